This is an optimization exercise on Yosys and OpenROAD, whose aim is small area, a short achievable clock period and few clock cycles, not a production implementation. Only simulation tests tie the RTL to the original design; equivalence was not proved. Runs are listed by start time; runs that overlapped did not see each other's results, and the first one shown may already differ from the original design. Not every run is shown, and edits may drop behaviour that the tests do not exercise. Power and IR drop assume default switching activity.

==> flow/design.v <==
module ccdm_div (
    input  wire        clk,
    input  wire        rst,
    input  wire        start,
    input  wire [31:0] a,
    input  wire [31:0] d,
    output reg         busy,
    output reg         done,
    output reg  [31:0] q
);
    reg [31:0] rem;      
    reg [31:0] dr;       
    reg        nbit;     
    reg [5:0]  cnt;
    wire [32:0] shifted = {rem, nbit};
    wire [33:0] diff    = {1'b0, shifted} - {2'b00, dr};
    always @(posedge clk) begin
        done <= 1'b0;
        if (rst) begin
            busy <= 1'b0;
            cnt  <= 6'd0;
        end else if (start) begin
            rem  <= {1'b0, a[31:1]};
            nbit <= a[0];
            dr   <= d;
            q    <= 32'd0;
            cnt  <= 6'd32;
            busy <= 1'b1;
        end else if (busy) begin
            if (!diff[33]) begin
                rem <= diff[31:0];
                q   <= {q[30:0], 1'b1};
            end else begin
                rem <= shifted[31:0];
                q   <= {q[30:0], 1'b0};
            end
            nbit <= 1'b0;
            cnt  <= cnt - 6'd1;
            if (cnt == 6'd1) begin
                busy <= 1'b0;
                done <= 1'b1;
            end
        end
    end
endmodule
module ccdm_enc (
    input  wire         clk,
    input  wire         rst,
    input  wire         cmd_valid,
    output wire         cmd_ready,
    input  wire [1:0]   cmd_op,       
    input  wire         cmd_bit,
    input  wire [3:0]   cfg_k,        
    input  wire [127:0] cfg_comp,     
    output wire         sym_valid,
    input  wire         sym_ready,
    output wire [3:0]   sym_data,
    output reg          resp_valid,
    output reg  [15:0]  resp_result,
    output reg  [2:0]   mode,
    output reg  [7:0]   err
);
    localparam K_MAX     = 8;
    localparam SYM_DEPTH = 4096;
    localparam [31:0] ONE = 32'h8000_0000;
    localparam [2:0] M_IDLE = 3'd0, M_ENC = 3'd1, M_ENC_DONE = 3'd2, M_FAULT = 3'd7;
    localparam [7:0] ERR_MODE = 8'h02, ERR_COMPOSITION = 8'h03;
    localparam [1:0] OP_INIT = 2'd0, OP_BIT = 2'd1, OP_FINAL = 2'd2, OP_SRESET = 2'd3;
    localparam [3:0] S_IDLE      = 4'd0,
                     S_CASC      = 4'd1,    
                     S_BUILD     = 4'd2,    
                     S_FIND      = 4'd3,
                     S_EMIT      = 4'd4,
                     S_RESC_LO   = 4'd5,
                     S_RESC_HI   = 4'd6,
                     S_FSEL      = 4'd7,
                     S_FEMIT     = 4'd8,
                     S_FLUSH     = 4'd9,
                     S_RESP      = 4'd10;
    reg [3:0]  state;
    reg        in_final;           
    reg [3:0]  ka;                 
    reg [12:0] cnt [1:K_MAX];      
    reg [12:0] ntot;               
    reg [31:0] s_lo, s_hi;         
    reg [31:0] bnd [1:K_MAX-1];    
    reg [3:0]  bs;                 
    reg [12:0] acc;                
    reg        div_wait;
    reg [3:0]  sel;                
    reg [12:0] emitted;            
    reg [15:0] result;
    reg [15:0] total;
    integer i;
    always @(*) begin
        total = 16'd0;
        for (i = 1; i <= K_MAX; i = i + 1)
            total = total + {3'b000, cnt[i]};
    end
    reg [31:0] cb [0:K_MAX];
    always @(*) begin
        cb[0] = 32'd0;
        for (i = 1; i < K_MAX; i = i + 1)
            cb[i] = ({28'd0, ka} <= i) ? ONE : bnd[i];
        cb[K_MAX] = ONE;
    end
    reg  [3:0]  scan;
    wire [31:0] scan_lo = cb[scan - 4'd1];
    wire [31:0] scan_hi = cb[scan];
    wire [31:0] scan_w  = scan_hi - scan_lo;
    wire        scan_pos = (cnt[scan] != 13'd0);
    wire        scan_holds = (scan_lo <= s_lo) && (s_hi <= scan_hi);
    wire        scan_in_e = scan_pos && (s_lo <= scan_lo) && (scan_lo < s_hi);
    wire        scan_in_a = scan_in_e && (s_lo < scan_lo) && (scan_hi < s_hi);
    reg  [3:0]  best_a, best_e, first_pos;
    reg  [31:0] wid_a, wid_e;
    reg [19:0] comp_sum;
    always @(*) begin
        comp_sum = 20'd0;
        for (i = 1; i <= K_MAX; i = i + 1)
            if (i <= cfg_k)
                comp_sum = comp_sum + {4'd0, cfg_comp[16*(i-1) +: 16]};
    end
    wire comp_ok = (cfg_k >= 4'd1) && (cfg_k <= K_MAX) &&
                   (comp_sum != 20'd0) && (comp_sum <= SYM_DEPTH);
    wire [31:0] s_mid = s_lo + ((s_hi - s_lo) >> 1);
    reg         div_start;
    reg  [31:0] div_a, div_d;
    wire        div_busy, div_done;
    wire [31:0] div_q;
    ccdm_div u_div (
        .clk(clk), .rst(rst), .start(div_start), .a(div_a), .d(div_d),
        .busy(div_busy), .done(div_done), .q(div_q)
    );
    wire [31:0] sel_lo = cb[sel - 4'd1];
    wire [31:0] sel_w  = cb[sel] - cb[sel - 4'd1];
    always @(*) begin
        div_start = 1'b0;
        div_a     = 32'd0;
        div_d     = 32'd1;
        case (state)
            S_BUILD: begin
                div_start = !div_wait && (bs < ka);
                div_a     = {19'd0, acc + cnt[bs]};
                div_d     = {16'd0, total};
            end
            S_RESC_LO: begin
                div_start = !div_wait;
                div_a     = s_lo - sel_lo;
                div_d     = sel_w;
            end
            S_RESC_HI: begin
                div_start = !div_wait;
                div_a     = s_hi - sel_lo;
                div_d     = sel_w;
            end
            default: ;
        endcase
    end
    assign cmd_ready = (state == S_IDLE);
    assign sym_valid = (state == S_EMIT) || (state == S_FEMIT) ||
                       (state == S_FLUSH && sel <= ka && cnt[sel] != 13'd0);
    assign sym_data  = sel;
    always @(posedge clk) begin
        resp_valid <= 1'b0;
        if (rst) begin
            state    <= S_IDLE;
            mode     <= M_IDLE;
            err      <= 8'd0;
            result   <= 16'd0;
            resp_result <= 16'd0;
            ka       <= 4'd0;
            ntot     <= 13'd0;
            s_lo     <= 32'd0;
            s_hi     <= 32'd0;
            in_final <= 1'b0;
            div_wait <= 1'b0;
            sel      <= 4'd0;
            bs       <= 4'd0;
            acc      <= 13'd0;
            emitted  <= 13'd0;
            scan     <= 4'd1;
            best_a   <= 4'd0;
            best_e   <= 4'd0;
            first_pos <= 4'd0;
            wid_a    <= 32'd0;
            wid_e    <= 32'd0;
            for (i = 1; i <= K_MAX; i = i + 1) cnt[i] <= 13'd0;
            for (i = 1; i < K_MAX; i = i + 1) bnd[i] <= 32'd0;
        end else begin
            case (state)
            S_IDLE: if (cmd_valid) begin
                state <= S_RESP;
                if (cmd_op == OP_SRESET) begin
                    mode   <= M_IDLE;
                    err    <= 8'd0;
                    result <= 16'd0;
                    ka     <= 4'd0;
                    ntot   <= 13'd0;
                    s_lo   <= 32'd0;
                    s_hi   <= 32'd0;
                    for (i = 1; i <= K_MAX; i = i + 1) cnt[i] <= 13'd0;
                end else if (mode == M_FAULT) begin
                end else if (cmd_op == OP_INIT) begin
                    if (comp_ok) begin
                        ka   <= cfg_k;
                        ntot <= comp_sum[12:0];
                        for (i = 1; i <= K_MAX; i = i + 1)
                            cnt[i] <= (i <= cfg_k) ? cfg_comp[16*(i-1) +: 13] : 13'd0;
                        s_lo   <= 32'd0;
                        s_hi   <= ONE;
                        result <= 16'd0;
                        mode   <= M_ENC;
                    end else begin
                        mode   <= M_FAULT;
                        err    <= ERR_COMPOSITION;
                        result <= 16'd0;
                        ka     <= 4'd0;
                        ntot   <= 13'd0;
                        s_lo   <= 32'd0;
                        s_hi   <= 32'd0;
                        for (i = 1; i <= K_MAX; i = i + 1) cnt[i] <= 13'd0;
                    end
                end else if (mode != M_ENC) begin
                    mode   <= M_FAULT;
                    err    <= ERR_MODE;
                    result <= 16'd0;
                    ka     <= 4'd0;
                    ntot   <= 13'd0;
                    s_lo   <= 32'd0;
                    s_hi   <= 32'd0;
                    for (i = 1; i <= K_MAX; i = i + 1) cnt[i] <= 13'd0;
                end else if (cmd_op == OP_BIT) begin
                    if (cmd_bit) s_lo <= s_mid;
                    else         s_hi <= s_mid;
                    emitted  <= 13'd0;
                    in_final <= 1'b0;
                    state    <= S_CASC;
                end else begin
                    if (total == 16'd0) begin
                        result <= {3'b000, ntot};
                        mode   <= M_ENC_DONE;
                    end else begin
                        in_final <= 1'b1;
                        bs       <= 4'd1;
                        acc      <= 13'd0;
                        div_wait <= 1'b0;
                        state    <= S_BUILD;
                    end
                end
            end
            S_CASC: begin
                if (total == 16'd0) begin
                    result <= {3'b000, emitted};
                    state  <= S_RESP;
                end else begin
                    bs       <= 4'd1;
                    acc      <= 13'd0;
                    div_wait <= 1'b0;
                    state    <= S_BUILD;
                end
            end
            S_BUILD: begin
                if (bs >= ka) begin
                    scan      <= 4'd1;
                    best_a    <= 4'd0;
                    best_e    <= 4'd0;
                    first_pos <= 4'd0;
                    wid_a     <= 32'd0;
                    wid_e     <= 32'd0;
                    state     <= in_final ? S_FSEL : S_FIND;
                end else if (div_start) begin
                    div_wait <= 1'b1;
                end else if (div_done) begin
                    bnd[bs]  <= div_q;
                    acc      <= acc + cnt[bs];
                    bs       <= bs + 4'd1;
                    div_wait <= 1'b0;
                end
            end
            S_FIND: begin
                if (scan > ka) begin
                    result <= {3'b000, emitted};
                    state  <= S_RESP;
                end else if (scan_holds) begin
                    sel   <= scan;
                    state <= S_EMIT;
                end else begin
                    scan <= scan + 4'd1;
                end
            end
            S_EMIT: if (sym_ready) begin
                cnt[sel] <= cnt[sel] - 13'd1;
                emitted  <= emitted + 13'd1;
                div_wait <= 1'b0;
                state    <= S_RESC_LO;
            end
            S_RESC_LO: begin
                if (div_start) begin
                    div_wait <= 1'b1;
                end else if (div_done) begin
                    s_lo     <= div_q;
                    div_wait <= 1'b0;
                    state    <= S_RESC_HI;
                end
            end
            S_RESC_HI: begin
                if (div_start) begin
                    div_wait <= 1'b1;
                end else if (div_done) begin
                    s_hi     <= div_q;
                    div_wait <= 1'b0;
                    state    <= S_CASC;
                end
            end
            S_FSEL: begin
                if (scan > ka) begin
                    if (best_a != 4'd0)      sel <= best_a;
                    else if (best_e != 4'd0) sel <= best_e;
                    else                     sel <= first_pos;
                    state <= S_FEMIT;
                end else begin
                    if (scan_in_e && (best_e == 4'd0 || scan_w > wid_e)) begin
                        best_e <= scan; wid_e <= scan_w;
                    end
                    if (scan_in_a && (best_a == 4'd0 || scan_w > wid_a)) begin
                        best_a <= scan; wid_a <= scan_w;
                    end
                    if (scan_pos && first_pos == 4'd0)
                        first_pos <= scan;
                    scan <= scan + 4'd1;
                end
            end
            S_FEMIT: if (sym_ready) begin
                cnt[sel] <= cnt[sel] - 13'd1;
                sel      <= 4'd1;
                state    <= S_FLUSH;
            end
            S_FLUSH: begin
                if (sel > ka) begin
                    result <= {3'b000, ntot};
                    mode   <= M_ENC_DONE;
                    state  <= S_RESP;
                end else if (cnt[sel] == 13'd0) begin
                    sel <= sel + 4'd1;
                end else if (sym_ready) begin
                    cnt[sel] <= cnt[sel] - 13'd1;
                end
            end
            S_RESP: begin
                resp_valid  <= 1'b1;
                resp_result <= result;
                state       <= S_IDLE;
            end
            default: state <= S_IDLE;
            endcase
        end
    end
endmodule
==> flow/run.sh <==
#!/bin/bash
# synth_recipe.tcl (not shown) runs the flow's synth.tcl, then flattens the netlist and writes it again
# the make line also repeats each setting of config.mk as NAME=value (left out here)
make -C /OpenROAD-flow-scripts/flow DESIGN_CONFIG=/design/flow/config.mk WORK_HOME=/design/flow/orfs CLKGATE_MAP_FILE= SYNTH_SCRIPT=/design/flow/synth_recipe.tcl finish
==> flow/config.mk <==
export PLATFORM = sky130hd
export DESIGN_NAME = ccdm_enc
export DESIGN_NICKNAME = ccdm_enc
export VERILOG_FILES = /design/flow/design.v
export SDC_FILE = /design/flow/constraint.sdc
export NUM_CORES = 4
export LEC_CHECK = 0
export CAP_MARGIN = 20
export CORE_MARGIN = 2
export CORE_UTILIZATION = 40
export PLACE_DENSITY = 0.6
export SLEW_MARGIN = 20
==> flow/constraint.sdc <==
create_clock -name core_clock -period 14.0 [get_ports {clk}]
set_input_delay 2.8000 -clock core_clock [delete_from_list [all_inputs] [get_ports {clk}]]
set_output_delay 2.8000 -clock core_clock [all_outputs]
set_load 0.01 [all_outputs]
==> key figures, run 1 <==
Placement
  • Place WS: -0.4923 ns
  • Hpwl dp: 199.6 mm
  • Gp weighted congestion: 1.005
  • Placed Instance Area: 71410 um^2
  • Port bufs: 163

Detailed routing
  • DRC viols: 0
  • Via/cell ratio: 6.297
  • Post-route ant nets: 0
  • Wirelength per Cell: 28.01 um
  • Initial DRC count: 7190
  • Via Count: 61430
  • Drt first pass iters: 7
  • Routed WL: 273.2 mm

Die
  • Die area: 165800 um^2
  • Core Box Area: 160900 um^2
  • Die width: 407.2 um
  • Die height: 407.2 um
  • Num ports: 173
  • # rows: 147
  • Initial core utilization: 40.41%

Finish
  • Share of cells above drive strength 1: 12.84%
  • Final Cell Area: 75290 um^2
  • Utilization after layout: 46.78%
  • Synth-to-layout area growth: 15.76%
  • Nets: 8257
  • Most frequent cells in the layout: 679 x nand2_1, 550 x inv_1, 529 x edfxtp_1
  • Commonest non-fill, non-tap cell in the layout: nand2_1

Pwr
  • Seq pwr share: 18.2%
  • NetSw: 8.607 mW
  • Sw frac: 48.48%
  • P_leak: 29.96 nW
  • Internal Power: 9.145 mW
  • Power Dens Cells: 235.8 nW/um^2
  • Worst IR Drop VDD: 0.3037 mV
  • Clk network pwr share: 15.0%
  • Combinational power share: 66.8%

Clock network
  • CTS Hold Bufs: 0
  • CTS clk-pin slew, worst paths: 0.06 ns
  • TritonCTS buffer count: 95
  • Worst skew pair latency: 0.76 ns
  • Longest Clk Path Bufs: 3
  • CTS Sinks: 782
  • Root buffer cell: clkbuf_16
  • H-tree levels: 3
  • TritonCTS clock tree: done

Timing
  • Fin crit share: 96.95%
  • Tmin final: 13.57 ns
  • Final hold slack: 0.4508 ns
  • Final Hold Viols: 0
  • Final setup fails: 0
  • Max Slew Vio Count: 0
  • Setup TNS: 0 ns
  • Final worst slack: 0.4271 ns
  • Clock Skews: 0.05196 ns
  • RSZ-0062 raised after global routing: no
  • Rel. slew slack: 16.39%
  • FMAX: 73.68 MHz
  • Worst Tran Pin Value: 1.241 ns

Yosys
  • Synth cell types: 101
  • FF+latch count, synth: 782
  • Cells after synthesis: 7162
  • Post-synth top flop: edfxtp_1
  • Async S/R FF share, synth: 0%
  • EDFF count, synth: 529
  • Share of the yosys chip area belonging to registers: 32.21%
  • Synthesis Warnings: 3
  • Syn avg cell area: 9.081 um^2
  • Syn Std Cell Area: 65040 um^2

Global routing
  • Global route total overflow: 0
  • GR Util met3: 6.546%
  • Initial antenna violation count: 12
  • Vias in the first global route: 59100
  • Gr busiest metal: met2
  • Gr usage total: 31.81%
  • Global-route wire length before repair: 394.7 mm
  • Largest net degree at the start of global routing: 160
  • M2 GR Usage: 49.91%
  • Met1 Usage GRT: 39.06%

Worst setup path
  • CP dominant cell by count: ha_1
  • Reg2reg start: ka[3]
  • CP Max Fanout: 8
  • Crit path buffers/inverters: 8
  • CP Launch Type: primary input
  • Reg2reg end: wid_e[17]
  • R2R setup slack: 2.84 ns
  • CP peak stage delay: 0.43 ns
  • Crit path kind: in -> reg
  • WP data arrival: 14.12 ns
  • Worst-case reg-to-reg path depth: 34
  • CP endpoint kind: flip-flop
  • Crit path max-delay family: compound AO/OA/AOI/OAI gates
  • WP data required: 14.55 ns
  • Critical Path Slowest Stage Cell: clkdlybuf4s50_1

Worst hold path
  • Hold Path End: wid_e[21]
  • Worst Hold Class: reg -> reg
  • Hold path start: wid_e[21]
  • Worst Hold Depth: 2

Flow run
  • Maxcap violations: 0

Status
  • Status: complete, no violations
[registers in the layout (all words and copies together) (netlist names), 32 cells and up, named ones only]
signal,count
u_div.rem,32
u_div.dr,32
s_lo,32
wid_e,32
s_hi,32
u_div.q,32
cnt,208
wid_a,32
bnd,224
[area by class of cell]
| cell class | instances | area (um^2) |
|---|---|---|
| diodes | 5 | 12.51 |
| clock buffers | 117 | 2540 |
| clock inverters | 61 | 782.0 |
| fillers | 15510 | 85640 |
| inverters | 551 | 2068 |
| multi-input cells | 5478 | 41190 |
| flip-flops and latches | 782 | 20960 |
| well taps | 2160 | 2703 |
| repair buffers | 602 | 5035 |
[timing repair]
| item | 4_1_cts | 5_1_grt |
|---|---|---|
| resized for setup | 0 | 95 |
| endpoints found under the setup margin | 0 | 126 |
| setup buffers | 0 | 5 |
| hold endpoints to repair | 0 | 0 |
[worst reg2reg max path, delay by kind of cell, from the launching register on]
family | cells | cell delay, ns
fa+ha+maj | 2 | 0.60
simple gates | 10 | 2.93
mux | 1 | 0.26
buf+inv | 5 | 1.94
flops | 1 | 0.33
compound gates | 16 | 4.93
[logic make-up after synthesis]
family,share of synthesized area [%]
AO/OA/AOI/OAI,21.83
XOR/XNOR,3.751
adder cells (fa/ha/maj),12.79
buffers and inverters,5.544
flip-flops,32.21
multiplexers,6.462
other,0.005766
AND/OR/NAND/NOR,17.40
[cells in the mapped netlist (131+ instances only)]
| cell type | number | share of area (%) |
|---|---|---|
| a21o_1 | 168 | 1.9 |
| a21oi_1 | 374 | 2.9 |
| a221oi_1 | 131 | 1.8 |
| and2_1 | 324 | 3.1 |
| clkbuf_1 | 277 | 1.6 |
| dfxtp_1 | 253 | 7.8 |
| edfxtp_1 | 529 | 24 |
| ha_1 | 517 | 9.9 |
| inv_1 | 550 | 3.2 |
| nand2_1 | 681 | 3.9 |
| nand3_1 | 150 | 1.2 |
| nor2_1 | 521 | 3.0 |
| nor3_1 | 164 | 1.3 |
| o21ai_0 | 274 | 2.1 |
| xnor2_1 | 161 | 2.2 |
[routing by layer]
layer  part of all wire, %  vias up
li1                      -    27290
met1                    38    29650
met2                    44     3569
met3                   9.8      911
met4                   8.4       10
met5                 0.025        -
[power groups by stage]
| stage | Combinational [mW] | Sequential [mW] | Clock [mW] |
|---|---|---|---|
| global placement | 11.2 | 3.26 | 0 |
| global route | 12.7 | 3.25 | 2.77 |
| CTS | 11.4 | 3.21 | 2.68 |
| finish | 11.9 | 3.23 | 2.67 |
| detailed placement | 11.4 | 3.26 | 0 |
| floorplan | 7.24 | 3.06 | 0 |
[how the worst max path moves through the flow]
stage	slack, ns	to	startpoint	depth (start not counted)
floorplan	0.16	cnt[5][4]	cfg_k[3]	56
global placement	-0.35	cnt[2][12]	cfg_k[0]	57
detailed placement	-0.49	cnt[7][1]	cfg_k[0]	56
CTS	0.17	cnt[7][1]	cfg_k[0]	56
global route	0.008	cnt[2][12]	cfg_k[2]	58
finish	0.43	cnt[4][12]	cfg_k[0]	55
[per-stage QoR]
stage	cells	total power, mW
after floorplan	7170	10.29
after global placement	9564	14.49
after detailed placement	9565	14.63
after CTS	9743	17.33
after global routing	9752	18.75
final	9756	17.75
Testbench counts, summed over its fixed seeds: cycles 3,479,037.
==> inputs of run 2 (changes only) <==
==> flow/design.v (replaced) <==
module ccdm_div (
    input  wire        clk,
    input  wire        rst,
    input  wire        start,
    input  wire [31:0] a,
    input  wire [31:0] d,
    output reg         busy,
    output reg         done,
    output reg  [31:0] q
);
    reg [31:0] rem;      
    reg [31:0] dr;       
    reg        nbit;     
    reg [5:0]  cnt;
    wire [32:0] shifted = {rem, nbit};
    wire [33:0] diff    = {1'b0, shifted} - {2'b00, dr};
    always @(posedge clk) begin
        done <= 1'b0;
        if (rst) begin
            busy <= 1'b0;
            cnt  <= 6'd0;
        end else if (start) begin
            rem  <= {1'b0, a[31:1]};
            nbit <= a[0];
            dr   <= d;
            q    <= 32'd0;
            cnt  <= 6'd32;
            busy <= 1'b1;
        end else if (busy) begin
            if (!diff[33]) begin
                rem <= diff[31:0];
                q   <= {q[30:0], 1'b1};
            end else begin
                rem <= shifted[31:0];
                q   <= {q[30:0], 1'b0};
            end
            nbit <= 1'b0;
            cnt  <= cnt - 6'd1;
            if (cnt == 6'd1) begin
                busy <= 1'b0;
                done <= 1'b1;
            end
        end
    end
endmodule
module ccdm_enc (
    input  wire         clk,
    input  wire         rst,
    input  wire         cmd_valid,
    output wire         cmd_ready,
    input  wire [1:0]   cmd_op,       
    input  wire         cmd_bit,
    input  wire [3:0]   cfg_k,        
    input  wire [127:0] cfg_comp,     
    output wire         sym_valid,
    input  wire         sym_ready,
    output wire [3:0]   sym_data,
    output reg          resp_valid,
    output wire [15:0]  resp_result,
    output wire [2:0]   mode,
    output wire [7:0]   err
);
    localparam KT = 4;                  
    localparam KR = 2;                  
    localparam NT = 32 / KT;            
    localparam NR = 32 / KR;            
    localparam [2:0] M_IDLE = 3'd0, M_ENC = 3'd1, M_ENC_DONE = 3'd2, M_FAULT = 3'd7;
    localparam [1:0] OP_INIT = 2'd0, OP_BIT = 2'd1, OP_FINAL = 2'd2, OP_SRESET = 2'd3;
    localparam [3:0] S_IDLE  = 4'd0,
                     S_PREF  = 4'd1,    
                     S_IVAL  = 4'd2,    
                     S_FIND  = 4'd3,    
                     S_TLOAD = 4'd4,    
                     S_TDIV  = 4'd5,    
                     S_SETUP = 4'd6,    
                     S_RESC  = 4'd7,    
                     S_RLAST = 4'd8,    
                     S_FTEST = 4'd9,    
                     S_FC    = 4'd10,   
                     S_FCMP  = 4'd11,   
                     S_FEND  = 4'd12,   
                     S_FDEC  = 4'd13,   
                     S_FLUSH = 4'd14;
    reg [3:0]  st;
    reg        fin;             
    reg [2:0]  md;
    reg        ecomp;           
    reg [12:0] R;               
    reg [12:0] ntot;
    reg [12:0] A [1:8];         
    reg [31:0] SL, SH;          
    reg [42:0] PL;              
    reg [43:0] PH;              
    reg [31:0] W;               
    reg [30:0] RL, RH;          
    reg        nbL, nbH;        
    reg [3:0]  sel;
    reg        pend;            
    reg [3:0]  cnt;
    reg        fa;              
    reg [3:0]  best_a, best_e;
    reg        ovf, kbad;
    integer i;
    wire [12:0] T = A[8];
    assign cmd_ready   = (st == S_IDLE);
    assign sym_valid   = pend;
    assign sym_data    = sel;
    assign resp_result = {3'b000, R};
    assign mode        = md;
    assign err         = {6'd0, md[2], ecomp};
    wire [43:0] X    = {1'b0, PL} + {31'd0, T};           
    wire [13:0] keyX = {X[43:31], |X[30:0]};
    wire [13:0] keyH = {PH[43:31], |PH[30:0]};
    wire [13:0] keyL = {1'b0, PL[42:31], |PL[30:0]};
    wire        flushm = (st == S_FEND) || (st == S_FLUSH);
    wire [13:0] keyG = flushm ? {R, 1'b1} : keyH;
    reg  [8:1]  ge;
    always @(*) begin
        for (i = 1; i <= 8; i = i + 1)
            ge[i] = ({A[i], 1'b0} >= keyG);
    end
    reg  [3:0]  sf;
    reg  [12:0] af;             
    always @(*) begin
        sf = 4'd8;
        for (i = 7; i >= 1; i = i - 1)
            if (ge[i]) sf = i[3:0];
        case (sf)
            4'd2: af = A[1];
            4'd3: af = A[2];
            4'd4: af = A[3];
            4'd5: af = A[4];
            4'd6: af = A[5];
            4'd7: af = A[6];
            4'd8: af = A[7];
            default: af = 13'd0;
        endcase
    end
    wire contain = ({af, 1'b0} < keyX);
    reg [12:0] am1, as0;
    always @(*) begin
        case (sel)
            4'd2: am1 = A[1];
            4'd3: am1 = A[2];
            4'd4: am1 = A[3];
            4'd5: am1 = A[4];
            4'd6: am1 = A[5];
            4'd7: am1 = A[6];
            4'd8: am1 = A[7];
            default: am1 = 13'd0;
        endcase
        case (sel)
            4'd1: as0 = A[1];
            4'd2: as0 = A[2];
            4'd3: as0 = A[3];
            4'd4: as0 = A[4];
            4'd5: as0 = A[5];
            4'd6: as0 = A[6];
            4'd7: as0 = A[7];
            default: as0 = A[8];
        endcase
    end
    wire [13:0] pre_sum = {1'b0, as0} + {1'b0, am1};
    wire [12:0] nsel    = as0 - am1;
    wire        ge_sel  = ({as0, 1'b0} >= keyH);
    wire        in_e    = (nsel != 13'd0) && (keyL <= {am1, 1'b0}) && ({am1, 1'b0} < keyH);
    wire        in_a    = (keyX <= {am1, 1'b0}) && !ge_sel;
    reg [11:0] tl, th;
    reg [12:0] txl, txh;
    reg [13:0] tdl, tdh;
    reg [KT-1:0] tql, tqh;
    always @(*) begin
        tl = RL[11:0];
        th = RH[11:0];
        for (i = KT - 1; i >= 0; i = i - 1) begin
            txl = {tl, (i == KT - 1) ? nbL : 1'b0};
            txh = {th, (i == KT - 1) ? nbH : 1'b0};
            tdl = {1'b0, txl} - {1'b0, T};
            tdh = {1'b0, txh} - {1'b0, T};
            tql[i] = !tdl[13];
            tqh[i] = !tdh[13];
            tl = tdl[13] ? txl[11:0] : tdl[11:0];
            th = tdh[13] ? txh[11:0] : tdh[11:0];
        end
    end
    wire [12:0] rsum = {1'b0, RL[11:0]} + {1'b0, RH[11:0]};
    wire        wc   = (rsum >= T);
    reg [30:0] rl, rh;
    reg [31:0] rxl, rxh;
    reg [32:0] rdl, rdh;
    reg [KR-1:0] rql, rqh;
    always @(*) begin
        rl = RL;
        rh = RH;
        for (i = KR - 1; i >= 0; i = i - 1) begin
            rxl = {rl, (i == KR - 1) ? nbL : 1'b0};
            rxh = {rh, (i == KR - 1) ? nbH : 1'b0};
            rdl = {1'b0, rxl} - {1'b0, W};
            rdh = {1'b0, rxh} - {1'b0, W};
            rql[i] = !rdl[32];
            rqh[i] = !rdh[32];
            rl = rdl[32] ? rxl[30:0] : rdl[30:0];
            rh = rdh[32] ? rxh[30:0] : rdh[30:0];
        end
    end
    wire [31:0] qlo = fin ? 32'd0 : PL[31:0];
    wire [31:0] nl  = SL - qlo;
    wire [31:0] nh  = SH - qlo;
    wire [14:0] hl = (SL[1] ? {1'b0, T, 1'b0} : 15'd0) + (SL[0] ? {2'b00, T} : 15'd0);
    wire [14:0] hh = (SH[1] ? {1'b0, T, 1'b0} : 15'd0) + (SH[0] ? {2'b00, T} : 15'd0);
    wire [42:0] pl_h = {PL[40:0], 2'b00} + {28'd0, hl};
    wire [43:0] ph_h = {PH[41:0], 2'b00} + {29'd0, hh};
    wire [32:0] smid = {1'b0, SL} + {1'b0, SH};
    wire [44:0] pmid = {2'b00, PL} + {1'b0, PH} - ((SL[0] ^ SH[0]) ? {32'd0, T} : 45'd0);
    reg [12:0] cin [1:8];
    reg        hi_in;
    always @(*) begin
        hi_in = 1'b0;
        for (i = 1; i <= 8; i = i + 1) begin
            cin[i] = (i <= cfg_k) ? cfg_comp[16*(i-1) +: 13] : 13'd0;
            if (i <= cfg_k && cfg_comp[16*(i-1)+13 +: 3] != 3'd0) hi_in = 1'b1;
        end
    end
    wire sym_free = !pend || sym_ready;      
    always @(posedge clk) begin
        resp_valid <= 1'b0;
        if (pend && sym_ready) pend <= 1'b0;
        if (rst) begin
            st     <= S_IDLE;
            md     <= M_IDLE;
            ecomp  <= 1'b0;
            R      <= 13'd0;
            pend   <= 1'b0;
            fin    <= 1'b0;
        end else begin
            case (st)
            S_IDLE: if (cmd_valid) begin
                resp_valid <= 1'b1;
                if (cmd_op == OP_SRESET) begin
                    md    <= M_IDLE;
                    ecomp <= 1'b0;
                    R     <= 13'd0;
                end else if (md == M_FAULT) begin
                end else if (cmd_op == OP_INIT) begin
                    resp_valid <= 1'b0;
                    for (i = 1; i <= 8; i = i + 1) A[i] <= cin[i];
                    ovf  <= hi_in;
                    kbad <= (cfg_k == 4'd0) || (cfg_k > 4'd8);
                    sel  <= 4'd2;
                    st   <= S_PREF;
                end else if (md != M_ENC) begin
                    md    <= M_FAULT;
                    ecomp <= 1'b0;
                    R     <= 13'd0;
                end else if (cmd_op == OP_BIT) begin
                    resp_valid <= 1'b0;
                    if (cmd_bit) begin
                        SL <= smid[32:1];
                        PL <= pmid[43:1];
                    end else begin
                        SH <= smid[32:1];
                        PH <= pmid[44:1];
                    end
                    R  <= 13'd0;
                    st <= S_FIND;
                end else begin
                    if (T == 13'd0) begin
                        R  <= ntot;
                        md <= M_ENC_DONE;
                    end else begin
                        resp_valid <= 1'b0;
                        R      <= 13'd0;
                        SL     <= 32'd0;
                        SH     <= 32'd0;
                        best_a <= 4'd0;
                        best_e <= 4'd0;
                        sel    <= 4'd1;
                        fin    <= 1'b1;
                        st     <= S_FTEST;
                    end
                end
            end
            S_PREF: begin
                A[sel] <= pre_sum[12:0];
                if (pre_sum[13]) ovf <= 1'b1;
                sel <= sel + 4'd1;
                if (sel == 4'd8) st <= S_IVAL;
            end
            S_IVAL: begin
                resp_valid <= 1'b1;
                st <= S_IDLE;
                if (kbad || ovf || T == 13'd0 || T > 13'd4096) begin
                    md    <= M_FAULT;
                    ecomp <= 1'b1;
                    R     <= 13'd0;
                end else begin
                    md   <= M_ENC;
                    R    <= 13'd0;
                    ntot <= T;
                    SL   <= 32'd0;
                    SH   <= 32'h8000_0000;
                    PL   <= 43'd0;
                    PH   <= {T, 31'd0};
                end
            end
            S_FIND: if (sym_free) begin
                if (T != 13'd0 && contain) begin
                    sel  <= sf;
                    pend <= 1'b1;
                    R    <= R + 13'd1;
                    fin  <= 1'b0;
                    st   <= S_TLOAD;
                end else begin
                    resp_valid <= 1'b1;
                    st <= S_IDLE;
                end
            end
            S_TLOAD: begin
                RL  <= {19'd0, am1[12:1]};
                nbL <= am1[0];
                RH  <= {19'd0, nsel[12:1]};
                nbH <= nsel[0];
                cnt <= 4'd0;
                st  <= S_TDIV;
            end
            S_TDIV: begin
                RL  <= {19'd0, tl};
                RH  <= {19'd0, th};
                nbL <= 1'b0;
                nbH <= 1'b0;
                W   <= {W[31-KT:0], tqh};
                if (!fin) PL[31:0] <= {PL[31-KT:0], tql};
                cnt <= cnt + 4'd1;
                if (cnt == NT - 1) st <= fin ? S_FC : S_SETUP;
            end
            S_SETUP: begin
                W   <= W + {31'd0, wc};
                RL  <= nl[31:1];
                nbL <= nl[0];
                RH  <= nh[31:1];
                nbH <= nh[0];
                for (i = 1; i <= 8; i = i + 1)
                    if (i >= sel) A[i] <= A[i] - 13'd1;
                cnt <= 4'd0;
                st  <= S_RESC;
            end
            S_RESC: begin
                RL  <= rl;
                RH  <= rh;
                nbL <= 1'b0;
                nbH <= 1'b0;
                SL  <= {SL[31-KR:0], rql};
                SH  <= {SH[31-KR:0], rqh};
                PL  <= (cnt == 4'd0) ? 43'd0 : pl_h;
                PH  <= (cnt == 4'd0) ? 44'd0 : ph_h;
                cnt <= cnt + 4'd1;
                if (cnt == NR - 1) st <= S_RLAST;
            end
            S_RLAST: begin
                PL <= pl_h;
                PH <= ph_h;
                st <= S_FIND;
            end
            S_FTEST: begin
                RL  <= {19'd0, am1[12:1]};
                nbL <= am1[0];
                RH  <= {19'd0, nsel[12:1]};
                nbH <= nsel[0];
                cnt <= 4'd0;
                fa  <= in_a;
                if (in_e) st <= S_TDIV;
                else if (sel == 4'd8) st <= S_FEND;
                else sel <= sel + 4'd1;
            end
            S_FC: begin
                W   <= W + {31'd0, wc};
                RL  <= nl[31:1];
                nbL <= nl[0];
                RH  <= nh[31:1];
                nbH <= nh[0];
                st  <= S_FCMP;
            end
            S_FCMP: begin
                if (fa && !rql[KR-1]) begin
                    SL     <= W;
                    best_a <= sel;
                end
                if (!rqh[KR-1]) begin
                    SH     <= W;
                    best_e <= sel;
                end
                if (sel == 4'd8) st <= S_FEND;
                else begin
                    sel <= sel + 4'd1;
                    st  <= S_FTEST;
                end
            end
            S_FEND: begin
                if (best_a != 4'd0)      sel <= best_a;
                else if (best_e != 4'd0) sel <= best_e;
                else                     sel <= sf;
                pend <= 1'b1;
                st   <= S_FDEC;
            end
            S_FDEC: begin
                for (i = 1; i <= 8; i = i + 1)
                    if (i >= sel) A[i] <= A[i] - 13'd1;
                st <= S_FLUSH;
            end
            S_FLUSH: if (sym_free) begin
                if (R != T) begin
                    sel  <= sf;
                    pend <= 1'b1;
                    R    <= R + 13'd1;
                end else begin
                    R  <= ntot;
                    md <= M_ENC_DONE;
                    resp_valid <= 1'b1;
                    st <= S_IDLE;
                end
            end
            default: st <= S_IDLE;
            endcase
        end
    end
endmodule
==> key figures, run 2 <==
Finish
  • Share of cells above drive strength 1: 6.084% (was 12.84%)
  • Synth-to-layout area growth: 10.59% (was 15.76%)
  • Most frequent cells in the layout: 644 x nand2_1, 629 x ha_1, 469 x a21oi_1 (was 679 x nand2_1, 550 x inv_1, 529 x edfxtp_1)
  • Nets: 7380 (was 8257)
  • Max reg flops: 104 (was 224)
  • Commonest non-fill, non-tap cell in the layout: nand2_1 (unchanged)
  • Register area: 11980 um^2 (was 20960 um^2)
  • Biggest regs: A: 104 flops, PH: 44 flops, PL: 43 flops (was bnd: 224 flops, cnt: 208 flops)
  • Final Non-Filler Cells: 8367 (was 9756)
  • Largest reg by FF count: A (was bnd)
  • Final Cell Area: 58680 um^2 (was 75290 um^2)
  • Fillers: 13050 (was 15510)
  • Multi-input logic area: 38380 um^2 (was 41190 um^2)

Timing
  • Max Slew Vio Count: 0 (unchanged)
  • Setup TNS: 0 ns (unchanged)
  • Final Hold Viols: 0 (unchanged)
  • Worst Tran Pin Value: 1.226 ns (was 1.241 ns)
  • Fin crit share: 79.67% (was 96.95%)
  • FMAX: 89.66 MHz (was 73.68 MHz)
  • Clock Skews: 0.04716 ns (was 0.05196 ns)
  • Final setup fails: 0 (unchanged)
  • Rel. slew slack: 17.57% (was 16.39%)
  • Tmin final: 11.15 ns (was 13.57 ns)
  • RSZ-0062 raised after global routing: no (unchanged)

Yosys
  • FF+latch count, synth: 407 (was 782)
  • Post-synth top flop: edfxtp_1 (unchanged)
  • Top cells by count, synth: 644 x nand2_1, 629 x ha_1, 473 x a21oi_1, 466 x nor2_1, 441 x inv_1 (was 681 x nand2_1, 550 x inv_1, 529 x edfxtp_1, 521 x nor2_1, 517 x ha_1)
  • Cells after synthesis: 6524 (was 7162)
  • Post-synth top area share: 21.68% (was 24.42%)
  • Most frequent cell after synthesis: nand2_1 (unchanged)
  • Cell taking the most area after synthesis: edfxtp_1 (unchanged)
  • EDFF count, synth: 383 (was 529)
  • Syn avg cell area: 8.132 um^2 (was 9.081 um^2)
  • Share of the yosys chip area belonging to registers: 22.58% (was 32.21%)
  • Async S/R FF share, synth: 0% (unchanged)
  • Syn Std Cell Area: 53060 um^2 (was 65040 um^2)
  • Synthesis Warnings: 2 (was 3)
  • Synth cell types: 111 (was 101)
  • Synth top area cells: edfxtp_1 22%, ha_1 15%, xnor2_1 6.6% (was edfxtp_1 24%, ha_1 9.9%, dfxtp_1 7.8%)

Detailed routing
  • Via/cell ratio: 6.367 (was 6.297)
  • Wirelength per Cell: 27.32 um (was 28.01 um)
  • DRC viols: 0 (unchanged)
  • Drt first pass iters: 11 (was 7)
  • Post-route ant nets: 0 (unchanged)
  • Routed WL: 228.6 mm (was 273.2 mm)
  • Initial DRC count: 6237 (was 7190)
  • Via Count: 53270 (was 61430)

Placement
  • Gp weighted congestion: 1.013 (was 1.005)
  • Dpl cells: 8258 (was 9565)
  • Port bufs: 163 (unchanged)
  • Placed Instance Area: 56700 um^2 (was 71410 um^2)
  • Hpwl dp: 179.9 mm (was 199.6 mm)

Worst setup path
  • CP Launch Type: flip-flop (was primary input)
  • WP data required: 14.45 ns (was 14.55 ns)
  • R2R setup slack: 2.85 ns (was 2.84 ns)
  • Crit path kind: reg -> reg (was in -> reg)
  • CP peak stage delay: 0.77 ns (was 0.43 ns)
  • WP data arrival: 11.61 ns (was 14.12 ns)
  • CP endpoint kind: flip-flop (unchanged)
  • CP Max Fanout: 16 (was 8)
  • Critical Path Slowest Stage Cell: a21oi_1 (was clkdlybuf4s50_1)

Die
  • Die height: 368.2 um (was 407.2 um)
  • Die width: 368.2 um (was 407.2 um)
  • Num ports: 173 (unchanged)
  • Initial core utilization: 40.31% (was 40.41%)
  • # rows: 133 (was 147)
  • Core Box Area: 131600 um^2 (was 160900 um^2)
  • Die area: 135600 um^2 (was 165800 um^2)

Clock network
  • TritonCTS buffer count: 55 (was 95)
  • Post-CTS setup buffer count: 0 (unchanged)
  • H-tree levels: 2 (was 3)
  • CTS Hold Bufs: 0 (unchanged)
  • CTS clk-pin slew, worst paths: 0.07 ns (was 0.06 ns)
  • Longest Clk Path Bufs: 3 (unchanged)
  • Root buffer cell: clkbuf_16 (unchanged)
  • Post-CTS Resized: 0 (unchanged)
  • CTS Sinks: 407 (was 782)
  • Worst skew pair latency: 0.71 ns (was 0.76 ns)
  • TritonCTS clock tree: done (unchanged)

Flow run
  • Maxcap violations: 0 (unchanged)

Global routing
  • Global-route wire length before repair: 332.5 mm (was 394.7 mm)
  • Vias in the first global route: 49560 (was 59100)
  • Largest net degree at the start of global routing: 98 (was 160)
  • Gr usage total: 32.45% (was 31.81%)
  • Initial antenna violation count: 5 (was 12)
  • Global route total overflow: 0 (unchanged)

Status
  • Status: complete, no violations (unchanged)

Worst hold path
  • Worst Hold Class: reg -> reg (unchanged)
## run 2: cell types whose count changed in the layout (fill, tap and decap cells not counted), moves of 106 or more
| cell | change |
|---|---|
| o21ai_0 | +168 |
| a21oi_1 | +106 |
| and2_1 | -272 |
| edfxtp_1 | -146 |
| xnor2_1 | +241 |
| dfxtp_1 | -224 |
| buf_4 | -319 |
| ha_1 | +117 |
| inv_1 | -109 |
| mux4_2 | -130 |
| a221oi_1 | -108 |
## run 2: kinds of logic (layout without fill, tap and decap cells)
group	count (synthesis)	in the layout	share of synthesized area [%]
fa+ha+maj	689	689	16.95
compound gates	1992	1992	25.07
buf+inv	748	823	5.537
xor+xnor	551	551	9.096
mux	133	133	2.764
flops	407	407	22.58
simple gates	2003	2003	18.00
other cells	1	14	0.007068
## run 2: layout make-up
cell class | instances | share of cell area (%)
well taps | 1755 | 3.742
inverters | 444 | 2.840
clock buffers | 62 | 2.442
flip-flops and latches | 407 | 20.42
clock inverters | 42 | 0.9041
diodes | 5 | 0.02132
multi-input cells | 5377 | 65.40
repair buffers | 275 | 4.226
## run 2: routing by layer
metal | share of wire [%] | GRT usage (%) | vias to the layer above
li1 | - | - | 24220
met1 | 42 | 44.13 | 25740
met2 | 43 | 49.79 | 2838
met3 | 9.8 | 5.795 | 469
met4 | 5.2 | 14.94 | 4
met5 | 0.026 | 0 | -
## run 2: critical path: cells and delay by family (launching register included)
| family | cells | cell delay [ns] |
|---|---|---|
| flops | 1 | 0.70 |
| fa+ha+maj | 4 | 1.25 |
| mux | 1 | 0.30 |
| buf+inv | 4 | 0.72 |
| compound gates | 25 | 6.59 |
| simple gates | 6 | 1.35 |
## run 2: path summary, 6_finish.rpt
path / startpoint / end / cells after the start
worst max-delay path: A[8][2] / RH[5] / 40
worst min-delay path: ntot[11] / R[11] / 2
worst max register to register: A[8][2] / RH[5] / 40
worst min register to register: ntot[11] / R[11] / 2
## run 2: per-stage QoR
stage	setup slack [ns]	hold WS (ns)	util [%]
2_1_floorplan	4.224	0.4523	-
3_3_place_gp	3.005	0.5711	43.06
3_5_place_dp	2.769	0.5832	43.08
4_1_cts	2.729	0.6002	44.57
5_1_grt	1.828	0.6126	44.57
6_report	2.846	0.5972	44.58
Testbench counts for the RTL of run 2, summed over its fixed seeds: cycles 204,442.
Power of run 2 is not shown: the default activity estimate is doubtful for this run.
==> inputs of run 3 (changes only) <==
--- a/flow/design.v
+++ b/flow/design.v
@@ -61,8 +61,4 @@
     output wire [7:0]   err
 );
-    localparam KT = 4;                  
-    localparam KR = 2;                  
-    localparam NT = 32 / KT;            
-    localparam NR = 32 / KR;            
     localparam [2:0] M_IDLE = 3'd0, M_ENC = 3'd1, M_ENC_DONE = 3'd2, M_FAULT = 3'd7;
     localparam [1:0] OP_INIT = 2'd0, OP_BIT = 2'd1, OP_FINAL = 2'd2, OP_SRESET = 2'd3;
@@ -77,9 +73,8 @@
                      S_RLAST = 4'd8,    
                      S_FTEST = 4'd9,    
-                     S_FC    = 4'd10,   
-                     S_FCMP  = 4'd11,   
-                     S_FEND  = 4'd12,   
-                     S_FDEC  = 4'd13,   
-                     S_FLUSH = 4'd14;
+                     S_FCMP  = 4'd10,   
+                     S_FEND  = 4'd11,   
+                     S_FDEC  = 4'd12,   
+                     S_FLUSH = 4'd13;
     reg [3:0]  st;
     reg        fin;             
@@ -93,4 +88,5 @@
     reg [43:0] PH;              
     reg [31:0] W;               
+    reg        c;               
     reg [30:0] RL, RH;          
     reg        nbL, nbH;        
@@ -109,9 +105,23 @@
     assign mode        = md;
     assign err         = {6'd0, md[2], ecomp};
-    wire [43:0] X    = {1'b0, PL} + {31'd0, T};           
-    wire [13:0] keyX = {X[43:31], |X[30:0]};
+    function [12:0] dec13(input [12:0] a);
+        integer k;
+        reg b;
+        begin
+            b = 1'b1;
+            for (k = 0; k < 13; k = k + 1) begin
+                dec13[k] = a[k] ^ b;
+                b = b & ~a[k];
+            end
+        end
+    endfunction
+    reg  [12:0] Tm1;                                   
+    always @(posedge clk) Tm1 <= dec13(T);
+    wire [42:0] Y    = PL + {30'd0, Tm1};                 
+    wire [43:0] Z    = PH + {31'd0, Tm1};                 
+    wire [12:0] Yhi  = {1'b0, Y[42:31]};
     wire [13:0] keyH = {PH[43:31], |PH[30:0]};
     wire [13:0] keyL = {1'b0, PL[42:31], |PL[30:0]};
-    wire        flushm = (st == S_FEND) || (st == S_FLUSH);
+    reg         flushm;         
     wire [13:0] keyG = flushm ? {R, 1'b1} : keyH;
     reg  [8:1]  ge;
@@ -121,5 +131,5 @@
     end
     reg  [3:0]  sf;
-    reg  [12:0] af;             
+    reg  [12:0] af;
     always @(*) begin
         sf = 4'd8;
@@ -137,5 +147,5 @@
         endcase
     end
-    wire contain = ({af, 1'b0} < keyX);
+    wire contain = (af <= Yhi);
     reg [12:0] am1, as0;
     always @(*) begin
@@ -165,52 +175,86 @@
     wire        ge_sel  = ({as0, 1'b0} >= keyH);
     wire        in_e    = (nsel != 13'd0) && (keyL <= {am1, 1'b0}) && ({am1, 1'b0} < keyH);
-    wire        in_a    = (keyX <= {am1, 1'b0}) && !ge_sel;
-    reg [11:0] tl, th;
-    reg [12:0] txl, txh;
-    reg [13:0] tdl, tdh;
-    reg [KT-1:0] tql, tqh;
-    always @(*) begin
-        tl = RL[11:0];
-        th = RH[11:0];
-        for (i = KT - 1; i >= 0; i = i - 1) begin
-            txl = {tl, (i == KT - 1) ? nbL : 1'b0};
-            txh = {th, (i == KT - 1) ? nbH : 1'b0};
-            tdl = {1'b0, txl} - {1'b0, T};
-            tdh = {1'b0, txh} - {1'b0, T};
-            tql[i] = !tdl[13];
-            tqh[i] = !tdh[13];
-            tl = tdl[13] ? txl[11:0] : tdl[11:0];
-            th = tdh[13] ? txh[11:0] : tdh[11:0];
+    wire        in_a    = (Yhi < am1) && !ge_sel;
+    wire [12:0] dnl     = Yhi - am1;              
+    wire [12:0] dnh     = Z[43:31] - am1;         
+    function [13:0] tstep(input [11:0] r, input b, input [12:0] t);
+        reg [12:0] x;
+        reg [13:0] d;
+        begin
+            x = {r, b};
+            d = {1'b0, x} - {1'b0, t};
+            tstep = d[13] ? {1'b0, 1'b0, x[11:0]} : {1'b1, 1'b0, d[11:0]};
         end
-    end
-    wire [12:0] rsum = {1'b0, RL[11:0]} + {1'b0, RH[11:0]};
+    endfunction
+    wire [13:0] l1  = tstep(RL[23:12], nbL, T);
+    wire [13:0] l2  = tstep(l1[11:0], 1'b0, T);
+    wire [13:0] w1  = tstep(RH[23:12], nbH, T);
+    wire [13:0] w2  = tstep(w1[11:0], 1'b0, T);
+    wire [13:0] nl1 = tstep(RL[11:0], PL[31], T);
+    wire [13:0] nl2 = tstep(nl1[11:0], PL[30], T);
+    wire [13:0] nh1 = tstep(RH[11:0], PH[31], T);
+    wire [13:0] nh2 = tstep(nh1[11:0], PH[30], T);
+    wire [12:0] rsum = {1'b0, RL[23:12]} + {1'b0, RH[23:12]};
     wire        wc   = (rsum >= T);
-    reg [30:0] rl, rh;
-    reg [31:0] rxl, rxh;
-    reg [32:0] rdl, rdh;
-    reg [KR-1:0] rql, rqh;
-    always @(*) begin
-        rl = RL;
-        rh = RH;
-        for (i = KR - 1; i >= 0; i = i - 1) begin
-            rxl = {rl, (i == KR - 1) ? nbL : 1'b0};
-            rxh = {rh, (i == KR - 1) ? nbH : 1'b0};
-            rdl = {1'b0, rxl} - {1'b0, W};
-            rdh = {1'b0, rxh} - {1'b0, W};
-            rql[i] = !rdl[32];
-            rqh[i] = !rdh[32];
-            rl = rdl[32] ? rxl[30:0] : rdl[30:0];
-            rh = rdh[32] ? rxh[30:0] : rdh[30:0];
+    function [31:0] rstep(input [30:0] r, input b, input [31:0] w, input cin);
+        reg [31:0] x;
+        reg [32:0] d;
+        reg [33:0] e;
+        begin
+            x = {r, b};
+            e = {1'b0, x, 1'b0} - {1'b0, w, cin};
+            d = e[33:1];
+            rstep = d[32] ? {1'b0, x[30:0]} : {1'b1, d[30:0]};
         end
-    end
-    wire [31:0] qlo = fin ? 32'd0 : PL[31:0];
-    wire [31:0] nl  = SL - qlo;
-    wire [31:0] nh  = SH - qlo;
-    wire [14:0] hl = (SL[1] ? {1'b0, T, 1'b0} : 15'd0) + (SL[0] ? {2'b00, T} : 15'd0);
-    wire [14:0] hh = (SH[1] ? {1'b0, T, 1'b0} : 15'd0) + (SH[0] ? {2'b00, T} : 15'd0);
-    wire [42:0] pl_h = {PL[40:0], 2'b00} + {28'd0, hl};
-    wire [43:0] ph_h = {PH[41:0], 2'b00} + {29'd0, hh};
+    endfunction
+    wire [31:0] rl1 = rstep(RL, nbL, W, c);
+    wire [31:0] rl2 = rstep(rl1[30:0], 1'b0, W, c);
+    wire [31:0] rh1 = rstep(RH, nbH, W, c);
+    wire [31:0] rh2 = rstep(rh1[30:0], 1'b0, W, c);
+    function [28:0] inc29(input [28:0] p, input ci);
+        reg [28:0] a, cc;
+        integer l, k;
+        begin
+            a = p;
+            for (l = 1; l < 29; l = l * 2)
+                for (k = 2*l - 1; k < 29; k = k + 2*l)
+                    a[k] = a[k] & a[k-l];
+            for (l = 16; l >= 1; l = l / 2)
+                for (k = 3*l - 1; k < 29; k = k + 2*l)
+                    a[k] = a[k] & a[k-l];
+            cc[0] = ci;
+            for (k = 1; k < 29; k = k + 1) cc[k] = ci & a[k-1];
+            inc29 = p ^ cc;
+        end
+    endfunction
+    wire [14:0] t3 = {2'b00, T} + {1'b0, T, 1'b0};
+    function [43:0] horner(input [43:0] p, input [1:0] q, input [12:0] t);
+        reg [14:0] v;
+        reg [15:0] lo;
+        reg        cy;
+        integer k;
+        begin
+            case (q)
+                2'd0: v = 15'd0;
+                2'd1: v = {2'b00, t};
+                2'd2: v = {1'b0, t, 1'b0};
+                default: v = t3;
+            endcase
+            lo = {1'b0, p[12:0], 2'b00} + {1'b0, v};
+            horner[14:0] = lo[14:0];
+            horner[43:15] = inc29(p[41:13], lo[15]);
+        end
+    endfunction
+    wire [43:0] pl_hx = horner({1'b0, PL}, SL[1:0], T);
+    wire [42:0] pl_h  = pl_hx[42:0];
+    wire [43:0] ph_h  = horner(PH, SH[1:0], T);
     wire [32:0] smid = {1'b0, SL} + {1'b0, SH};
-    wire [44:0] pmid = {2'b00, PL} + {1'b0, PH} - ((SL[0] ^ SH[0]) ? {32'd0, T} : 45'd0);
+    wire [44:0] pa   = {2'b00, PL};
+    wire [44:0] pb   = {1'b0, PH};
+    wire [44:0] pm   = (SL[0] ^ SH[0]) ? ~{32'd0, T} : {45{1'b1}};
+    wire [44:0] psx  = pa ^ pb ^ pm;
+    wire [44:0] pcy  = (pa & pb) | (pa & pm) | (pb & pm);
+    wire [46:0] psum = {1'b0, psx, 1'b1} + {pcy, 1'b0, 1'b1};
+    wire [44:0] pmid = psum[45:1];
     reg [12:0] cin [1:8];
     reg        hi_in;
@@ -222,5 +266,21 @@
         end
     end
+    wire take      = (st == S_IDLE) && cmd_valid;
+    wire take_init = take && (cmd_op == OP_INIT) && (md != M_FAULT);
+    wire dec_now   = (st == S_SETUP) || (st == S_FDEC);
+    always @(posedge clk) begin
+        for (i = 1; i <= 8; i = i + 1) begin
+            if (take_init)
+                A[i] <= cin[i];
+            else if (st == S_PREF && sel == i)
+                A[i] <= pre_sum[12:0];
+            else if (dec_now && i >= sel)
+                A[i] <= dec13(A[i]);
+        end
+    end
     wire sym_free = !pend || sym_ready;      
+    wire [13:0] key = {nsel, wc};
+    always @(posedge clk)
+        flushm <= !rst && (st == S_FTEST || st == S_FCMP || st == S_FEND || st == S_FDEC || st == S_FLUSH);
     always @(posedge clk) begin
         resp_valid <= 1'b0;
@@ -244,5 +304,4 @@
                 end else if (cmd_op == OP_INIT) begin
                     resp_valid <= 1'b0;
-                    for (i = 1; i <= 8; i = i + 1) A[i] <= cin[i];
                     ovf  <= hi_in;
                     kbad <= (cfg_k == 4'd0) || (cfg_k > 4'd8);
@@ -282,5 +341,4 @@
             end
             S_PREF: begin
-                A[sel] <= pre_sum[12:0];
                 if (pre_sum[13]) ovf <= 1'b1;
                 sel <= sel + 4'd1;
@@ -317,43 +375,50 @@
             end
             S_TLOAD: begin
-                RL  <= {19'd0, am1[12:1]};
-                nbL <= am1[0];
-                RH  <= {19'd0, nsel[12:1]};
-                nbH <= nsel[0];
-                cnt <= 4'd0;
-                st  <= S_TDIV;
+                RL[11:0]  <= dnl[12:1];
+                PL        <= {Y[42:32], dnl[0], Y[30:0]};
+                RH[11:0]  <= dnh[12:1];
+                PH        <= {Z[43:32], dnh[0], Z[30:0]};
+                RL[23:12] <= am1[12:1];
+                nbL       <= am1[0];
+                RH[23:12] <= nsel[12:1];
+                nbH       <= nsel[0];
+                cnt       <= 4'd0;
+                st        <= S_TDIV;
             end
             S_TDIV: begin
-                RL  <= {19'd0, tl};
-                RH  <= {19'd0, th};
+                RL[23:12] <= l2[11:0];
+                RH[23:12] <= w2[11:0];
+                RL[11:0]  <= nl2[11:0];
+                RH[11:0]  <= nh2[11:0];
                 nbL <= 1'b0;
                 nbH <= 1'b0;
-                W   <= {W[31-KT:0], tqh};
-                if (!fin) PL[31:0] <= {PL[31-KT:0], tql};
+                W   <= {W[29:0], w1[13], w2[13]};
+                if (!fin) begin
+                    PL[31:0] <= {PL[29:0], nl1[13], nl2[13]};
+                    PH[31:0] <= {PH[29:0], nh1[13], nh2[13]};
+                end
                 cnt <= cnt + 4'd1;
-                if (cnt == NT - 1) st <= fin ? S_FC : S_SETUP;
+                if (cnt == 4'd15) st <= fin ? S_FCMP : S_SETUP;
             end
             S_SETUP: begin
-                W   <= W + {31'd0, wc};
-                RL  <= nl[31:1];
-                nbL <= nl[0];
-                RH  <= nh[31:1];
-                nbH <= nh[0];
-                for (i = 1; i <= 8; i = i + 1)
-                    if (i >= sel) A[i] <= A[i] - 13'd1;
+                c   <= wc;
+                RL  <= PL[31:1];
+                nbL <= PL[0];
+                RH  <= PH[31:1];
+                nbH <= PH[0];
                 cnt <= 4'd0;
                 st  <= S_RESC;
             end
             S_RESC: begin
-                RL  <= rl;
-                RH  <= rh;
+                RL  <= rl2[30:0];
+                RH  <= rh2[30:0];
                 nbL <= 1'b0;
                 nbH <= 1'b0;
-                SL  <= {SL[31-KR:0], rql};
-                SH  <= {SH[31-KR:0], rqh};
+                SL  <= {SL[29:0], rl1[31], rl2[31]};
+                SH  <= {SH[29:0], rh1[31], rh2[31]};
                 PL  <= (cnt == 4'd0) ? 43'd0 : pl_h;
                 PH  <= (cnt == 4'd0) ? 44'd0 : ph_h;
                 cnt <= cnt + 4'd1;
-                if (cnt == NR - 1) st <= S_RLAST;
+                if (cnt == 4'd15) st <= S_RLAST;
             end
             S_RLAST: begin
@@ -363,8 +428,8 @@
             end
             S_FTEST: begin
-                RL  <= {19'd0, am1[12:1]};
-                nbL <= am1[0];
-                RH  <= {19'd0, nsel[12:1]};
-                nbH <= nsel[0];
+                RL[23:12] <= am1[12:1];
+                nbL       <= am1[0];
+                RH[23:12] <= nsel[12:1];
+                nbH       <= nsel[0];
                 cnt <= 4'd0;
                 fa  <= in_a;
@@ -373,20 +438,12 @@
                 else sel <= sel + 4'd1;
             end
-            S_FC: begin
-                W   <= W + {31'd0, wc};
-                RL  <= nl[31:1];
-                nbL <= nl[0];
-                RH  <= nh[31:1];
-                nbH <= nh[0];
-                st  <= S_FCMP;
-            end
             S_FCMP: begin
-                if (fa && !rql[KR-1]) begin
-                    SL     <= W;
-                    best_a <= sel;
+                if (fa && key > SL[13:0]) begin
+                    SL[13:0] <= key;
+                    best_a   <= sel;
                 end
-                if (!rqh[KR-1]) begin
-                    SH     <= W;
-                    best_e <= sel;
+                if (key > SH[13:0]) begin
+                    SH[13:0] <= key;
+                    best_e   <= sel;
                 end
                 if (sel == 4'd8) st <= S_FEND;
@@ -404,6 +461,4 @@
             end
             S_FDEC: begin
-                for (i = 1; i <= 8; i = i + 1)
-                    if (i >= sel) A[i] <= A[i] - 13'd1;
                 st <= S_FLUSH;
             end
==> key figures, run 3 <==
Detailed routing
  • Via Count: 51960 (was 53270)
  • DRC viols: 0 (unchanged)
  • Routed WL: 232.6 mm (was 228.6 mm)
  • Via/cell ratio: 6.324 (was 6.367)
  • Initial DRC count: 6663 (was 6237)
  • Drt first pass iters: 12 (was 11)
  • Post-route ant nets: 0 (unchanged)
  • Wirelength per Cell: 28.32 um (was 27.32 um)

Yosys
  • Cell taking the most area after synthesis: edfxtp_1 (unchanged)
  • Cells after synthesis: 6303 (was 6524)
  • Synth top area cells: edfxtp_1 22%, ha_1 18%, xnor2_1 5.4% (was edfxtp_1 22%, ha_1 15%, xnor2_1 6.6%)
  • Compound-Gate Fraction of Synth Area: 26.03% (was 25.07%)
  • Top cells by count, synth: 750 x ha_1, 650 x nand2_1, 507 x a21oi_1, 499 x inv_1, 440 x o21ai_0 (was 644 x nand2_1, 629 x ha_1, 473 x a21oi_1, 466 x nor2_1, 441 x inv_1)
  • Area share of and/or/nand/nor cells after synthesis: 15.71% (was 18.00%)
  • Async S/R FF share, synth: 0% (unchanged)
  • Post-synth top flop: edfxtp_1 (unchanged)
  • Syn Std Cell Area: 52150 um^2 (was 53060 um^2)
  • Post-synth top area share: 22.11% (was 21.68%)
  • Synth cell types: 97 (was 111)
  • Most frequent cell after synthesis: ha_1 (was nand2_1)
  • FF+latch count, synth: 422 (was 407)
  • Multiplexer area fraction after synthesis: 2.301% (was 2.764%)
  • Share of the yosys chip area belonging to registers: 23.57% (was 22.58%)
  • Largest family of logic cells by synthesized area: compound AO/OA/AOI/OAI gates (unchanged)
  • EDFF count, synth: 384 (was 383)
  • Post-synthesis xor/xnor area fraction: 7.473% (was 9.096%)
  • Syn avg cell area: 8.274 um^2 (was 8.132 um^2)
  • Area share of fa/ha/maj cells after synthesis: 19.37% (was 16.95%)
  • Synthesis Warnings: 3 (was 2)

Timing
  • Fin crit share: 58.71% (was 79.67%)
  • Final Hold Viols: 0 (unchanged)
  • Worst Tran Pin Value: 1.213 ns (was 1.226 ns)
  • Tmin final: 8.220 ns (was 11.15 ns)
  • RSZ-0062 raised after global routing: no (unchanged)
  • FMAX: 121.7 MHz (was 89.66 MHz)
  • Setup TNS: 0 ns (unchanged)
  • Max Slew Vio Count: 0 (unchanged)
  • Clock Skews: 0.02698 ns (was 0.04716 ns)
  • Final setup fails: 0 (unchanged)
  • Rel. slew slack: 19.03% (was 17.57%)

Worst hold path
  • Hold path start: W[14] (was ntot[11])
  • Worst Hold Class: reg -> reg (unchanged)

Die
  • Die width: 365.1 um (was 368.2 um)
  • Core Box Area: 129500 um^2 (was 131600 um^2)
  • Initial core utilization: 40.28% (was 40.31%)
  • # rows: 132 (was 133)
  • Die area: 133300 um^2 (was 135600 um^2)
  • Die height: 365.1 um (was 368.2 um)
  • Num ports: 173 (unchanged)

Pwr
  • NetSw: 6.831 mW
  • Combinational power share: 69.6%
  • Sw frac: 53.20%
  • Power Dens Cells: 220.7 nW/um^2
  • P_leak: 24.71 nW
  • Clk network pwr share: 11.9%
  • Internal Power: 6.008 mW
  • Worst IR Drop VDD: 0.1959 mV
  • Seq pwr share: 18.5%

Clock network
  • TritonCTS clock tree: done (unchanged)
  • Root buffer cell: clkbuf_16 (unchanged)
  • Post-CTS Resized: 0 (unchanged)
  • Post-CTS setup buffer count: 0 (unchanged)
  • CTS Hold Bufs: 0 (unchanged)
  • Worst skew pair latency: 0.70 ns (was 0.71 ns)
  • CTS Sinks: 422 (was 407)
  • Longest Clk Path Bufs: 3 (unchanged)
  • TritonCTS buffer count: 55 (unchanged)
  • CTS clk-pin slew, worst paths: 0.06 ns (was 0.07 ns)
  • H-tree levels: 2 (unchanged)

Status
  • Status: complete, no violations (unchanged)

Worst setup path
  • Reg2reg start: W[0] (was A[8][2])
  • WP data required: 14.47 ns (was 14.45 ns)
  • WP data arrival: 8.69 ns (was 11.61 ns)
  • CP endpoint kind: flip-flop (unchanged)
  • CP Max Fanout: 42 (was 16)
  • Crit path kind: reg -> reg (unchanged)
  • Crit path from: W[0] (was A[8][2])
  • CP Launch Type: flip-flop (unchanged)

Finish
  • Synth-to-layout area growth: 11.53% (was 10.59%)
  • Max reg flops: 104 (unchanged)
  • Final Non-Filler Cells: 8215 (was 8367)
  • Fillers: 12850 (was 13050)
  • Largest reg by FF count: A (unchanged)
  • Nets: 7348 (was 7380)
  • Share of cells above drive strength 1: 5.982% (was 6.084%)
  • Biggest regs: A: 104 flops, PH: 44 flops, PL: 43 flops (unchanged)
  • Commonest non-fill, non-tap cell in the layout: ha_1 (was nand2_1)
  • Most frequent cells in the layout: 750 x ha_1, 650 x nand2_1, 503 x a21oi_1 (was 644 x nand2_1, 629 x ha_1, 469 x a21oi_1)

Placement
  • Hpwl dp: 184.4 mm (was 179.9 mm)
  • Gp weighted congestion: 1.050 (was 1.013)
  • Dpl cells: 8108 (was 8258)
  • Port bufs: 163 (unchanged)

Global routing
  • Global-route wire length before repair: 334.0 mm (was 332.5 mm)
  • Largest net degree at the start of global routing: 56 (was 98)
  • Vias in the first global route: 49020 (was 49560)
  • Global route total overflow: 0 (unchanged)
  • Gr usage total: 33.89% (was 32.45%)
  • Initial antenna violation count: 13 (was 5)

Flow run
  • Maxcap violations: 0 (unchanged)
## run 3: changes by cell type in the layout (fill, tap and decap cells not counted), sizes merged, moves of 27 or more
cell / before / now
xnor2: 399 / 319
a311oi: 42 / 5
o221ai: 41 / 93
a22oi: 104 / 43
o211ai: 35 / 74
o22ai: 42 / 14
a31oi: 75 / 47
nand3: 189 / 134
ha: 629 / 750
mux2: 82 / 55
buf: 113 / 146
nor2: 467 / 401
inv: 449 / 503
a21oi: 477 / 508
## run 3: logic make-up after synthesis
family | count (synthesis)
other cells | 1
mux | 113
compound gates | 2019
xor+xnor | 445
fa+ha+maj | 787
simple gates | 1765
buf+inv | 751
flops | 422
## run 3: layer usage
layer | share of wire, % | up-vias | GRT usage, %
met2 | 42 | 2735 | 50.63
met4 | 5.8 | 12 | 16.90
met5 | 0.037 | - | 0
met3 | 11 | 574 | 8.244
met1 | 42 | 24970 | 45.40
li1 | - | 23670 | -
## run 3: critical path, cell delays in order, from the launching register on
cell and delay (ns):
edfxtp_1 0.54, inv_1 0.15, ha_1 0.30, nor2b_1 0.12, o21ai_0 0.31, o221ai_1 0.33, nand4_1 0.27, nand3_1 0.28
a2111oi_2 0.88, nor2_4 0.05, buf_4 0.33, mux2_2 0.42, ha_1 0.48, and4_1 0.35, nand4_1 0.17, o21ai_0 0.26
o21ai_0 0.13, nand3b_1 0.18, a311oi_1 0.30, o41a_1 0.49, buf_4 0.21, nor2_1 0.79, nand2_1 0.26, a31oi_1 0.36
## run 3: cell type report
type | instances | area [um^2] | share of cell area (%)
Tap cell | 1742 | 2180 | 3.747
Clock inverter | 38 | 412.9 | 0.7098
Multi-Input combinational cell | 5138 | 37260 | 64.05
Timing Repair Buffer | 308 | 2733 | 4.698
Sequential cell | 422 | 12290 | 21.13
Inverter | 499 | 1873 | 3.220
Clock buffer | 64 | 1410 | 2.424
Antenna cell | 4 | 10.01 | 0.01721
## run 3: through the flow
stage | hold slack (ns) | instance area, um^2 | setup WS, ns | utilization, % | total power, mW
5_1_grt | 0.4481 | 58160 | 5.421 | 44.92 | 13.55
6_report | 0.4435 | 58170 | 5.780 | 44.92 | 12.84
3_3_place_gp | 0.4290 | 56220 | 5.945 | 43.42 | 10.85
4_1_cts | 0.4465 | 58140 | 5.815 | 44.90 | 12.58
2_1_floorplan | 0.4264 | 52180 | 7.430 | - | 7.756
3_5_place_dp | 0.4323 | 56320 | 5.878 | 43.49 | 11.01
## run 3: path summary, 6_finish.rpt
kind	endpoint	cells past startpoint	slack (ns)
setup / recovery	RL[0]	23	5.78
hold / removal	W[16]	0	0.44
setup reg to reg	RL[0]	23	5.78
hold reg to reg	W[16]	0	0.44
## run 3: power groups by stage
stage | clock (mW) | combinational, mW | sequential [mW]
CTS | 1.53 | 8.69 | 2.35
finish | 1.53 | 8.94 | 2.37
detailed placement | 0 | 8.64 | 2.37
global placement | 0 | 8.48 | 2.37
global route | 1.57 | 9.60 | 2.38
floorplan | 0 | 5.61 | 2.14
Testbench counts for the RTL of run 3, summed over its fixed seeds: cycles 256,074.
==> inputs of run 4 (changes only) <==
--- a/flow/design.v
+++ b/flow/design.v
@@ -91,4 +91,6 @@
     reg [30:0] RL, RH;          
     reg        nbL, nbH;        
+    reg        nbL2, nbH2;      
+    reg        tdvq;            
     reg [3:0]  sel;
     reg        pend;            
@@ -187,13 +189,9 @@
         end
     endfunction
-    wire [13:0] l1  = tstep(RL[23:12], nbL, T);
+    wire [13:0] l1  = tstep(SL[25:14], nbL2, T);
     wire [13:0] l2  = tstep(l1[11:0], 1'b0, T);
-    wire [13:0] w1  = tstep(RH[23:12], nbH, T);
+    wire [13:0] w1  = tstep(SH[25:14], nbH2, T);
     wire [13:0] w2  = tstep(w1[11:0], 1'b0, T);
-    wire [13:0] nl1 = tstep(RL[11:0], PL[31], T);
-    wire [13:0] nl2 = tstep(nl1[11:0], PL[30], T);
-    wire [13:0] nh1 = tstep(RH[11:0], PH[31], T);
-    wire [13:0] nh2 = tstep(nh1[11:0], PH[30], T);
-    wire [12:0] rsum = {1'b0, RL[23:12]} + {1'b0, RH[23:12]};
+    wire [12:0] rsum = {1'b0, SL[25:14]} + {1'b0, SH[25:14]};
     wire        wc   = (rsum >= T);
     function [31:0] rstep(input [30:0] r, input b, input [31:0] w, input cin);
@@ -208,8 +206,10 @@
         end
     endfunction
-    wire [31:0] rl1 = rstep(RL, nbL, W, c);
-    wire [31:0] rl2 = rstep(rl1[30:0], 1'b0, W, c);
-    wire [31:0] rh1 = rstep(RH, nbH, W, c);
-    wire [31:0] rh2 = rstep(rh1[30:0], 1'b0, W, c);
+    wire [31:0] rl1 = rstep(RL, (tdvq & PL[31]) | nbL, W, c);
+    wire [31:0] rl2 = rstep(rl1[30:0], tdvq & PL[30], W, c);
+    wire [31:0] rh1 = rstep(RH, (tdvq & PH[31]) | nbH, W, c);
+    wire [31:0] rh2 = rstep(rh1[30:0], tdvq & PH[30], W, c);
+    wire [39:0] QW  = {SL[31:26], SL[13:0], SH[31:26], SH[13:0]};
+    wire [39:0] QWn = {QW[37:0], w1[13], w2[13]};
     function [28:0] inc29(input [28:0] p, input ci);
         reg [28:0] a, cc;
@@ -293,4 +293,5 @@
             pend   <= 1'b0;
             fin    <= 1'b0;
+            tdvq   <= 1'b0;
         end else begin
             case (st)
@@ -375,32 +376,41 @@
             end
             S_TLOAD: begin
-                RL[11:0]  <= dnl[12:1];
+                RL        <= {19'd0, dnl[12:1]};
                 PL        <= {Y[42:32], dnl[0], Y[30:0]};
-                RH[11:0]  <= dnh[12:1];
+                RH        <= {18'd0, dnh[12:1]};
                 PH        <= {Z[43:32], dnh[0], Z[30:0]};
-                RL[23:12] <= am1[12:1];
-                nbL       <= am1[0];
-                RH[23:12] <= nsel[12:1];
-                nbH       <= nsel[0];
+                SL[25:14] <= am1[12:1];
+                nbL2      <= am1[0];
+                SH[25:14] <= nsel[12:1];
+                nbH2      <= nsel[0];
+                nbL       <= 1'b0;
+                nbH       <= 1'b0;
+                W         <= {19'd0, T};
+                c         <= 1'b0;
+                tdvq      <= 1'b1;
                 cnt       <= 4'd0;
                 st        <= S_TDIV;
             end
             S_TDIV: begin
-                RL[23:12] <= l2[11:0];
-                RH[23:12] <= w2[11:0];
-                RL[11:0]  <= nl2[11:0];
-                RH[11:0]  <= nh2[11:0];
-                nbL <= 1'b0;
-                nbH <= 1'b0;
-                W   <= {W[29:0], w1[13], w2[13]};
+                SL[25:14] <= l2[11:0];
+                SH[25:14] <= w2[11:0];
+                RL  <= rl2[30:0];
+                RH  <= rh2[30:0];
+                nbL2 <= 1'b0;
+                nbH2 <= 1'b0;
                 if (!fin) begin
-                    PL[31:0] <= {PL[29:0], nl1[13], nl2[13]};
-                    PH[31:0] <= {PH[29:0], nh1[13], nh2[13]};
+                    {SL[31:26], SL[13:0], SH[31:26], SH[13:0]} <= QWn;
+                    PL[31:0] <= {PL[29:0], rl1[31], rl2[31]};
+                    PH[31:0] <= {PH[29:0], rh1[31], rh2[31]};
                 end
                 cnt <= cnt + 4'd1;
-                if (cnt == 4'd15) st <= fin ? S_FCMP : S_SETUP;
+                if (cnt == 4'd15) begin
+                    tdvq <= 1'b0;
+                    st   <= fin ? S_FCMP : S_SETUP;
+                end
             end
             S_SETUP: begin
                 c   <= wc;
+                W   <= QW[31:0];
                 RL  <= PL[31:1];
                 nbL <= PL[0];
@@ -428,11 +438,18 @@
             end
             S_FTEST: begin
-                RL[23:12] <= am1[12:1];
-                nbL       <= am1[0];
-                RH[23:12] <= nsel[12:1];
-                nbH       <= nsel[0];
+                SL[25:14] <= am1[12:1];
+                nbL2      <= am1[0];
+                SH[25:14] <= nsel[12:1];
+                nbH2      <= nsel[0];
+                nbL       <= 1'b0;
+                nbH       <= 1'b0;
+                W         <= {19'd0, T};
+                c         <= 1'b0;
                 cnt <= 4'd0;
                 fa  <= in_a;
-                if (in_e) st <= S_TDIV;
+                if (in_e) begin
+                    tdvq <= 1'b1;
+                    st   <= S_TDIV;
+                end
                 else if (sel == 4'd8) st <= S_FEND;
                 else sel <= sel + 4'd1;
==> key figures, run 4 <==
Worst hold path
  • Hold Path End: R[5] (was W[16])
  • Worst Hold Depth: 2 (was 0)
  • Worst Hold Class: reg -> reg (unchanged)
  • Hold path start: ntot[5] (was W[14])

Detailed routing
  • Initial DRC count: 6210 (was 6663)
  • DRC viols: 0 (unchanged)
  • Drt first pass iters: 12 (unchanged)
  • Wirelength per Cell: 27.48 um (was 28.32 um)
  • Wl on met1: 85.50 mm (was 96.56 mm)
  • Via Count: 48710 (was 51960)
  • Post-route ant nets: 0 (unchanged)
  • Routed WL: 210.2 mm (was 232.6 mm)
  • DR WL met3: 17.56 mm (was 25.04 mm)
  • Max layer used: met5 (unchanged)
  • WL met2: 91.73 mm (was 97.40 mm)
  • Via/cell ratio: 6.366 (was 6.324)

Placement
  • Gp weighted congestion: 1.014 (was 1.050)
  • Port bufs: 163 (unchanged)
  • Place WS: 5.320 ns (was 5.878 ns)
  • Hpwl dp: 162.1 mm (was 184.4 mm)

Die
  • Core Box Area: 123800 um^2 (was 129500 um^2)
  • Die height: 357.4 um (was 365.1 um)
  • Die width: 357.4 um (was 365.1 um)
  • # rows: 129 (was 132)
  • Initial core utilization: 40.35% (was 40.28%)
  • Num ports: 173 (unchanged)
  • Die area: 127700 um^2 (was 133300 um^2)

Clock network
  • Longest Clk Path Bufs: 3 (unchanged)
  • Root buffer cell: clkbuf_16 (unchanged)
  • CTS Hold Bufs: 0 (unchanged)
  • Post-CTS setup buffer count: 0 (unchanged)
  • H-tree levels: 2 (unchanged)
  • CTS clk-pin slew, worst paths: 0.07 ns (was 0.06 ns)
  • Post-CTS Resized: 0 (unchanged)
  • TritonCTS buffer count: 56 (was 55)
  • Worst skew pair latency: 0.71 ns (was 0.70 ns)
  • TritonCTS clock tree: done (unchanged)
  • CTS Sinks: 425 (was 422)

Yosys
  • EDFF count, synth: 386 (was 384)
  • Syn Std Cell Area: 49950 um^2 (was 52150 um^2)
  • Cell taking the most area after synthesis: edfxtp_1 (unchanged)
  • Most frequent cell after synthesis: ha_1 (unchanged)
  • Async S/R FF share, synth: 0% (unchanged)
  • Cells after synthesis: 5890 (was 6303)
  • Synthesis Warnings: 3 (unchanged)
  • Post-synth top flop: edfxtp_1 (unchanged)
  • FF+latch count, synth: 425 (was 422)
  • Synth top area cells: edfxtp_1 23%, ha_1 17%, xnor2_1 4.8% (was edfxtp_1 22%, ha_1 18%, xnor2_1 5.4%)
  • Synth cell types: 98 (was 97)
  • Syn avg cell area: 8.480 um^2 (was 8.274 um^2)
  • Post-synth top area share: 23.21% (was 22.11%)
  • Top cells by count, synth: 687 x ha_1, 498 x inv_1, 469 x nand2_1, 386 x edfxtp_1, 361 x nor2_1 (was 750 x ha_1, 650 x nand2_1, 507 x a21oi_1, 499 x inv_1, 440 x o21ai_0)
  • Share of the yosys chip area belonging to registers: 24.77% (was 23.57%)

Timing
  • Final setup fails: 0 (unchanged)
  • RSZ-0062 raised after global routing: no (unchanged)
  • Final Hold Viols: 0 (unchanged)
  • Worst Tran Pin Value: 1.184 ns (was 1.213 ns)
  • Rel. slew slack: 18.83% (was 19.03%)
  • Fin crit share: 63.00% (was 58.71%)
  • Clock Skews: 0.05455 ns (was 0.02698 ns)
  • Final worst slack: 5.181 ns (was 5.780 ns)
  • Max Slew Vio Count: 0 (unchanged)
  • Tmin final: 8.819 ns (was 8.220 ns)
  • Setup TNS: 0 ns (unchanged)
  • FMAX: 113.4 MHz (was 121.7 MHz)

Global routing
  • Global route total overflow: 0 (unchanged)
  • Largest net degree at the start of global routing: 64 (was 56)
  • Gr usage total: 31.92% (was 33.89%)
  • Initial antenna violation count: 3 (was 13)
  • Global-route wire length before repair: 306.1 mm (was 334.0 mm)
  • Vias in the first global route: 46440 (was 49020)

Worst setup path
  • WP data arrival: 9.26 ns (was 8.69 ns)
  • R2R setup slack: 5.18 ns (was 5.78 ns)
  • CP endpoint kind: flip-flop (unchanged)
  • CP Max Fanout: 14 (was 42)
  • WP data required: 14.44 ns (was 14.47 ns)
  • Reg2reg start: PL[31] (was W[0])
  • Crit path kind: reg -> reg (unchanged)
  • Worst-case reg-to-reg path depth: 25 (was 23)
  • CP Launch Type: flip-flop (unchanged)
  • Reg2reg end: RL[9] (was RL[0])

Finish
  • Nets: 6821 (was 7348)
  • Biggest regs: A: 104 flops, PH: 44 flops, PL: 43 flops (unchanged)
  • Share of cells above drive strength 1: 5.740% (was 5.982%)
  • Synth-to-layout area growth: 11.36% (was 11.53%)
  • Largest reg by FF count: A (unchanged)
  • Most frequent cells in the layout: 687 x ha_1, 498 x inv_1, 468 x nand2_1 (was 750 x ha_1, 650 x nand2_1, 503 x a21oi_1)
  • Commonest non-fill, non-tap cell in the layout: ha_1 (unchanged)
  • Max reg flops: 104 (unchanged)

Pwr
  • Power Dens Cells: 247.8 nW/um^2 (was 220.7 nW/um^2)
  • P_leak: 23.41 nW (was 24.71 nW)
  • Worst IR Drop VDD: 0.1729 mV (was 0.1959 mV)

Status
  • Status: complete, no violations (unchanged)

Flow run
  • Maxcap violations: 0 (unchanged)
run 4: cell count changes in the layout (fill, tap and decap cells not counted), sizes merged, moves of 45 or more:
cell	delta
nand2	-180
a21oi	-149
a221o	+117
o21ai	-108
nor3	+103
a22oi	+78
o221ai	-65
ha	-63
xnor2	-45
run 4: how the worst max path moves through the flow:
stage | startpoint | to | slack, ns | depth (start not counted)
CTS | PL[31] | RL[9] | 5.31 | 25
global placement | W[0] | RL[4] | 5.58 | 25
global route | W[0] | RL[9] | 4.55 | 25
floorplan | flushm | sel[0] | 7.04 | 26
finish | PL[31] | RL[9] | 5.18 | 25
detailed placement | W[0] | RL[9] | 5.32 | 25
run 4: through the flow:
stage               utilization [%]  instances  power [mW]  hold WS, ns  instance area, um^2
global route                  44.92       7647       14.57       0.5807                55610
global placement              43.31       7540       11.76       0.5465                53620
finish                        44.93       7652       13.78       0.5427                55620
floorplan                         -       5898       8.645       0.4822                49980
detailed placement            43.33       7541       11.84       0.5534                53640
CTS                           44.91       7647       13.51       0.5451                55590
run 4: layer usage:
layer  vias up  GRT usage [%]
li1      22320              -
met1     23310          40.91
met2      2492          49.74
met3       585          5.219
met4         2          20.64
met5         -              0
run 4: logic make-up (layout without fill, tap and decap cells):
family	Yosys count	in the layout	share of synthesized area, %
AO/OA/AOI/OAI	1802	1802	25.45
flip-flops	425	425	24.77
XOR/XNOR	401	401	7.031
adder cells (fa/ha/maj)	722	722	18.57
AND/OR/NAND/NOR	1669	1669	16.09
multiplexers	103	103	2.184
other	1	14	0.007508
buffers and inverters	767	879	5.894
run 4: where the power goes:
group | switching, mW | internal, mW | leakage [nW]
clock | 0.672 | 0.934 | 0.961
sequential | 0.575 | 1.98 | 3.88
combinational | 6.02 | 3.61 | 18.6
total | 7.27 | 6.52 | 23.4
run 4: area by class of cell:
class / count / area [um^2]
Multi-Input combinational cell: 4706 / 34910
Inverter: 501 / 1881
Tap cell: 1637 / 2048
Timing Repair Buffer: 272 / 2445
Clock inverter: 36 / 481.7
Antenna cell: 5 / 12.51
Sequential cell: 425 / 12370
Fill cell: 12150 / 68170
Clock buffer: 70 / 1474
run 4: critical path, stage by stage, from the launching register on:
cell	delay (ns)
edfxtp_1	0.45
a21o_1	0.27
ha_1	0.29
nor2b_1	0.14
o31ai_1	0.39
a21oi_1	0.22
a2111oi_0	0.68
or2_2	0.27
o21ai_0	0.13
o221ai_1	0.26
a21o_1	0.42
nand2_1	0.49
buf_4	0.37
mux2_2	0.32
ha_1	0.35
a21oi_1	0.16
o22ai_1	0.12
o41ai_1	0.43
nand2_1	0.12
a2111oi_2	0.47
o31ai_1	0.20
a21o_1	0.25
a221o_1	0.36
a31oi_2	0.55
nor2_1	0.40
a221o_1	0.44
Testbench counts for the RTL of run 4, summed over its fixed seeds: cycles 256,074.
==> inputs of run 5 (changes only) <==
--- a/flow/design.v
+++ b/flow/design.v
@@ -88,9 +88,6 @@
     reg [43:0] PH;              
     reg [31:0] W;               
-    reg        c;               
     reg [30:0] RL, RH;          
     reg        nbL, nbH;        
-    reg        nbL2, nbH2;      
-    reg        tdvq;            
     reg [3:0]  sel;
     reg        pend;            
@@ -121,5 +118,4 @@
     always @(posedge clk) Tm1 <= dec13(T);
     wire [42:0] Y    = PL + {30'd0, Tm1};                 
-    wire [43:0] Z    = PH + {31'd0, Tm1};                 
     wire [12:0] Yhi  = {1'b0, Y[42:31]};
     wire [13:0] keyH = {PH[43:31], |PH[30:0]};
@@ -178,6 +174,4 @@
     wire        in_e    = (nsel != 13'd0) && (keyL <= {am1, 1'b0}) && ({am1, 1'b0} < keyH);
     wire        in_a    = (Yhi < am1) && !ge_sel;
-    wire [12:0] dnl     = Yhi - am1;              
-    wire [12:0] dnh     = Z[43:31] - am1;         
     function [13:0] tstep(input [11:0] r, input b, input [12:0] t);
         reg [12:0] x;
@@ -189,9 +183,13 @@
         end
     endfunction
-    wire [13:0] l1  = tstep(SL[25:14], nbL2, T);
+    wire [13:0] l1  = tstep(RL[11:0], nbL, T);
     wire [13:0] l2  = tstep(l1[11:0], 1'b0, T);
-    wire [13:0] w1  = tstep(SH[25:14], nbH2, T);
+    wire [13:0] l3  = tstep(l2[11:0], 1'b0, T);
+    wire [13:0] l4  = tstep(l3[11:0], 1'b0, T);
+    wire [13:0] w1  = tstep(RH[11:0], nbH, T);
     wire [13:0] w2  = tstep(w1[11:0], 1'b0, T);
-    wire [12:0] rsum = {1'b0, SL[25:14]} + {1'b0, SH[25:14]};
+    wire [13:0] w3  = tstep(w2[11:0], 1'b0, T);
+    wire [13:0] w4  = tstep(w3[11:0], 1'b0, T);
+    wire [12:0] rsum = {1'b0, RL[11:0]} + {1'b0, RH[11:0]};
     wire        wc   = (rsum >= T);
     function [31:0] rstep(input [30:0] r, input b, input [31:0] w, input cin);
@@ -201,15 +199,31 @@
         begin
             x = {r, b};
-            e = {1'b0, x, 1'b0} - {1'b0, w, cin};
+            e = {1'b0, x, 1'b0} - {1'b0, w, 1'b0};
             d = e[33:1];
             rstep = d[32] ? {1'b0, x[30:0]} : {1'b1, d[30:0]};
         end
     endfunction
-    wire [31:0] rl1 = rstep(RL, (tdvq & PL[31]) | nbL, W, c);
-    wire [31:0] rl2 = rstep(rl1[30:0], tdvq & PL[30], W, c);
-    wire [31:0] rh1 = rstep(RH, (tdvq & PH[31]) | nbH, W, c);
-    wire [31:0] rh2 = rstep(rh1[30:0], tdvq & PH[30], W, c);
-    wire [39:0] QW  = {SL[31:26], SL[13:0], SH[31:26], SH[13:0]};
-    wire [39:0] QWn = {QW[37:0], w1[13], w2[13]};
+    wire [31:0] rl1 = rstep(RL, nbL, W, 1'b0);
+    wire [31:0] rl2 = rstep(rl1[30:0], 1'b0, W, 1'b0);
+    wire [31:0] rh1 = rstep(RH, nbH, W, 1'b0);
+    wire [31:0] rh2 = rstep(rh1[30:0], 1'b0, W, 1'b0);
+    wire [31:0] nl = SL - PL[31:0];
+    wire [31:0] nh = SH - PL[31:0];
+    function [31:0] inc32(input [31:0] p, input ci);
+        reg [31:0] a, cc;
+        integer l, k;
+        begin
+            a = p;
+            for (l = 1; l < 32; l = l * 2)
+                for (k = 2*l - 1; k < 32; k = k + 2*l)
+                    a[k] = a[k] & a[k-l];
+            for (l = 8; l >= 1; l = l / 2)
+                for (k = 3*l - 1; k < 32; k = k + 2*l)
+                    a[k] = a[k] & a[k-l];
+            cc[0] = ci;
+            for (k = 1; k < 32; k = k + 1) cc[k] = ci & a[k-1];
+            inc32 = p ^ cc;
+        end
+    endfunction
     function [28:0] inc29(input [28:0] p, input ci);
         reg [28:0] a, cc;
@@ -293,5 +307,4 @@
             pend   <= 1'b0;
             fin    <= 1'b0;
-            tdvq   <= 1'b0;
         end else begin
             case (st)
@@ -376,45 +389,28 @@
             end
             S_TLOAD: begin
-                RL        <= {19'd0, dnl[12:1]};
-                PL        <= {Y[42:32], dnl[0], Y[30:0]};
-                RH        <= {18'd0, dnh[12:1]};
-                PH        <= {Z[43:32], dnh[0], Z[30:0]};
-                SL[25:14] <= am1[12:1];
-                nbL2      <= am1[0];
-                SH[25:14] <= nsel[12:1];
-                nbH2      <= nsel[0];
-                nbL       <= 1'b0;
-                nbH       <= 1'b0;
-                W         <= {19'd0, T};
-                c         <= 1'b0;
-                tdvq      <= 1'b1;
+                RL        <= {19'd0, am1[12:1]};
+                nbL       <= am1[0];
+                RH        <= {19'd0, nsel[12:1]};
+                nbH       <= nsel[0];
                 cnt       <= 4'd0;
                 st        <= S_TDIV;
             end
             S_TDIV: begin
-                SL[25:14] <= l2[11:0];
-                SH[25:14] <= w2[11:0];
-                RL  <= rl2[30:0];
-                RH  <= rh2[30:0];
-                nbL2 <= 1'b0;
-                nbH2 <= 1'b0;
-                if (!fin) begin
-                    {SL[31:26], SL[13:0], SH[31:26], SH[13:0]} <= QWn;
-                    PL[31:0] <= {PL[29:0], rl1[31], rl2[31]};
-                    PH[31:0] <= {PH[29:0], rh1[31], rh2[31]};
-                end
+                RL[11:0] <= l4[11:0];
+                RH[11:0] <= w4[11:0];
+                nbL <= 1'b0;
+                nbH <= 1'b0;
+                W   <= {W[27:0], w1[13], w2[13], w3[13], w4[13]};
+                if (!fin)
+                    PL[31:0] <= {PL[27:0], l1[13], l2[13], l3[13], l4[13]};
                 cnt <= cnt + 4'd1;
-                if (cnt == 4'd15) begin
-                    tdvq <= 1'b0;
-                    st   <= fin ? S_FCMP : S_SETUP;
-                end
+                if (cnt == 4'd7) st <= fin ? S_FCMP : S_SETUP;
             end
             S_SETUP: begin
-                c   <= wc;
-                W   <= QW[31:0];
-                RL  <= PL[31:1];
-                nbL <= PL[0];
-                RH  <= PH[31:1];
-                nbH <= PH[0];
+                W   <= inc32(W, wc);
+                RL  <= nl[31:1];
+                nbL <= nl[0];
+                RH  <= nh[31:1];
+                nbH <= nh[0];
                 cnt <= 4'd0;
                 st  <= S_RESC;
@@ -438,18 +434,11 @@
             end
             S_FTEST: begin
-                SL[25:14] <= am1[12:1];
-                nbL2      <= am1[0];
-                SH[25:14] <= nsel[12:1];
-                nbH2      <= nsel[0];
-                nbL       <= 1'b0;
-                nbH       <= 1'b0;
-                W         <= {19'd0, T};
-                c         <= 1'b0;
+                RL        <= {19'd0, am1[12:1]};
+                nbL       <= am1[0];
+                RH        <= {19'd0, nsel[12:1]};
+                nbH       <= nsel[0];
                 cnt <= 4'd0;
                 fa  <= in_a;
-                if (in_e) begin
-                    tdvq <= 1'b1;
-                    st   <= S_TDIV;
-                end
+                if (in_e) st <= S_TDIV;
                 else if (sel == 4'd8) st <= S_FEND;
                 else sel <= sel + 4'd1;
--- a/flow/config.mk
+++ b/flow/config.mk
@@ -10,3 +10,4 @@
 export CORE_UTILIZATION = 40
 export PLACE_DENSITY = 0.6
+export SETUP_SLACK_MARGIN = 5
 export SLEW_MARGIN = 20
==> key figures, run 5 <==
Status
  • Status: complete, no violations (unchanged)

Worst setup path
  • Crit path kind: reg -> reg (unchanged)
  • Critical Path Slowest Stage Cell: edfxtp_1 (was a2111oi_0)
  • WP data required: 14.41 ns (was 14.44 ns)
  • CP peak stage delay: 0.41 ns (was 0.68 ns)
  • CP Max Fanout: 12 (was 14)
  • WP data arrival: 9.15 ns (was 9.26 ns)
  • CP endpoint kind: flip-flop (unchanged)
  • CP Launch Type: flip-flop (unchanged)

Die
  • Initial core utilization: 40.16% (was 40.35%)
  • Die area: 134400 um^2 (was 127700 um^2)
  • Die width: 366.6 um (was 357.4 um)
  • # rows: 133 (was 129)
  • Die height: 366.6 um (was 357.4 um)
  • Num ports: 173 (unchanged)
  • Core Box Area: 131000 um^2 (was 123800 um^2)

Detailed routing
  • Post-route ant nets: 0 (unchanged)
  • Wirelength per Cell: 25.58 um (was 27.48 um)
  • DRC viols: 0 (unchanged)
  • Via Count: 51400 (was 48710)
  • Initial DRC count: 5735 (was 6210)
  • Via/cell ratio: 6.224 (was 6.366)
  • Drt first pass iters: 10 (was 12)
  • Routed WL: 211.2 mm (was 210.2 mm)

Yosys
  • Multiplexer area fraction after synthesis: 3.116% (was 2.184%)
  • Area share of and/or/nand/nor cells after synthesis: 15.88% (was 16.09%)
  • Post-synth top area share: 21.87% (was 23.21%)
  • Post-synth top flop: edfxtp_1 (unchanged)
  • Synth cell types: 94 (was 98)
  • Syn Std Cell Area: 52600 um^2 (was 49950 um^2)
  • Largest family of logic cells by synthesized area: compound AO/OA/AOI/OAI gates (unchanged)
  • EDFF count, synth: 383 (was 386)
  • Cell taking the most area after synthesis: edfxtp_1 (unchanged)
  • Share of the yosys chip area belonging to registers: 23.31% (was 24.77%)
  • Async S/R FF share, synth: 0% (unchanged)
  • FF+latch count, synth: 421 (was 425)
  • Top cells by count, synth: 781 x ha_1, 535 x inv_1, 527 x nand2_1, 442 x a21oi_1, 437 x o21ai_0 (was 687 x ha_1, 498 x inv_1, 469 x nand2_1, 386 x edfxtp_1, 361 x nor2_1)
  • Area share of fa/ha/maj cells after synthesis: 19.78% (was 18.57%)
  • Post-synthesis xor/xnor area fraction: 7.643% (was 7.031%)
  • Compound-Gate Fraction of Synth Area: 24.60% (was 25.45%)
  • Syn avg cell area: 8.333 um^2 (was 8.480 um^2)
  • Synth top area cells: edfxtp_1 22%, ha_1 19%, xnor2_1 5.5% (was edfxtp_1 23%, ha_1 17%, xnor2_1 4.8%)
  • Synthesis Warnings: 3 (unchanged)
  • Cells after synthesis: 6312 (was 5890)
  • Most frequent cell after synthesis: ha_1 (unchanged)

Finish
  • Share of cells above drive strength 1: 6.799% (was 5.740%)
  • Commonest non-fill, non-tap cell in the layout: ha_1 (unchanged)
  • Nets: 7405 (was 6821)
  • Synth-to-layout area growth: 12.53% (was 11.36%)
  • Biggest regs: A: 104 flops, PH: 44 flops, PL: 43 flops (unchanged)
  • Most frequent cells in the layout: 778 x ha_1, 532 x inv_1, 522 x nand2_1 (was 687 x ha_1, 498 x inv_1, 468 x nand2_1)
  • Max reg flops: 104 (unchanged)
  • Utilization after layout: 45.19% (was 44.93%)
  • Largest reg by FF count: A (unchanged)

Clock network
  • TritonCTS clock tree: done (unchanged)
  • Worst skew pair latency: 0.70 ns (was 0.71 ns)
  • H-tree levels: 2 (unchanged)
  • Root buffer cell: clkbuf_16 (unchanged)
  • Longest Clk Path Bufs: 3 (unchanged)
  • CTS Sinks: 421 (was 425)
  • TritonCTS buffer count: 57 (was 56)
  • CTS clk-pin slew, worst paths: 0.06 ns (was 0.07 ns)

Placement
  • Hpwl dp: 164.9 mm (was 162.1 mm)
  • Port bufs: 163 (unchanged)
  • Gp weighted congestion: 1.023 (was 1.014)

Timing
  • Final Hold Viols: 0 (unchanged)
  • Rel. slew slack: 16.47% (was 18.83%)
  • Max Slew Vio Count: 0 (unchanged)
  • Tmin final: 8.741 ns (was 8.819 ns)
  • Setup TNS: 0 ns (unchanged)
  • Final setup fails: 0 (unchanged)
  • FMAX: 114.4 MHz (was 113.4 MHz)
  • Worst Tran Pin Value: 1.218 ns (was 1.184 ns)
  • Clock Skews: 0.05732 ns (was 0.05455 ns)
  • Fin crit share: 62.43% (was 63.00%)
  • RSZ-0062 raised after global routing: yes (was no)

Flow run
  • Maxcap violations: 0 (unchanged)

Worst hold path
  • Worst Hold Class: reg -> reg (unchanged)

Global routing
  • Vias in the first global route: 48090 (was 46440)
  • Global-route wire length before repair: 311.1 mm (was 306.1 mm)
  • Largest net degree at the start of global routing: 73 (was 64)
  • Global route total overflow: 0 (unchanged)
  • Initial antenna violation count: 10 (was 3)
  • Gr usage total: 30.16% (was 31.92%)
==> run 5: changes by cell type after synthesis, moves of 39 or more <==
cell      change
o221ai_1     +39
a21o_1       +45
o21ai_0     +103
ha_1         +94
a221o_1      -91
xnor2_1      +58
nand2b_1     +42
o22ai_1      +43
a21oi_1      +83
nand2_1      +58
nor3_1       -68
==> run 5: kinds of logic (layout without fill, tap and decap cells) <==
logic type | after synthesis | in the layout
adders and majority gates | 813 | 813
xor gates and xnor gates | 459 | 459
AOI/OAI and AO/OA | 1946 | 1947
buffers and inverters | 776 | 956
DFF | 421 | 421
and+or+nand+nor | 1743 | 1743
other | 1 | 10
muxes | 153 | 153
==> run 5: repair_timing <==
action,4_1_cts,5_1_grt
pin swaps,9,24
cloned,1,0
setup endpoints to repair,30,33
setup buffers,24,29
gates resized for setup,33,54
hold buffers,0,0
==> run 5: final cells by class <==
class                   count  area, um^2
fillers                 12840       71780
multi-input cells        5124       37970
flip-flops and latches    421       12260
repair buffers            312        2791
well taps                1755        2196
inverters                 538        2027
clock buffers              75        1597
clock inverters            31       337.8
diodes                      1       2.502
==> run 5: path summary, 6_finish.rpt <==
check / startpoint / end / slack [ns] / depth (start not counted)
worst min-delay path: fin / fin / 0.53 / 2
worst max-delay path: A[8][5] / RL[1] / 5.26 / 35
worst min register to register: fin / fin / 0.53 / 2
worst max register to register: A[8][5] / RL[1] / 5.26 / 35
==> run 5: routing by layer <==
layer	track usage, %	vias up	part of all wire, %
met4	15.00	6	6.1
met1	40.30	24670	42
met3	4.726	541	8.5
li1	-	23750	-
met5	0	-	0.021
met2	47.18	2426	43
==> run 5: critical path, delay by kind of cell (launching register included) <==
kind / cells / cell delay [ns]
adders and majority gates: 4 / 1.14
muxes: 4 / 1.45
DFF: 1 / 0.41
AOI/OAI and AO/OA: 16 / 3.45
buffers and inverters: 2 / 0.35
and+or+nand+nor: 9 / 1.63
==> run 5: through the flow <==
| stage | instances | hold slack, ns | instance area, um^2 | worst slack [ns] |
|---|---|---|---|---|
| final | 8257 | 0.5327 | 59190 | 5.259 |
| after global routing | 8256 | 0.5544 | 59180 | 4.907 |
| after CTS | 8226 | 0.5218 | 58710 | 4.974 |
| after detailed placement | 8095 | 0.5133 | 56450 | 1.784 |
| after global placement | 8095 | 0.5035 | 56440 | 2.048 |
| after floorplan | 6320 | 0.4707 | 52650 | 5.011 |
Testbench counts for the RTL of run 5, summed over its fixed seeds: cycles 204,394.
Power of run 5 is not shown: the default activity estimate is doubtful for this run.
==> inputs of run 6 (changes only) <==
==> flow/design.v (replaced) <==
module ccdm_div (
    input  wire        clk,
    input  wire        rst,
    input  wire        start,
    input  wire [31:0] a,
    input  wire [31:0] d,
    output reg         busy,
    output reg         done,
    output reg  [31:0] q
);
    reg [31:0] rem;      
    reg [31:0] dr;       
    reg        nbit;     
    reg [5:0]  cnt;
    wire [32:0] shifted = {rem, nbit};
    wire [33:0] diff    = {1'b0, shifted} - {2'b00, dr};
    always @(posedge clk) begin
        done <= 1'b0;
        if (rst) begin
            busy <= 1'b0;
            cnt  <= 6'd0;
        end else if (start) begin
            rem  <= {1'b0, a[31:1]};
            nbit <= a[0];
            dr   <= d;
            q    <= 32'd0;
            cnt  <= 6'd32;
            busy <= 1'b1;
        end else if (busy) begin
            if (!diff[33]) begin
                rem <= diff[31:0];
                q   <= {q[30:0], 1'b1};
            end else begin
                rem <= shifted[31:0];
                q   <= {q[30:0], 1'b0};
            end
            nbit <= 1'b0;
            cnt  <= cnt - 6'd1;
            if (cnt == 6'd1) begin
                busy <= 1'b0;
                done <= 1'b1;
            end
        end
    end
endmodule
module ccdm_enc (
    input  wire         clk,
    input  wire         rst,
    input  wire         cmd_valid,
    output wire         cmd_ready,
    input  wire [1:0]   cmd_op,       
    input  wire         cmd_bit,
    input  wire [3:0]   cfg_k,        
    input  wire [127:0] cfg_comp,     
    output wire         sym_valid,
    input  wire         sym_ready,
    output wire [3:0]   sym_data,
    output reg          resp_valid,
    output wire [15:0]  resp_result,
    output wire [2:0]   mode,
    output wire [7:0]   err
);
    localparam [2:0] M_IDLE = 3'd0, M_ENC = 3'd1, M_ENC_DONE = 3'd2, M_FAULT = 3'd7;
    localparam [1:0] OP_INIT = 2'd0, OP_BIT = 2'd1, OP_FINAL = 2'd2, OP_SRESET = 2'd3;
    localparam [3:0] S_IDLE  = 4'd0,
                     S_PREF  = 4'd1,    
                     S_IVAL  = 4'd2,    
                     S_TBLD  = 4'd3,    
                     S_FIND  = 4'd4,    
                     S_SETUP = 4'd5,    
                     S_RESC  = 4'd6,    
                     S_FT    = 4'd7,    
                     S_FE    = 4'd8,    
                     S_FA    = 4'd9,    
                     S_FEND  = 4'd10,   
                     S_FDEC  = 4'd11,   
                     S_FLUSH = 4'd12;
    localparam [31:0] ONE = 32'h8000_0000;
    reg [3:0]  st;
    reg [2:0]  md;
    reg        ecomp;           
    reg [12:0] R;               
    reg [12:0] ntot;
    reg [12:0] A [1:8];         
    reg [31:0] C [1:7];         
    reg [11:0] TR [1:7];        
    reg [7:1]  tnb;             
    reg [31:0] SL, SH;          
    reg [31:0] W;               
    reg [30:0] RL, RH;          
    reg        nbL, nbH;        
    reg [3:0]  sel;             
    reg        pend;            
    reg [3:0]  ix;              
    reg [3:0]  cnt;
    reg        fa;              
    reg [3:0]  best_a, best_e, first_pos;
    reg        ovf, kbad;
    integer i;
    wire [12:0] T = A[8];
    assign cmd_ready   = (st == S_IDLE);
    assign sym_valid   = pend;
    assign sym_data    = sel;
    assign resp_result = {3'b000, R};
    assign mode        = md;
    assign err         = {6'd0, md[2], ecomp};
    function [12:0] dec13(input [12:0] a);
        integer k;
        reg b;
        begin
            b = 1'b1;
            for (k = 0; k < 13; k = k + 1) begin
                dec13[k] = a[k] ^ b;
                b = b & ~a[k];
            end
        end
    endfunction
    reg  [8:1]  ge;
    always @(*) begin
        for (i = 1; i <= 7; i = i + 1)
            ge[i] = (SH <= C[i]);
        ge[8] = 1'b1;
    end
    reg  [3:0]  sf;
    always @(*) begin
        sf = 4'd8;
        for (i = 7; i >= 1; i = i - 1)
            if (ge[i]) sf = i[3:0];
    end
    wire [3:0]  idx = (st == S_FIND) ? sf : (st == S_SETUP) ? sel : ix;
    reg  [31:0] clo, chi;
    always @(*) begin
        case (idx)
            4'd2: clo = C[1];
            4'd3: clo = C[2];
            4'd4: clo = C[3];
            4'd5: clo = C[4];
            4'd6: clo = C[5];
            4'd7: clo = C[6];
            4'd8: clo = C[7];
            default: clo = 32'd0;
        endcase
        case (idx)
            4'd1: chi = C[1];
            4'd2: chi = C[2];
            4'd3: chi = C[3];
            4'd4: chi = C[4];
            4'd5: chi = C[5];
            4'd6: chi = C[6];
            4'd7: chi = C[7];
            default: chi = ONE;
        endcase
    end
    wire        contain = (SL >= clo);
    wire [31:0] wd      = chi - clo;                
    wire [32:0] nl      = {1'b0, SL} - {1'b0, clo};   
    wire [32:0] nh      = {1'b0, SH} - {1'b0, clo};   
    reg [12:0] am1, as0;
    always @(*) begin
        case (ix)
            4'd2: am1 = A[1];
            4'd3: am1 = A[2];
            4'd4: am1 = A[3];
            4'd5: am1 = A[4];
            4'd6: am1 = A[5];
            4'd7: am1 = A[6];
            4'd8: am1 = A[7];
            default: am1 = 13'd0;
        endcase
        case (ix)
            4'd1: as0 = A[1];
            4'd2: as0 = A[2];
            4'd3: as0 = A[3];
            4'd4: as0 = A[4];
            4'd5: as0 = A[5];
            4'd6: as0 = A[6];
            4'd7: as0 = A[7];
            default: as0 = A[8];
        endcase
    end
    wire [13:0] pre_sum = {1'b0, as0} + {1'b0, am1};
    wire        nz      = (as0 != am1);            
    wire nl_zero = (nl[31:0] == 32'd0);
    wire nh_zero = (nh[31:0] == 32'd0);
    wire in_e = nz && (nl[32] || nl_zero) && !nh[32] && !nh_zero;    
    wire in_a = nl[32] && !ge[ix];                                   
    wire [31:0] wbest = (st == S_FE) ? W : {RH[0], RL};
    wire        wider = (wd > wbest);
    function [13:0] tstep(input [11:0] r, input b, input [12:0] t);
        reg [12:0] x;
        reg [13:0] d;
        begin
            x = {r, b};
            d = {1'b0, x} - {1'b0, t};
            tstep = d[13] ? {1'b0, 1'b0, x[11:0]} : {1'b1, 1'b0, d[11:0]};
        end
    endfunction
    reg [13:0] ts1 [1:7];
    reg [13:0] ts2 [1:7];
    always @(*) begin
        for (i = 1; i <= 7; i = i + 1) begin
            ts1[i] = tstep(TR[i], tnb[i], T);
            ts2[i] = tstep(ts1[i][11:0], 1'b0, T);
        end
    end
    wire        dec_now = (st == S_SETUP) || (st == S_FDEC) ||
                          (st == S_FLUSH && ix != 4'd9 && nz && (!pend || sym_ready));
    wire [3:0]  dec_ix  = (st == S_FLUSH) ? ix : sel;
    reg  [12:0] anext [1:8];
    always @(*) begin
        for (i = 1; i <= 8; i = i + 1)
            anext[i] = (dec_now && i >= dec_ix) ? dec13(A[i]) : A[i];
    end
    function [31:0] rstep(input [30:0] r, input b, input [31:0] w);
        reg [31:0] x;
        reg [32:0] d;
        begin
            x = {r, b};
            d = {1'b0, x} - {1'b0, w};
            rstep = d[32] ? {1'b0, x[30:0]} : {1'b1, d[30:0]};
        end
    endfunction
    wire [31:0] rl1 = rstep(RL, nbL, W);
    wire [31:0] rl2 = rstep(rl1[30:0], 1'b0, W);
    wire [31:0] rh1 = rstep(RH, nbH, W);
    wire [31:0] rh2 = rstep(rh1[30:0], 1'b0, W);
    wire [32:0] smid = {1'b0, SL} + {1'b0, SH};
    reg [12:0] cin [1:8];
    reg        hi_in;
    always @(*) begin
        hi_in = 1'b0;
        for (i = 1; i <= 8; i = i + 1) begin
            cin[i] = (i <= cfg_k) ? cfg_comp[16*(i-1) +: 13] : 13'd0;
            if (i <= cfg_k && cfg_comp[16*(i-1)+13 +: 3] != 3'd0) hi_in = 1'b1;
        end
    end
    wire take      = (st == S_IDLE) && cmd_valid;
    wire take_init = take && (cmd_op == OP_INIT) && (md != M_FAULT);
    wire tload     = (st == S_SETUP) || (st == S_IVAL);
    wire trun      = (st == S_RESC) || (st == S_TBLD);
    always @(posedge clk) begin
        for (i = 1; i <= 8; i = i + 1) begin
            if (take_init)
                A[i] <= cin[i];
            else if (st == S_PREF && ix == i)
                A[i] <= pre_sum[12:0];
            else
                A[i] <= anext[i];
        end
        for (i = 1; i <= 7; i = i + 1) begin
            if (tload) begin
                TR[i]  <= anext[i][12:1];
                tnb[i] <= anext[i][0];
            end else if (trun) begin
                TR[i]  <= ts2[i][11:0];
                tnb[i] <= 1'b0;
                C[i]   <= {C[i][29:0], ts1[i][13], ts2[i][13]};
            end
        end
    end
    wire sym_free = !pend || sym_ready;      
    always @(posedge clk) begin
        resp_valid <= 1'b0;
        if (pend && sym_ready) pend <= 1'b0;
        if (rst) begin
            st     <= S_IDLE;
            md     <= M_IDLE;
            ecomp  <= 1'b0;
            R      <= 13'd0;
            pend   <= 1'b0;
        end else begin
            case (st)
            S_IDLE: if (cmd_valid) begin
                resp_valid <= 1'b1;
                if (cmd_op == OP_SRESET) begin
                    md    <= M_IDLE;
                    ecomp <= 1'b0;
                    R     <= 13'd0;
                end else if (md == M_FAULT) begin
                end else if (cmd_op == OP_INIT) begin
                    resp_valid <= 1'b0;
                    ovf  <= hi_in;
                    kbad <= (cfg_k == 4'd0) || (cfg_k > 4'd8);
                    ix   <= 4'd2;
                    st   <= S_PREF;
                end else if (md != M_ENC) begin
                    md    <= M_FAULT;
                    ecomp <= 1'b0;
                    R     <= 13'd0;
                end else if (cmd_op == OP_BIT) begin
                    resp_valid <= 1'b0;
                    if (cmd_bit) SL <= smid[32:1];
                    else         SH <= smid[32:1];
                    R  <= 13'd0;
                    st <= S_FIND;
                end else begin
                    if (T == 13'd0) begin
                        R  <= ntot;
                        md <= M_ENC_DONE;
                    end else begin
                        resp_valid <= 1'b0;
                        W         <= 32'd0;
                        {RH[0], RL} <= 32'd0;
                        best_a    <= 4'd0;
                        best_e    <= 4'd0;
                        first_pos <= 4'd0;
                        ix        <= 4'd1;
                        st        <= S_FT;
                    end
                end
            end
            S_PREF: begin
                if (pre_sum[13]) ovf <= 1'b1;
                ix <= ix + 4'd1;
                if (ix == 4'd8) st <= S_IVAL;
            end
            S_IVAL: begin
                cnt <= 4'd0;
                if (kbad || ovf || T == 13'd0 || T > 13'd4096) begin
                    md    <= M_FAULT;
                    ecomp <= 1'b1;
                    R     <= 13'd0;
                    resp_valid <= 1'b1;
                    st    <= S_IDLE;
                end else begin
                    md   <= M_ENC;
                    R    <= 13'd0;
                    ntot <= T;
                    SL   <= 32'd0;
                    SH   <= ONE;
                    st   <= S_TBLD;
                end
            end
            S_TBLD: begin
                cnt <= cnt + 4'd1;
                if (cnt == 4'd15) begin
                    resp_valid <= 1'b1;
                    st <= S_IDLE;
                end
            end
            S_FIND: if (sym_free) begin
                if (T != 13'd0 && contain) begin
                    sel  <= sf;
                    pend <= 1'b1;
                    R    <= R + 13'd1;
                    st   <= S_SETUP;
                end else begin
                    resp_valid <= 1'b1;
                    st <= S_IDLE;
                end
            end
            S_SETUP: begin
                W   <= wd;
                RL  <= nl[31:1];
                nbL <= nl[0];
                RH  <= nh[31:1];
                nbH <= nh[0];
                cnt <= 4'd0;
                st  <= S_RESC;
            end
            S_RESC: begin
                RL  <= rl2[30:0];
                RH  <= rh2[30:0];
                nbL <= 1'b0;
                nbH <= 1'b0;
                SL  <= {SL[29:0], rl1[31], rl2[31]};
                SH  <= {SH[29:0], rh1[31], rh2[31]};
                cnt <= cnt + 4'd1;
                if (cnt == 4'd15) st <= S_FIND;
            end
            S_FT: begin
                if (nz && first_pos == 4'd0) first_pos <= ix;
                fa <= in_a;
                if (in_e) st <= S_FE;
                else if (ix == 4'd8) st <= S_FEND;
                else ix <= ix + 4'd1;
            end
            S_FE: begin
                if (wider) begin
                    W      <= wd;
                    best_e <= ix;
                end
                if (fa) st <= S_FA;
                else if (ix == 4'd8) st <= S_FEND;
                else begin
                    ix <= ix + 4'd1;
                    st <= S_FT;
                end
            end
            S_FA: begin
                if (wider) begin
                    {RH[0], RL} <= wd;
                    best_a      <= ix;
                end
                if (ix == 4'd8) st <= S_FEND;
                else begin
                    ix <= ix + 4'd1;
                    st <= S_FT;
                end
            end
            S_FEND: begin
                if (best_a != 4'd0)      sel <= best_a;
                else if (best_e != 4'd0) sel <= best_e;
                else                     sel <= first_pos;
                pend <= 1'b1;
                st   <= S_FDEC;
            end
            S_FDEC: begin
                ix <= 4'd1;
                st <= S_FLUSH;
            end
            S_FLUSH: begin
                if (ix == 4'd9) begin
                    if (sym_free) begin
                        R  <= ntot;
                        md <= M_ENC_DONE;
                        resp_valid <= 1'b1;
                        st <= S_IDLE;
                    end
                end else if (!nz) begin
                    ix <= ix + 4'd1;
                end else if (sym_free) begin
                    sel  <= ix;
                    pend <= 1'b1;
                end
            end
            default: st <= S_IDLE;
            endcase
        end
    end
endmodule
==> key figures, run 6 <==
Clock network
  • H-tree levels: 3 (was 2)
  • CTS Hold Bufs: 0 (unchanged)
  • Longest Clk Path Bufs: 3 (unchanged)
  • Worst skew pair latency: 0.72 ns (was 0.70 ns)
  • Root buffer cell: clkbuf_16 (unchanged)
  • CTS Sinks: 642 (was 421)
  • TritonCTS buffer count: 85 (was 57)
  • CTS clk-pin slew, worst paths: 0.06 ns (about the same)
  • TritonCTS clock tree: done (unchanged)

Worst setup path
  • Reg2reg start: SH[7] (was A[8][5])
  • Worst setup endpoint: st[1] (was RL[1])
  • CP endpoint kind: flip-flop (unchanged)
  • Crit path kind: reg -> reg (unchanged)
  • CP Launch Type: flip-flop (unchanged)
  • Reg2reg end: st[1] (was RL[1])
  • WP data required: 14.61 ns (was 14.41 ns)
  • CP Max Fanout: 12 (unchanged)
  • Critical Path Slowest Stage Cell: edfxtp_1 (unchanged)
  • Worst-case reg-to-reg path depth: 31 (was 35)
  • Crit path from: SH[7] (was A[8][5])
  • CP peak stage delay: 0.51 ns (was 0.41 ns)
  • R2R setup slack: 5.06 ns (was 5.26 ns)
  • WP data arrival: 9.55 ns (was 9.15 ns)

Global routing
  • Vias in the first global route: 55630 (was 48090)
  • Global-route wire length before repair: 346.7 mm (was 311.1 mm)
  • Largest net degree at the start of global routing: 153 (was 73)
  • Global route total overflow: 0 (unchanged)
  • Initial antenna violation count: 7 (was 10)
  • Gr usage total: 29.19% (was 30.16%)

Yosys
  • Syn Std Cell Area: 60690 um^2 (was 52600 um^2)
  • Area share of fa/ha/maj cells after synthesis: 17.13% (was 19.78%)
  • Largest family of logic cells by synthesized area: compound AO/OA/AOI/OAI gates (unchanged)
  • Compound-Gate Fraction of Synth Area: 22.47% (was 24.60%)
  • Share of the yosys chip area belonging to registers: 29.89% (was 23.31%)
  • Post-synthesis xor/xnor area fraction: 4.744% (was 7.643%)
  • Area share of and/or/nand/nor cells after synthesis: 15.75% (was 15.88%)
  • Syn avg cell area: 8.542 um^2 (was 8.333 um^2)
  • Post-synth top area share: 26.13% (was 21.87%)
  • FF+latch count, synth: 642 (was 421)
  • EDFF count, synth: 528 (was 383)
  • Synth top area cells: edfxtp_1 26%, ha_1 16%, a21oi_1 5.0% (was edfxtp_1 22%, ha_1 19%, xnor2_1 5.5%)
  • Top cells by count, synth: 794 x ha_1, 719 x nand2_1, 604 x a21oi_1, 590 x nor2_1, 552 x inv_1 (was 781 x ha_1, 535 x inv_1, 527 x nand2_1, 442 x a21oi_1, 437 x o21ai_0)
  • Cells after synthesis: 7104 (was 6312)
  • Synth cell types: 104 (was 94)
  • Cell taking the most area after synthesis: edfxtp_1 (unchanged)
  • Multiplexer area fraction after synthesis: 4.759% (was 3.116%)
  • Post-synth top flop: edfxtp_1 (unchanged)
  • Synthesis Warnings: 8 (was 3)
  • Most frequent cell after synthesis: ha_1 (unchanged)
  • Async S/R FF share, synth: 0% (unchanged)

Finish
  • Biggest regs: C: 224 flops, A: 104 flops, TR: 84 flops (was A: 104 flops, PH: 44 flops, PL: 43 flops)
  • Max reg flops: 224 (was 104)
  • Largest reg by FF count: C (was A)
  • Share of cells above drive strength 1: 10.83% (was 6.799%)
  • Most frequent cells in the layout: 784 x ha_1, 709 x nand2_1, 583 x a21oi_1 (was 778 x ha_1, 532 x inv_1, 522 x nand2_1)
  • Nets: 8357 (was 7405)
  • Fillers: 14520 (was 12840)
  • Final Non-Filler Cells: 9491 (was 8257)
  • Synth-to-layout area growth: 16.72% (was 12.53%)
  • Commonest non-fill, non-tap cell in the layout: ha_1 (unchanged)

Detailed routing
  • Via Count: 57620 (was 51400)
  • Initial DRC count: 5730 (was 5735)
  • DRC viols: 0 (unchanged)
  • Wirelength per Cell: 25.05 um (was 25.58 um)
  • Drt first pass iters: 9 (was 10)
  • Via/cell ratio: 6.071 (was 6.224)
  • Routed WL: 237.7 mm (was 211.2 mm)
  • Post-route ant nets: 0 (unchanged)

Die
  • Initial core utilization: 40.37% (was 40.16%)
  • Die area: 154800 um^2 (was 134400 um^2)
  • Die height: 393.5 um (was 366.6 um)
  • # rows: 142 (was 133)
  • Core Box Area: 150300 um^2 (was 131000 um^2)
  • Die width: 393.5 um (was 366.6 um)
  • Num ports: 173 (unchanged)

Timing
  • Final setup fails: 0 (unchanged)
  • Worst Tran Pin Value: 1.185 ns (was 1.218 ns)
  • Fin crit share: 63.89% (was 62.43%)
  • Setup TNS: 0 ns (unchanged)
  • Clock Skews: 0.04236 ns (was 0.05732 ns)
  • Max Slew Vio Count: 0 (unchanged)
  • RSZ-0062 raised after global routing: yes (unchanged)
  • FMAX: 111.8 MHz (was 114.4 MHz)
  • Final Hold Viols: 0 (unchanged)
  • Rel. slew slack: 20.63% (was 16.47%)
  • Tmin final: 8.945 ns (was 8.741 ns)

Placement
  • Port bufs: 163 (unchanged)
  • Gp weighted congestion: 0.9932 (was 1.023)
  • Dpl cells: 9103 (was 8095)
  • Hpwl dp: 178.3 mm (was 164.9 mm)

Worst hold path
  • Worst Hold Depth: 0 (was 2)
  • Worst Hold Class: reg -> reg (unchanged)

Flow run
  • Maxcap violations: 0 (unchanged)

Status
  • Status: complete, no violations (unchanged)
[run 6: cell types whose count changed after synthesis, sizes merged, moves of 64 or more]
cell,previous run,this run
nor2,371,592
nand2,528,720
a21oi,442,606
edfxtp,383,528
o21ai,444,550
xnor2,332,227
dfxtp,38,114
nor3,174,100
mux2i,79,143
[run 6: metrics by stage]
stage | utilization (%) | hold WS (ns) | setup slack (ns) | area (um^2)
finish | 47.12 | 0.4478 | 5.055 | 70830
CTS | 46.13 | 0.4507 | 5.010 | 69340
floorplan | - | 0.4264 | 5.208 | 60750
global route | 47.12 | 0.4555 | 4.820 | 70830
detailed placement | 43.04 | 0.4369 | 2.577 | 64690
global placement | 43.02 | 0.4329 | 2.684 | 64660
[run 6: layout make-up]
type	count	area, um^2	share of cell area, %
multi-input cells	5641	40570	57.27
well taps	2016	2522	3.561
diodes	2	5.005	0.007066
repair buffers	478	4584	6.472
clock buffers	113	2396	3.383
clock inverters	46	538.0	0.7596
flip-flops and latches	642	18140	25.61
inverters	553	2083	2.941
[run 6: critical path, delay by kind of cell (launching register included)]
family | cells | cell delay, ns
adders and majority gates | 2 | 0.75
buffers and inverters | 4 | 0.72
DFF | 1 | 0.51
muxes | 2 | 0.49
AOI/OAI and AO/OA | 14 | 4.38
and+or+nand+nor | 9 | 1.98
[run 6: cells by family after synthesis]
family	after synthesis
simple gates	2091
buf+inv	832
xor+xnor	327
flops	642
mux	271
compound gates	2123
fa+ha+maj	817
other cells	1
[run 6: how the worst min path moves through the flow]
| stage | start | endpoint | slack, ns |
|---|---|---|---|
| detailed placement | C[3][28] | C[3][30] | 0.44 |
| global route | C[2][26] | C[2][28] | 0.46 |
| finish | C[2][26] | C[2][28] | 0.45 |
| global placement | C[2][26] | C[2][28] | 0.43 |
| floorplan | C[2][9] | C[2][11] | 0.43 |
| CTS | C[3][28] | C[3][30] | 0.45 |
[run 6: timing repair]
action                                  CTS  global route
gates cloned                              8             6
setup buffers                           122            89
gates resized for setup                 119           131
endpoints found under the setup margin  138           148
pin swaps                                21            70
[run 6: routing by layer]
| metal | wire [um] | global-route usage (%) |
|---|---|---|
| met1 | 91510 | 34.95 |
| met2 | 110500 | 49.38 |
| met3 | 19130 | 4.697 |
| met4 | 16560 | 17.07 |
| met5 | 46 | 0 |
Testbench counts for the RTL of run 6, summed over its fixed seeds: cycles 141,042.
Power of run 6 is not shown: the default activity estimate is doubtful for this run.

## separate check: timing with driven ports
The results above use ideal ports. As a check the final layouts listed here were re-extracted and re-timed, cells and wires unchanged.
Step 1 assumes that a clkbuf_16 drives the clock port and a buf_2 every other input.
Step 2 also shifts input and output timing later by t, the mid clock arrival at the registers, as if the neighbouring blocks saw the same clock.
Three values: ideal ports, drivers, drivers and shift; two values: the first two.
run	t, ns	setup WS [ns]	slew at the worst register clock pin (ns)
run 1	0.803	0.427 / 0.478 / -0.325	0.07 / 0.07
run 2	0.760	2.846 / 2.846 / 2.846	0.07 / 0.07
run 3	0.765	5.780 / 5.780 / 5.780	0.07 / 0.07
run 4	0.760	5.181 / 5.181 / 5.181	0.07 / 0.07
run 5	0.750	5.259 / 5.259 / 5.259	0.08 / 0.08
run 6	0.780	5.055 / 5.055 / 5.055	0.07 / 0.07
With both steps, setup timing fails in run 1, where it was met with ideal ports. For run 1, which loses most, drivers alone change the setup slack by +0.051 ns; drivers and shift together by -0.752 ns.
